What follows belongs to an exercise in optimizing a design on an open flow for small area, a short achievable clock period and few clock cycles per item; a production flow would make more cautious choices. Where RTL was checked, it was by simulation tests only, not by an equivalence proof against the original. Runs are listed by start time; runs that overlapped did not see each other's results, and the first one shown may already differ from the original design. Some runs may be left out. An edit can pass the tests and still lose a function that they never use. The RTL of runs 2 and 3 was laid out without a check of its function.

**config.mk**
```make
export PLATFORM = sky130hd
export DESIGN_NAME = crc16_stream
export DESIGN_NICKNAME = crc16_stream
export VERILOG_FILES = /design/flow/design.v
export SDC_FILE = /design/flow/constraint.sdc
export NUM_CORES = 4
export LEC_CHECK = 0
export CAP_MARGIN = 20
export CORE_MARGIN = 2
export CORE_UTILIZATION = 40
export SLEW_MARGIN = 20
```
**constraint.sdc**
```tcl
create_clock -name core_clock -period 55.0 [get_ports {clk}]
set_input_delay 11.0000 -clock core_clock [delete_from_list [all_inputs] [get_ports {clk}]]
set_output_delay 11.0000 -clock core_clock [all_outputs]
set_load 0.01 [all_outputs]
```
**design.v**
```verilog
module crc16_stream (
    input  wire        clk,
    input  wire        rst,
    input  wire [15:0] cfg_poly,
    input  wire [15:0] cfg_init,
    input  wire [15:0] cfg_xorout,
    input  wire        cfg_refin,
    input  wire        cfg_refout,
    input  wire        in_valid,
    output wire        in_ready,
    input  wire [63:0] in_data,
    input  wire [3:0]  in_bytes,
    input  wire        in_last,
    output reg         out_valid,
    input  wire        out_ready,
    output reg  [15:0] out_crc
);
    reg        first;       
    reg [15:0] crc_q;       
    assign in_ready = !out_valid;
    reg [15:0] r, r2;
    reg [7:0]  byte_in, d;
    integer j, t;
    always @* begin
        r = first ? cfg_init : crc_q;
        for (j = 0; j < 8; j = j + 1) begin
            byte_in = in_data[8*j +: 8];
            for (t = 0; t < 8; t = t + 1)
                d[t] = cfg_refin ? byte_in[7-t] : byte_in[t];
            r2 = r ^ {d, 8'h00};
            for (t = 0; t < 8; t = t + 1)
                r2 = r2[15] ? ((r2 << 1) ^ cfg_poly) : (r2 << 1);
            if (j < in_bytes) r = r2;
        end
    end
    reg [15:0] fin;
    always @* begin
        for (t = 0; t < 16; t = t + 1)
            fin[t] = cfg_refout ? r[15-t] : r[t];
        fin = fin ^ cfg_xorout;
    end
    wire take_in = in_valid && in_ready;
    always @(posedge clk) begin
        if (rst) begin
            first <= 1'b1;
            out_valid <= 1'b0;
        end else begin
            if (take_in) first <= in_last;
            if (take_in && in_last) out_valid <= 1'b1;
            else if (out_ready) out_valid <= 1'b0;
        end
    end
    always @(posedge clk) begin
        if (take_in) crc_q <= r;
        if (take_in && in_last) out_crc <= fin;
    end
endmodule
```
**run.sh**
```bash
#!/bin/bash
# synth_recipe.tcl (not shown) runs the flow's synth.tcl, then flattens the netlist and writes it again
# the make line also repeats each setting of config.mk as NAME=value (left out here)
make -C /OpenROAD-flow-scripts/flow DESIGN_CONFIG=/design/flow/config.mk WORK_HOME=/design/flow/orfs CLKGATE_MAP_FILE= SYNTH_SCRIPT=/design/flow/synth_recipe.tcl finish
```
==> metrics.yaml, run 1 <==
outcome:
  status: "no timing/DRC/antenna violations"
logic_synthesis:
  syn-num-nets: 4443
  yosys.area_share.simple: 0.247
  yosys-top-cells-area: "xnor2_1 18%, nand2_1 8.9%, mux2i_1 5.3%"
  synth_area_um2: 29700
  synthCells: 4320
  synth_edf_count: 32
  synthMuxAreaShare: 0.0844
  synth_compound_area_frac: 0.303
  ys_seq_area_frac: 0.0337
  synth_top_cell_by_area: "xnor2_1"
  ys_ff_latch: 34
  synth_fa_ha_area_frac: 0
  yosysWarnings: 1
  synth_comb_area_leader: "compound AO/OA/AOI/OAI gates"
  synth.top_cell.area_share: 0.182
  synth.avg_cell_area_um2: 6.88
  synthXorXnorAreaFrac: 0.264
  synth-async-reset-ratio: 0
  synth_flop_cell: "edfxtp_1"
  ys_types: 130
floorplanning:
  die_h_um: 277
  die_area_um2: 76500
  num_io_pins: 141
  rows: 99
  die_w_um: 277
  start_util: 0.406
  coreArea_um2: 73300
setup_path:
  crit_path_end_kind: "flop"
  path_max_fanout: 40
  cpPeakStageDelay_ps: 870
  r2r-end: "out_crc[0]"
  cp-endpoint: "out_crc[0]"
  critPathMostFrequentCell: "mux2i_1"
  rr_worst_depth: 93
  critPathLaunchType: "input pin"
  rr_startpoint: "first"
  r2r_slack_ps: 17390
  critPathArrivalTime_ps: 48800
  startpoint: "cfg_refin"
  critPathSlowestCell: "nor3_2"
  path_class: "in -> reg"
  worst-endpoint-required_ps: 55030
drt:
  dr.pass1.iters: 7
  totalWireLength_um: 147000
  wl_per_cell_um: 28.4
  vias: 34684
  ant_nets: 0
  drc_errors: 0
  viasPerCell: 6.71
  drt_iter0_drc: 5064
place:
  hpwl_um: 106000
  io_buffers: 140
  dpl_cell_area_um2: 31300
  gp_congestion: 1.02
clocking:
  root_buffer: "clkbuf_16"
  clk_pin_slew_ps: 50
  cts_resized: 0
  cts_sinks: 34
  clk_latency_ps: 280
  max-clock-path-buffers: 2
  cts_tree: "done"
  numCtsBuffers: 5
  htreeDepth: 2
  postCtsHoldBufs: 0
  post_cts_buffers: 0
layout:
  nets: 4329
  utilization: 0.429
  mostFrequentLayoutCells: "705 x nand2_1, 617 x xnor2_1, 367 x nor2_1, 263 x a21oi_1, 261 x o21ai_0"
  syn_to_final_growth_pct: 5.91
  drive_gt1_frac: 0.0853
  final_common_cell: "nand2_1"
  nFillCells: 7668
  stdcell_area_um2: 31500
min_path:
  hold_class: "reg -> reg"
timing:
  finalSetupViolCount: 0
  fin_crit_sh: 0.887
  skew_ps: 5.67
  hold_ws_ps: 522
  period_minus_slack_ps: 48770
  tightest_slew_ps: 1170
  rsz0062_at_grt: "false"
  fmax_mhz: 20.5
  slew_violations: 0
  finalSetupTns_ps: 0
  hold_violations: 0
  relSlewSlack: 0.215
grt:
  track_usage: 0.362
  overflow: 0
  grt_pass1_wl_um: 213000
  grt_pass1_vias: 31249
  antenna_found_initial: 6
  grt_max_degree: 125
flow_run:
  max_cap_violations: 0
==> how the worst min path moves through the flow <==
stage	from	endpoint	slack, ps	depth (start not counted)
2_1_floorplan	out_valid	out_valid	510	2
3_3_place_gp	out_valid	out_valid	500	2
3_5_place_dp	out_valid	out_valid	510	2
4_1_cts	out_valid	out_valid	520	2
5_1_grt	out_valid	out_valid	570	2
6_report	out_valid	out_valid	520	2
==> synth_stat cells, types with 54 or more instances <==
library cell and instances:
xor2_1 102, nor2_1 376, a21oi_1 265, xnor2_1 619
nor3_1 92, nand2_1 705, o21ai_0 262, buf_2 88
nand3_1 88, mux2i_1 156, xnor3_1 54, o211ai_1 67
buf_4 71, clkbuf_1 161, a211oi_1 69
==> registers in the layout (all words and copies together), names as in the netlist <==
register,flops
out_crc,16
crc_q,16
first,1
out_valid,1
==> per-stage QoR <==
step / setup WS (ps) / std cells
2_1_floorplan: 16520 / 4320
3_3_place_gp: 8020 / 5157
3_5_place_dp: 6980 / 5157
4_1_cts: 7200 / 5165
5_1_grt: 3580 / 5166
6_report: 6230 / 5168
==> metal layers <==
layer,track usage,up-vias,wire length [um]
li1,-,15493,-
met1,0.473,16351,57600
met2,0.537,2272,60600
met3,0.0838,562,17400
met4,0.225,6,11000
met5,0,-,51
==> layout make-up <==
class                           instances  area [um^2]  share of cell area
Tap cell                              959         1200              0.0381
Sequential cell                        34         1000              0.0318
Clock inverter                          3         63.8             0.00203
Clock buffer                            5          125             0.00397
Timing Repair Buffer                  262         2260              0.0717
Antenna cell                            2         5.00            0.000159
Multi-Input combinational cell       3876        26700               0.849
Inverter                               27          104             0.00330
==> kinds of logic (layout without fill, tap and decap cells) <==
group | after synthesis | count (layout)
muxes | 220 | 220
AOI/OAI and AO/OA | 1267 | 1267
and+or+nand+nor | 1598 | 1598
DFF | 34 | 34
buffers and inverters | 410 | 297
xor gates and xnor gates | 791 | 791
other | 0 | 2
==> critical path, delay by kind of cell <==
kind	cells	cell delay, ps
AO/OA/AOI/OAI	42	14950
AND/OR/NAND/NOR	26	11330
XOR/XNOR	12	6430
multiplexers	12	3970
buffers and inverters	2	1000
Testbench counts, summed over its fixed seeds: cycles 25,188, bytes 164,741.
Power of run 1 is left out: the tool's default activity adds up to more than one toggle a clock period on the data nets, which glitch-free logic cannot reach.
==> inputs of run 2 (changes only) <==
==> design.v (replaced) <==
module crc16_stream (
    input  wire        clk,
    input  wire        rst,
    input  wire [15:0] cfg_poly,
    input  wire [15:0] cfg_init,
    input  wire [15:0] cfg_xorout,
    input  wire        cfg_refin,
    input  wire        cfg_refout,
    input  wire        in_valid,
    output wire        in_ready,
    input  wire [63:0] in_data,
    input  wire [3:0]  in_bytes,
    input  wire        in_last,
    output reg         out_valid,
    input  wire        out_ready,
    output reg  [15:0] out_crc
);
    integer j, t;
    reg        rdy_q;       
    reg        v_q;         
    reg [63:0] d_q;         
    reg [3:0]  n_q;         
    reg        last_q;      
    reg [15:0] poly_q;      
    assign in_ready = rdy_q;
    wire take_in = in_valid && rdy_q;
    reg [63:0] d_in;
    always @* begin
        for (j = 0; j < 8; j = j + 1)
            for (t = 0; t < 8; t = t + 1)
                d_in[8*j+t] = cfg_refin ? in_data[8*j+7-t] : in_data[8*j+t];
    end
    always @(posedge clk) begin
        poly_q <= cfg_poly;
        if (take_in) begin
            d_q <= d_in;
            n_q <= in_bytes;
            last_q <= in_last;
        end
    end
    reg        first;       
    reg [15:0] crc;
    reg [15:0] r;
    reg [15:0] rb [0:8];    
    always @* begin
        r = crc;
        rb[0] = r;
        for (j = 0; j < 8; j = j + 1) begin
            r = r ^ {d_q[8*j +: 8], 8'h00};
            for (t = 0; t < 8; t = t + 1)
                r = r[15] ? ((r << 1) ^ poly_q) : (r << 1);
            rb[j+1] = r;
        end
    end
    wire [15:0] nxt = (n_q[3] ? rb[8] : rb[n_q[2:0]]);
    reg [15:0] fin;
    always @* begin
        for (t = 0; t < 16; t = t + 1)
            fin[t] = cfg_refout ? nxt[15-t] : nxt[t];
        fin = fin ^ cfg_xorout;
    end
    always @(posedge clk) begin
        if (v_q && !last_q) crc <= nxt;
        else if (v_q || first) crc <= cfg_init;
    end
    reg        sk_v;
    reg [15:0] sk_crc;
    wire res  = v_q && last_q;
    wire take = out_valid && out_ready;
    wire a_free = !out_valid || out_ready;
    wire ov_n = a_free ? (sk_v || res) : 1'b1;
    wire sv_n = a_free ? (sk_v && res) : (sk_v || res);
    wire lp_n = take_in && in_last;
    always @(posedge clk) begin
        if (a_free) out_crc <= sk_v ? sk_crc : fin;
        if (!sk_v || a_free) sk_crc <= fin;
    end
    always @(posedge clk) begin
        if (rst) begin
            v_q <= 1'b0;
            first <= 1'b1;
            out_valid <= 1'b0;
            sk_v <= 1'b0;
            rdy_q <= 1'b1;
        end else begin
            v_q <= take_in;
            if (v_q) first <= last_q;
            out_valid <= ov_n;
            sk_v <= sv_n;
            rdy_q <= ({1'b0, ov_n} + {1'b0, sv_n} + {1'b0, lp_n}) <= 2'd1;
        end
    end
endmodule
==> run 2 against run 1 <==
Net effect:
- sequential cell count increased by 104
- die area increased by 7.9%
- setup slack improved by 12000 ps
- routed wire length grew 12%
- cell count up 5.0%
- critical endpoint is now out_crc[1]
- final area is 11% higher
- fmax is 34% higher
- clock skew up 13 ps
- area after synthesis increased by 8.0%
==> metrics.yaml, run 2 <==
logic_synthesis:
  ys_types: 122  # -6.2%
  ys_ff_latch: 138  # +310%
  synth.top_cell.area_share: 0.149  # -0.0334
  synth_area_um2: 32100  # +8.0%
  synthTopCellsByCount: "810 x nand2_1, 546 x xnor2_1, 336 x nor2_1"
  synth-async-reset-ratio: 0  # unchanged
  synth_compound_area_frac: 0.283  # -0.0201
  synth_most_common_cell: "nand2_1"
  yosys.area_share.simple: 0.222  # -0.0252
  yosysWarnings: 2  # +1
  yosys-top-cells-area: "xnor2_1 15%, edfxtp_1 11%, nand2_1 9.5%"
  synth_top_cell_by_area: "xnor2_1"
  synth_fa_ha_area_frac: 0.000390  # +0.000390
  synth_edf_count: 117  # +270%
  synthCells: 4472  # +3.5%
  syn-num-nets: 4596  # +3.4%
  synthMuxAreaShare: 0.0588  # -0.0256
  synth.avg_cell_area_um2: 7.18  # +4.3%
  synth_flop_cell: "edfxtp_1"
  synth_comb_area_leader: "compound AO/OA/AOI/OAI gates"
  ys_seq_area_frac: 0.122  # +0.0888
  synthXorXnorAreaFrac: 0.260  # -0.00366
layout:
  stdcell_area_um2: 34900  # +11%
  utilization: 0.440  # +0.0109
  largest_register_ffs: 64
  mostFrequentLayoutCells: "810 x nand2_1, 544 x xnor2_1, 331 x nor2_1, 308 x o21ai_0, 298 x a21oi_1"
  final_common_cell: "nand2_1"
  largest_register: "d_q"
  nFillCells: 8029  # +4.7%
  syn_to_final_growth_pct: 8.67
  drive_gt1_frac: 0.0971  # +0.0117
  nets: 4479  # +3.5%
drt:
  ant_nets: 0  # unchanged
  viasPerCell: 6.70  # -0.21%
  dr.pass1.iters: 6  # -1
  wl_per_cell_um: 30.2  # +6.5%
  vias: 36351  # +4.8%
  totalWireLength_um: 164000  # +12%
  drc_errors: 0  # unchanged
  drt_iter0_drc: 5590  # +10%
floorplanning:
  start_util: 0.405  # about the same
  die_h_um: 287  # +3.9%
  num_io_pins: 141  # unchanged
  die_area_um2: 82600  # +7.9%
  coreArea_um2: 79300  # +8.1%
  rows: 103  # +4.0%
  die_w_um: 287  # +3.9%
grt:
  overflow: 0  # unchanged
  track_usage: 0.385  # +0.0234
  grt_max_degree: 78  # -38%
  antenna_found_initial: 18  # +12
  grt_pass1_vias: 32824  # +5.0%
  grt_pass1_wl_um: 233000  # +9.8%
timing:
  hold_ws_ps: 534  # +11.4 ps
  rsz0062_at_grt: "false"
  finalSetupTns_ps: 0  # unchanged
  finalSetupViolCount: 0  # unchanged
  slew_violations: 0  # unchanged
  period_minus_slack_ps: 36470  # -12300 ps
  fin_crit_sh: 0.663  # -0.224
  relSlewSlack: 0.205  # -0.0100
  hold_violations: 0  # unchanged
  skew_ps: 18.3  # +12.6 ps
  tightest_slew_ps: 1190  # +14.7 ps
  fmax_mhz: 27.4  # +34%
clocking:
  post_cts_buffers: 0  # unchanged
  numCtsBuffers: 17  # +12
  postCtsHoldBufs: 0  # unchanged
  cts_tree: "done"
  htreeDepth: 4  # +2
  clk_pin_slew_ps: 80  # +30 ps
  clk_latency_ps: 500  # +220 ps
  root_buffer: "clkbuf_16"
  cts_sinks: 138  # +310%
  cts_resized: 0  # unchanged
  max-clock-path-buffers: 2  # unchanged
flow_run:
  max_cap_violations: 0  # unchanged
min_path:
  hold_class: "reg -> reg"
outcome:
  status: "no timing/DRC/antenna violations"
place:
  dpl_cell_area_um2: 34300  # +9.6%
  hpwl_um: 117000  # +11%
  gp_congestion: 1.06  # +4.2%
  io_buffers: 140  # unchanged
setup_path:
  path_max_fanout: 31  # -23%
  critPathSlowestCell: "nor2_1"
  cpPeakStageDelay_ps: 940  # +70 ps
  worst-endpoint-required_ps: 55250  # +220 ps
  crit_path_end_kind: "flop"
  critPathLaunchType: "flop"
  path_class: "reg -> reg"
  critPathArrivalTime_ps: 36720  # -12080 ps
[run 2: cell types whose count changed after synthesis, sizes merged, moves of 41 or more]
| cell | previous run | this run |
|---|---|---|
| nand2 | 709 | 813 |
| nor2 | 384 | 343 |
| buf | 220 | 101 |
| mux2 | 41 | 103 |
| clkbuf | 162 | 311 |
| edfxtp | 32 | 117 |
| mux2i | 163 | 59 |
| xnor2 | 627 | 560 |
| o21ai | 296 | 357 |
[run 2: kinds of logic (layout without fill, tap and decap cells)]
kind of cell,count (synthesis),in the layout
and+or+nand+nor,1600,1600
xor gates and xnor gates,783,783
AOI/OAI and AO/OA,1341,1341
buffers and inverters,441,337
muxes,168,168
DFF,138,138
other,0,10
adders and majority gates,1,1
[run 2: cell type report]
| type | instances | area [um^2] | area share |
|---|---|---|---|
| tap | 1050 | 1310 | 0.0376 |
| timing repair buffer | 276 | 2420 | 0.0693 |
| clock inverter | 14 | 135 | 0.00387 |
| inverter | 29 | 111 | 0.00319 |
| antenna | 10 | 25.0 | 0.000717 |
| clock buffer | 18 | 429 | 0.0123 |
| multi-input combinational | 3893 | 26500 | 0.759 |
| sequential | 138 | 3980 | 0.114 |
[run 2: worst paths after layout]
path / start / endpoint / slack (ps) / cells past startpoint
max: poly_q[14] / out_crc[1] / 18530 / 89
min: sk_crc[15] / out_crc[15] / 530 / 2
max reg2reg: poly_q[14] / out_crc[1] / 18530 / 89
min reg2reg: sk_crc[15] / out_crc[15] / 530 / 2
[run 2: worst max-delay path: cells and delay by family (launching register included)]
kind / cells / cell delay, ps
AO/OA/AOI/OAI: 37 / 13690
XOR/XNOR: 21 / 9410
AND/OR/NAND/NOR: 22 / 9320
buffers and inverters: 3 / 800
multiplexers: 6 / 2250
flip-flops: 1 / 650
[run 2: through the flow]
stage / worst slack (ps) / std cells
global route: 16480 / 5418
detailed placement: 19450 / 5386
global placement: 19830 / 5386
finish: 18530 / 5428
floorplan: 29250 / 4472
CTS: 19340 / 5418
[run 2: metal layers]
metal / vias up / track usage / share of wire
li1: 15990 / - / -
met5: - / 0 / 0.00083
met1: 16956 / 0.501 / 0.39
met4: 22 / 0.261 / 0.078
met3: 611 / 0.113 / 0.13
met2: 2772 / 0.547 / 0.40
Power of run 2 is left out for the same reason.
==> inputs of run 3 (changes only) <==
==> design.v (replaced) <==
module crc16_stream (
    input  wire        clk,
    input  wire        rst,
    input  wire [15:0] cfg_poly,
    input  wire [15:0] cfg_init,
    input  wire [15:0] cfg_xorout,
    input  wire        cfg_refin,
    input  wire        cfg_refout,
    input  wire        in_valid,
    output wire        in_ready,
    input  wire [63:0] in_data,
    input  wire [3:0]  in_bytes,
    input  wire        in_last,
    output reg         out_valid,
    input  wire        out_ready,
    output reg  [15:0] out_crc
);
    integer j, t;
    reg        rdy_q;       
    reg        v_q;         
    reg        h_q;         
    reg [63:0] d_q;         
    reg [3:0]  n_q;         
    reg        last_q;      
    reg [15:0] poly_q;      
    reg [15:0] crc;
    assign in_ready = rdy_q;
    wire take_in = in_valid && rdy_q;
    reg [63:0] d_in;
    always @* begin
        for (j = 0; j < 8; j = j + 1)
            for (t = 0; t < 8; t = t + 1)
                d_in[8*j+t] = cfg_refin ? in_data[8*j+7-t] : in_data[8*j+t];
    end
    wire [31:0] dh = h_q ? d_q[63:32] : d_q[31:0];
    wire [2:0]  nb = h_q ? {1'b0, n_q[1:0]} | {n_q[3], 2'b00} : (n_q[3] | n_q[2]) ? 3'd4 : {1'b0, n_q[1:0]};
    reg [15:0] r;
    reg [15:0] rb [0:4];
    always @* begin
        r = crc;
        rb[0] = r;
        for (j = 0; j < 4; j = j + 1) begin
            r = r ^ {dh[8*j +: 8], 8'h00};
            for (t = 0; t < 8; t = t + 1)
                r = r[15] ? ((r << 1) ^ poly_q) : (r << 1);
            rb[j+1] = r;
        end
    end
    wire [15:0] nxt = nb[2] ? rb[4] : rb[nb[1:0]];
    reg [15:0] fin;
    always @* begin
        for (t = 0; t < 16; t = t + 1)
            fin[t] = cfg_refout ? nxt[15-t] : nxt[t];
        fin = fin ^ cfg_xorout;
    end
    wire fin_half = h_q || !(n_q[3] || (n_q[2] && |n_q[1:0]));
    wire res      = v_q && fin_half && last_q;
    wire a_free   = !out_valid || out_ready;
    wire done     = v_q && fin_half && (!last_q || a_free);
    wire adv      = v_q && (!fin_half || a_free || !last_q);
    always @(posedge clk) begin
        poly_q <= cfg_poly;
        if (rdy_q) begin
            d_q <= d_in;
            n_q <= in_bytes;
        end
        if (res && a_free) out_crc <= fin;
        if (adv && !(fin_half && last_q)) crc <= nxt;
        else if (done || (!v_q && last_q)) crc <= cfg_init;
    end
    wire v_n    = take_in || (v_q && !done);
    wire h_n    = !take_in && (h_q || (v_q && adv));
    wire last_n = take_in ? in_last : last_q;
    wire ov_n   = res ? 1'b1 : (out_valid && !out_ready);
    wire fh_n   = take_in ? !(in_bytes[3] || (in_bytes[2] && |in_bytes[1:0])) : (h_n || fin_half);
    always @(posedge clk) begin
        if (rst) begin
            v_q <= 1'b0;
            h_q <= 1'b0;
            last_q <= 1'b1;
            out_valid <= 1'b0;
            rdy_q <= 1'b1;
        end else begin
            v_q <= v_n;
            h_q <= h_n;
            last_q <= last_n;
            out_valid <= ov_n;
            rdy_q <= !v_n || (fh_n && (!last_n || !ov_n));
        end
    end
endmodule
--- a/config.mk
+++ b/config.mk
@@ -5,6 +5,7 @@
 export SDC_FILE = /design/flow/constraint.sdc
 export NUM_CORES = 4
 export LEC_CHECK = 0
+export ABC_AREA = 1
 export CAP_MARGIN = 20
 export CORE_MARGIN = 2
 export CORE_UTILIZATION = 40
==> run 3 against run 2 <==
Net effect:
- setup slack improved by 21000 ps
- final area fell by 50%
- clock skew fell by 3.1 ps
- die area fell by 52%
- register-to-register slack improved by 21000 ps
- via count fell by 56%
==> metrics.yaml, run 3 <==
layout:
  largest_register_ffs: 64  # unchanged
  nets: 2656  # -41%
  mostFrequentLayoutCells: "797 x nand2_1, 297 x nand3_1, 232 x inv_1, 230 x nor2_1, 192 x xnor2_1"
  syn_to_final_growth_pct: 14.0
  instances_no_fill: 3057  # -44%
  multi_input_area_um2: 10200  # -61%
  nFillCells: 3900  # -51%
  largest_register: "d_q"
  register_area_um2: 3430  # -14%
  n_antenna_cell: 0  # -10
  drive_gt1_frac: 0.0797  # -0.0173
  final_common_cell: "nand2_1"
clocking:
  cts_sinks: 121  # -12%
  max-clock-path-buffers: 2  # unchanged
  postCtsHoldBufs: 0  # unchanged
  htreeDepth: 4  # unchanged
  post_cts_buffers: 0  # unchanged
  clk_pin_slew_ps: 60  # -20 ps
  cts_tree: "done"
  numCtsBuffers: 17  # unchanged
  cts_resized: 0  # unchanged
  clk_latency_ps: 430  # -70 ps
  root_buffer: "clkbuf_16"
setup_path:
  critPathSlowestCell: "xor2_1"
  path_class: "reg -> reg"
  crit_path_end_kind: "flop"
  critPathBufInv: 3  # unchanged
  cpPeakStageDelay_ps: 620  # -320 ps
  critPathLaunchType: "flop"
  critPathMostFrequentCell: "nand2_2"
  critPathArrivalTime_ps: 15980  # -20740 ps
  critPathTopFamily: "simple AND/OR/NAND/NOR gates"
  worst-endpoint-required_ps: 55180  # -70 ps
  path_max_fanout: 35  # +13%
drt:
  drt_iter0_drc: 1530  # -73%
  ant_nets: 0  # unchanged
  wl_per_cell_um: 17.9  # -41%
  dr.pass1.iters: 5  # -1
  viasPerCell: 5.20  # -22%
  totalWireLength_um: 54600  # -67%
  vias: 15900  # -56%
  drc_errors: 0  # unchanged
timing:
  hold_ws_ps: 539  # +4.95 ps
  period_minus_slack_ps: 15800  # -20680 ps
  fmax_mhz: 63.3  # +130%
  rsz0062_at_grt: "false"
  relSlewSlack: 0.228  # +0.0236
  skew_ps: 15.2  # -3.06 ps
  finalSetupTns_ps: 0  # unchanged
  fin_crit_sh: 0.287  # -0.376
  tightest_slew_ps: 1150  # -35.3 ps
  hold_violations: 0  # unchanged
  finalSetupViolCount: 0  # unchanged
  slew_violations: 0  # unchanged
logic_synthesis:
  synthCells: 2486  # -44%
  ys_seq_area_frac: 0.223  # +0.101
  yosys-top-cells-area: "edfxtp_1 20%, nand2_1 19%, xnor2_1 11%"
  synth_most_common_cell: "nand2_1"
  ys_ff_latch: 121  # -12%
  synthTopCellsByCount: "797 x nand2_1, 297 x nand3_1, 232 x inv_1"
  synth_edf_count: 100  # -15%
  synth_top_cell_by_area: "edfxtp_1"
  synth.top_cell.area_share: 0.196  # +0.0467
  syn-num-nets: 2609  # -43%
  synth_area_um2: 15300  # -52%
  ys_types: 44  # -64%
  yosysWarnings: 2  # unchanged
  synth_flop_cell: "edfxtp_1"
  synth.avg_cell_area_um2: 6.17  # -14%
  synth-async-reset-ratio: 0  # unchanged
grt:
  overflow: 0  # unchanged
  track_usage: 0.277  # -0.108
  grt_pass1_wl_um: 83500  # -64%
  grt_max_degree: 129  # +65%
  antenna_found_initial: 1  # -17
  grt_pass1_vias: 14778  # -55%
floorplanning:
  coreArea_um2: 37800  # -52%
  die_area_um2: 40000  # -52%
  die_w_um: 200  # -30%
  rows: 71  # -31%
  die_h_um: 200  # -30%
  num_io_pins: 141  # unchanged
  start_util: 0.407  # +0.00132
place:
  io_buffers: 140  # unchanged
  dp_cells: 3025  # -44%
  hpwl_um: 40500  # -65%
  gp_congestion: 1.00  # -5.6%
min_path:
  hold_class: "reg -> reg"
outcome:
  status: "no timing/DRC/antenna violations"
flow_run:
  max_cap_violations: 0  # unchanged
run 3: cell count changes in the layout (fill, tap and decap cells not counted), sizes merged, moves of 58 or more:
| cell | before | now |
|---|---|---|
| nor2 | 343 | 245 |
| mux2 | 103 | 0 |
| a21oi | 303 | 46 |
| xnor3 | 74 | 0 |
| xnor2 | 560 | 193 |
| mux2i | 59 | 1 |
| a211oi | 104 | 0 |
| nor3 | 106 | 0 |
| buf | 137 | 30 |
| nand3 | 89 | 319 |
| inv | 32 | 255 |
| o21ai | 357 | 102 |
| a32oi | 70 | 0 |
run 3: tightest hold or removal path: stages, from the launching register on:
cell and delay, ps:
dfxtp_1 330, o21ai_0 80, a21oi_1 70
run 3: logic make-up after synthesis:
kind of cell / Yosys count / share of synthesized area
AND/OR/NAND/NOR: 1464 / 0.418
flip-flops: 121 / 0.223
multiplexers: 1 / 0.000652
AO/OA/AOI/OAI: 185 / 0.0657
XOR/XNOR: 315 / 0.181
buffers and inverters: 400 / 0.111
run 3: layout make-up:
class	count	area share
Sequential cell	121	0.196
Clock buffer	19	0.0247
Multi-Input combinational cell	1965	0.584
Inverter	259	0.0557
Clock inverter	13	0.0111
Timing Repair Buffer	169	0.0924
Tap cell	511	0.0365
run 3: worst paths after layout:
kind,from,end,slack [ps],depth (start not counted)
min,v_q,v_q,540,2
max reg2reg,h_q,out_crc[8],39200,92
max,h_q,out_crc[8],39200,92
min reg2reg,v_q,v_q,540,2
run 3: metrics by stage:
step	area [um^2]	setup WS (ps)	util
2_1_floorplan	15300	42160	-
3_3_place_gp	16900	40140	0.447
3_5_place_dp	16900	39480	0.447
6_report	17500	39200	0.464
4_1_cts	17500	39450	0.464
5_1_grt	17500	37190	0.464
run 3: routing by layer:
metal,GRT usage,vias to the layer above,routed length (um)
met2,0.443,678,24400
met3,0.0469,130,4500
met5,0,-,13
li1,-,7873,-
met4,0.114,2,2040
met1,0.370,7217,23700
Power of run 3 is left out for the same reason.
==> inputs of run 4 (changes only) <==
==> design.v (replaced) <==
module crc16_stream (
    input  wire        clk,
    input  wire        rst,
    input  wire [15:0] cfg_poly,
    input  wire [15:0] cfg_init,
    input  wire [15:0] cfg_xorout,
    input  wire        cfg_refin,
    input  wire        cfg_refout,
    input  wire        in_valid,
    output wire        in_ready,
    input  wire [63:0] in_data,
    input  wire [3:0]  in_bytes,
    input  wire        in_last,
    output wire        out_valid,
    input  wire        out_ready,
    output reg  [15:0] out_crc
);
    localparam integer G = 4;           
    integer i, j, k;
    reg        rdy_q, rdy_o;   
    reg        ov_q, ov_o;     
    reg        v_q;            
    reg        h_q;            
    reg        pend;           
    reg [31:0] lo_q;           
    reg [31:0] hi_q;           
    reg [3:0]  n_q;            
    reg        last_q;         
    reg [15:0] poly_q;
    reg        refin_q;
    reg [15:0] crc;
    assign in_ready  = rdy_o;
    assign out_valid = ov_o;
    wire take_in = in_valid && rdy_q;
    reg [15:0] xv [0:G-1];
    always @* begin
        xv[0] = poly_q;
        for (k = 1; k < G; k = k + 1)
            xv[k] = {xv[k-1][14:0], 1'b0} ^ (xv[k-1][15] ? poly_q : 16'h0000);
    end
    reg [31:0] dl;
    always @* begin
        for (j = 0; j < 4; j = j + 1)
            for (k = 0; k < 8; k = k + 1)
                dl[8*j+k] = refin_q ? lo_q[8*j+7-k] : lo_q[8*j+k];
    end
    reg [15:0] r, s;
    reg [15:0] rb [0:4];
    integer g;
    always @* begin
        r = crc;
        rb[0] = r;
        for (j = 0; j < 4; j = j + 1) begin
            r = r ^ {dl[8*j +: 8], 8'h00};
            for (g = 0; g < 8 / G; g = g + 1) begin
                s = r << G;
                for (k = 0; k < G; k = k + 1)
                    s = s ^ (r[16-G+k] ? xv[k] : 16'h0000);
                r = s;
            end
            rb[j+1] = r;
        end
    end
    wire       big  = n_q[3] || (n_q[2] && |n_q[1:0]);      
    wire [2:0] nb   = pend ? 3'd0 : h_q ? {n_q[3], n_q[1:0]} : big ? 3'd4 : n_q[2:0];
    wire [15:0] nxt = nb[2] ? rb[4] : rb[nb[1:0]];
    reg [15:0] fin;
    always @* begin
        for (k = 0; k < 16; k = k + 1)
            fin[k] = cfg_refout ? nxt[15-k] : nxt[k];
        fin = fin ^ cfg_xorout;
    end
    wire fin_half = h_q || !big;
    wire a_free   = !ov_q;                             
    wire res      = pend || (v_q && fin_half && last_q);   
    wire put      = res && a_free;                          
    always @(posedge clk) begin
        poly_q  <= cfg_poly;
        refin_q <= cfg_refin;
        if (rdy_q) begin
            hi_q <= in_data[63:32];
            n_q  <= in_bytes;
        end
        lo_q <= rdy_q ? in_data[31:0] : hi_q;
        if (put) out_crc <= fin;
        if (put || (!v_q && !pend && last_q)) crc <= cfg_init;
        else if (v_q) crc <= nxt;
    end
    wire v_n    = take_in || (v_q && !fin_half);
    wire h_n    = !take_in && v_q && !fin_half;
    wire last_n = take_in ? in_last : last_q;
    wire pend_n = res && !a_free;
    wire ov_n   = put || (ov_q && !out_ready);
    wire big_in = in_bytes[3] || (in_bytes[2] && |in_bytes[1:0]);
    wire rdy_n  = !pend_n && (!v_n || (take_in ? !big_in && !(in_last && ov_n) : !(last_q && ov_n)));
    always @(posedge clk) begin
        if (rst) begin
            v_q <= 1'b0;
            h_q <= 1'b0;
            pend <= 1'b0;
            last_q <= 1'b1;
            ov_q <= 1'b0;
            ov_o <= 1'b0;
            rdy_q <= 1'b1;
            rdy_o <= 1'b1;
        end else begin
            v_q <= v_n;
            h_q <= h_n;
            pend <= pend_n;
            last_q <= last_n;
            ov_q <= ov_n;
            ov_o <= ov_n;
            rdy_q <= rdy_n;
            rdy_o <= rdy_n;
        end
    end
endmodule
==> flow/run.sh (new file) <==
#!/bin/bash
# Own layout flow: the standard ORFS flow (standard.sh, with the standard
# synthesis script synth_recipe.tcl), changed in three ways:
#  - ABC maps the logic with flow/abc_area.script (an area-oriented &nf
#    mapping) in place of ORFS's abc_area.script; registers are untouched;
#  - ports are buffered with sky130_fd_sc_hd__buf_1;
#  - timing repair aims at a setup slack of SETUP_MARGIN ns at the design's
#    clock period, so that the layout's achieved period is short.
# Each step's full log is in orfs/logs/; make's own output is in flow.log.
set -euo pipefail
W=$(pwd)
SETUP_MARGIN=43
rm -rf "$W/scripts_abc"
cp -r "$FLOW_HOME/scripts" "$W/scripts_abc"
cp "$W/flow/abc_area.script" "$W/scripts_abc/abc_area.script"
export SCRIPTS_DIR="$W/scripts_abc"
bash "$W/standard.sh" finish \
    "BUFFER_PORTS_ARGS=-buffer_cell sky130_fd_sc_hd__buf_1" \
    "SETUP_SLACK_MARGIN=$SETUP_MARGIN" > "$W/flow.log" 2>&1
==> flow/abc_area.script (new file) <==
strash
&get -n
&st
&dch
&nf -R 1000
&put
topo
stime -c
==> standard.sh (new file) <==
#!/bin/bash
# synth_recipe.tcl (not shown) runs the flow's synth.tcl, then flattens the netlist and writes it again
# the make line also repeats each setting of config.mk as NAME=value (left out here)
make -C /OpenROAD-flow-scripts/flow DESIGN_CONFIG=/design/flow/config.mk WORK_HOME=/design/flow/orfs CLKGATE_MAP_FILE= SYNTH_SCRIPT=/design/flow/synth_recipe.tcl "${@:-finish}"
--- a/config.mk
+++ b/config.mk
@@ -8,5 +8,6 @@
 export ABC_AREA = 1
 export CAP_MARGIN = 20
 export CORE_MARGIN = 2
-export CORE_UTILIZATION = 40
+export CORE_UTILIZATION = 65
+export CTS_BUF_LIST = sky130_fd_sc_hd__clkbuf_8
 export SLEW_MARGIN = 20
removed: run.sh
==> run 4 against run 3 <==
Net effect:
- setup slack gained 3700 ps
- global-route usage increased by 16 points
- largest cell class unchanged
- critical endpoint is now in_ready
- clock skew increased by 12 ps
==> metrics.yaml, run 4 <==
drt:
  drt_iter0_drc: 1459  # -4.6%
  wl_met3_um: 5300  # +18%
  ant_nets: 0  # unchanged
  highest_layer: "met4"
  wl_per_cell_um: 21.8  # +22%
  viasPerCell: 6.01  # +15%
  totalWireLength_um: 42900  # -21%
  drt-met1-wl_um: 15600  # -34%
  drc_errors: 0  # unchanged
  vias: 11807  # -26%
  dr.pass1.iters: 22  # +17
  met2_length_um: 19400  # -20%
clocking:
  clk_pin_slew_ps: 100  # +40 ps
  htreeDepth: 4  # unchanged
  clk_latency_ps: 470  # +40 ps
  postCtsHoldBufs: 0  # unchanged
  cts_tree: "done"
  root_buffer: "clkbuf_8"
  cts_sinks: 123  # +1.7%
  numCtsBuffers: 17  # unchanged
  max-clock-path-buffers: 2  # unchanged
min_path:
  worst_hold_startpoint: "hi_q[23]"
  hold_class: "reg -> reg"
layout:
  utilization: 0.779  # +0.316
  nFillCells: 1325  # -66%
  reg.largest.list: "hi_q (32), lo_q (32)"
  final_common_cell: "xnor2_1"
  instances_no_fill: 1966  # -36%
  n_antenna_cell: 0  # unchanged
  nets: 1850  # -30%
  drive_gt1_frac: 0.0818  # +0.00202
  mostFrequentLayoutCells: "465 x xnor2_1, 339 x nor2_1, 222 x nand2_1, 132 x buf_1, 103 x xor2_1"
  syn_to_final_growth_pct: 17.2
grt:
  antenna_found_initial: 0  # -1
  grt_pass1_wl_um: 64500  # -23%
  track_usage: 0.433  # +0.156
  grt_pass1_vias: 11294  # -24%
  grt_max_degree: 36  # -72%
  overflow: 0  # unchanged
place:
  gp_congestion: 1.01  # +1.1%
  io_buffers: 140  # unchanged
  dp_cells: 1926  # -36%
  hpwl_um: 30000  # -26%
logic_synthesis:
  synth_area_um2: 12000  # -22%
  synth_edf_count: 68  # -32%
  synth_most_common_cell: "xnor2_1"
  synth-async-reset-ratio: 0  # unchanged
  ys_types: 34  # -23%
  ys_ff_latch: 123  # +1.7%
  synthCells: 1470  # -41%
  yosysWarnings: 3  # +1
  synth.avg_cell_area_um2: 8.18  # +33%
  ys_seq_area_frac: 0.261  # +0.0383
  yosys-top-cells-area: "xnor2_1 34%, edfxtp_1 17%, nor2_1 11%"
  synth_top_cell_by_area: "xnor2_1"
  synthTopCellsByCount: "467 x xnor2_1, 340 x nor2_1, 222 x nand2_1"
  synth_flop_cell: "edfxtp_1"
  syn-num-nets: 1596  # -39%
  synth.top_cell.area_share: 0.340  # +0.144
timing:
  fmax_mhz: 82.9  # +31%
  relSlewSlack: 0.261  # +0.0325
  tightest_slew_ps: 1100  # -52.4 ps
  hold_violations: 0  # unchanged
  rsz0062_at_grt: "true"
  finalSetupViolCount: 0  # unchanged
  fin_crit_sh: 0.219  # -0.0680
  slew_violations: 0  # unchanged
  finalSetupTns_ps: 0  # unchanged
  skew_ps: 26.9  # +11.7 ps
  period_minus_slack_ps: 12060  # -3740 ps
setup_path:
  path_max_fanout: 2  # -94%
  critPathArrivalTime_ps: 1060  # -14920 ps
  rr_startpoint: "poly_q[15]"
  worst-endpoint-required_ps: 44000  # -11180 ps
  crit_path_end_kind: "output port"
  path_class: "reg -> out"
  critPathLaunchType: "flop"
  startpoint: "rdy_o"
floorplanning:
  rows: 49  # -31%
  die_h_um: 140  # -30%
  die_w_um: 140  # -30%
  coreArea_um2: 18100  # -52%
  die_area_um2: 19600  # -51%
  num_io_pins: 141  # unchanged
  start_util: 0.665  # +0.259
outcome:
  status: "no timing/DRC/antenna violations"
flow_run:
  max_cap_violations: 0  # unchanged
==> run 4: cell count changes after synthesis, sizes merged, moves of 34 or more <==
cell,previous run,this run
buf,78,0
clkbuf,63,0
dfxtp,21,55
inv,253,0
mux2,0,48
mux2i,1,49
nand2,852,222
nand3,319,0
nor2,245,340
o21ai,102,9
xnor2,193,467
==> run 4: kinds of logic after synthesis <==
family	synth area share
muxes	0.0857
buffers and inverters	0.00156
DFF	0.261
adders and majority gates	0.00312
xor gates and xnor gates	0.415
and+or+nand+nor	0.190
AOI/OAI and AO/OA	0.0436
==> run 4: timing repair <==
item	CTS	global route
setup buffers	2	4
hold endpoints to repair	0	0
pin swaps	0	1
gates resized for setup	10	7
endpoints found under the setup margin	23	36
cloned	2	0
==> run 4: worst paths after layout <==
check                endpoint  slack, ps  cells past startpoint
setup / recovery     in_ready      42940                      2
hold / removal       lo_q[23]        460                      1
setup reg to reg  out_crc[10]      43560                     47
hold reg to reg      lo_q[23]        460                      1
==> run 4: cell type report <==
cell class	instances	area [um^2]	share of cell area
tap	229	287	0.0203
multi-input combinational	1342	8900	0.631
sequential	123	3150	0.223
timing repair buffer	235	1330	0.0945
clock inverter	15	175	0.0124
clock buffer	17	234	0.0166
inverter	5	18.8	0.00133
==> run 4: worst max-delay path, cell delays in order, from the launching register on <==
cell and delay, ps:
dfxtp_4 360, buf_16 130, buf_6 110
==> run 4: stage by stage <==
stage          setup WS, ps  area [um^2]  hold slack, ps
2_1_floorplan         43020        12000             425
3_3_place_gp          42520        13500             428
3_5_place_dp          42430        13500             439
4_1_cts               42920        14000             461
5_1_grt               42920        14100             469
6_report              42940        14100             457
==> run 4: layer usage <==
layer / global-route usage / up-vias
li1: - / 5252
met1: 0.538 / 5481
met2: 0.705 / 864
met3: 0.0937 / 210
met4: 0.236 / 0
met5: 0 / -
Testbench counts for the RTL of run 4, summed over its fixed seeds: cycles 42,459, bytes 164,741.
Power of run 4 is left out for the same reason.
==> inputs of run 5 (changes only) <==
--- a/design.v
+++ b/design.v
@@ -17,8 +17,8 @@
 );
     localparam integer G = 4;           
     integer i, j, k;
-    reg        rdy_q, rdy_o;   
-    reg        ov_q, ov_o;     
+    reg        rdy_q, rdy_x;   
+    reg        ov_q, ov_x;     
     reg        v_q;            
     reg        h_q;            
     reg        pend;           
@@ -29,8 +29,8 @@
     reg [15:0] poly_q;
     reg        refin_q;
     reg [15:0] crc;
-    assign in_ready  = rdy_o;
-    assign out_valid = ov_o;
+    assign in_ready  = !rdy_x;
+    assign out_valid = !ov_x;
     wire take_in = in_valid && rdy_q;
     reg [15:0] xv [0:G-1];
     always @* begin
@@ -100,18 +100,18 @@
             pend <= 1'b0;
             last_q <= 1'b1;
             ov_q <= 1'b0;
-            ov_o <= 1'b0;
+            ov_x <= 1'b1;
             rdy_q <= 1'b1;
-            rdy_o <= 1'b1;
+            rdy_x <= 1'b0;
         end else begin
             v_q <= v_n;
             h_q <= h_n;
             pend <= pend_n;
             last_q <= last_n;
             ov_q <= ov_n;
-            ov_o <= ov_n;
+            ov_x <= !ov_n;
             rdy_q <= rdy_n;
-            rdy_o <= rdy_n;
+            rdy_x <= !rdy_n;
         end
     end
 endmodule
==> run 5 against run 4 <==
Net effect:
- sequential cell count increased by 2
- still clean
- final area increased by 0.35%
- clock skew decreased by 5.1 ps
==> metrics.yaml, run 5 <==
outcome:
  status: "no timing/DRC/antenna violations"
setup_path:
  r2r_slack_ps: 43420  # -140 ps
  critPathLaunchType: "flop"
  cpPeakStageDelay_ps: 380  # +20 ps
  critPathTopFamily: "flip-flops"
  cp_cell_sequence: "buf_1"
  crit_path_end_kind: "output port"
  critPathSlowestCell: "edfxtp_1"
  worst-endpoint-required_ps: 44000  # about the same
  path_class: "reg -> out"
  critPathArrivalTime_ps: 970  # -90 ps
  path_max_fanout: 1  # -1
  critPathBufInv: 1  # -1
clocking:
  clk_pin_slew_ps: 80  # -20 ps
  numCtsBuffers: 17  # unchanged
  cts_sinks: 125  # +1.6%
  cts_tree: "done"
  postCtsHoldBufs: 0  # unchanged
  root_buffer: "clkbuf_8"
  htreeDepth: 4  # unchanged
  clk_latency_ps: 460  # about the same
  max-clock-path-buffers: 2  # unchanged
place:
  hpwl_um: 30900  # +3.0%
  dpl_cell_area_um2: 13600  # +0.74%
  gp_congestion: 1.05  # +3.5%
  io_buffers: 140  # unchanged
  dp_cells: 1933  # +0.36%
logic_synthesis:
  synth-async-reset-ratio: 0  # unchanged
  ys_ff_latch: 125  # +1.6%
  synth.avg_cell_area_um2: 8.18  # about the same
  synthTopCellsByCount: "460 x xnor2_1, 339 x nor2_1, 220 x nand2_1"
  synth_area_um2: 12100  # +0.61%
  ys_seq_area_frac: 0.263  # +0.00171
  synthCells: 1480  # +0.68%
  synth_most_common_cell: "xnor2_1"
  synth_edf_count: 68  # unchanged
  synth.top_cell.area_share: 0.333  # -0.00714
  ys_types: 33  # -2.9%
  yosysWarnings: 3  # unchanged
  syn-num-nets: 1606  # +0.63%
  synth_top_cell_by_area: "xnor2_1"
  synth_flop_cell: "edfxtp_1"
  yosys-top-cells-area: "xnor2_1 33%, edfxtp_1 17%, nor2_1 11%"
floorplanning:
  num_io_pins: 141  # unchanged
  die_h_um: 140  # +0.30%
  coreArea_um2: 18100  # unchanged
  die_area_um2: 19700  # +0.59%
  rows: 49  # unchanged
  start_util: 0.669  # +0.00408
  die_w_um: 140  # +0.30%
drt:
  ant_nets: 0  # unchanged
  drc_errors: 0  # unchanged
  wl_per_cell_um: 22.6  # +3.7%
  dr.pass1.iters: 6  # -73%
  totalWireLength_um: 44600  # +4.0%
  vias: 12018  # +1.8%
  viasPerCell: 6.10  # +1.5%
  drt_iter0_drc: 1513  # +3.7%
timing:
  finalSetupViolCount: 0  # unchanged
  tightest_slew_ps: 1170  # +66.4 ps
  hold_ws_ps: 446  # -11.2 ps
  relSlewSlack: 0.222  # -0.0390
  period_minus_slack_ps: 11970  # -84.9 ps
  rsz0062_at_grt: "true"
  slew_violations: 0  # unchanged
  fmax_mhz: 83.5  # +0.71%
  finalSetupTns_ps: 0  # unchanged
  fin_crit_sh: 0.218  # -0.00154
  hold_violations: 0  # unchanged
  skew_ps: 21.8  # -5.11 ps
layout:
  stdcell_area_um2: 14100  # +0.35%
  drive_gt1_frac: 0.0816  # -0.000188
  instances_no_fill: 1971  # +0.25%
  nFillCells: 1297  # -2.1%
  syn_to_final_growth_pct: 16.9
  nets: 1854  # +0.22%
  final_common_cell: "xnor2_1"
  reg.largest.list: "hi_q (32), lo_q (32)"
  mostFrequentLayoutCells: "448 x xnor2_1, 338 x nor2_1, 220 x nand2_1, 139 x buf_1, 103 x xor2_1"
grt:
  grt_max_degree: 69  # +92%
  overflow: 0  # unchanged
  track_usage: 0.446  # +0.0133
  antenna_found_initial: 1  # +1
  grt_pass1_vias: 11817  # +4.6%
  grt_pass1_wl_um: 66300  # +2.8%
flow_run:
  max_cap_violations: 0  # unchanged
min_path:
  hold_class: "reg -> reg"
==> run 5: changes by cell type in the layout (fill, tap and decap cells not counted), sizes merged, moves of 3 or more <==
cell | before | now
inv | 9 | 4
nand2b | 17 | 23
xnor2 | 467 | 460
clkinv | 10 | 17
a31oi | 6 | 10
clkbuf | 22 | 18
or3 | 0 | 6
clkinvlp | 0 | 3
a41oi | 0 | 3
o22ai | 4 | 1
==> run 5: layer usage <==
metal  routed length [um]  GRT usage  share of wire  vias up
met5                    0          0              0        -
met4                 4130      0.344          0.092        0
met3                 5250      0.115           0.12      298
met2                19800      0.710           0.44      909
met1                15400      0.515           0.35     5535
li1                     -          -              -     5276
==> run 5: path summary, 6_finish.rpt <==
check              from         end  depth (start not counted)
max          out_crc[8]  out_crc[8]                          1
min            hi_q[29]    lo_q[29]                          1
max reg2reg     refin_q  out_crc[6]                         51
min reg2reg    hi_q[29]    lo_q[29]                          1
==> run 5: stage by stage <==
| step | utilization | setup WS, ps |
|---|---|---|
| floorplan | - | 43010 |
| global placement | 0.752 | 42990 |
| detailed placement | 0.753 | 42860 |
| CTS | 0.775 | 43000 |
| global route | 0.782 | 43000 |
| finish | 0.782 | 43030 |
==> run 5: cell families after synthesis <==
logic type      after synthesis  synth area share
compound gates               86            0.0449
xor+xnor                    565             0.409
fa+ha+maj                     3           0.00310
buf+inv                      10           0.00310
flops                       125             0.263
mux                          97            0.0852
simple gates                594             0.192
==> run 5: repair_timing <==
item | in CTS | in global routing
setup buffers | 0 | 5
gates resized for setup | 2 | 12
pin swaps | 0 | 1
endpoints found under the setup margin | 30 | 33
==> run 5: area by class of cell <==
| type | count | area (um^2) | area share |
|---|---|---|---|
| antenna | 1 | 2.50 | 0.000177 |
| clock buffer | 17 | 234 | 0.0165 |
| clock inverter | 15 | 140 | 0.00991 |
| inverter | 10 | 37.5 | 0.00265 |
| multi-input combinational | 1345 | 9040 | 0.639 |
| sequential | 125 | 3190 | 0.225 |
| tap | 229 | 287 | 0.0203 |
| timing repair buffer | 229 | 1210 | 0.0856 |
Testbench counts for the RTL of run 5, summed over its fixed seeds: cycles 42,459, bytes 164,741.
Power of run 5 is left out for the same reason.
==> inputs of run 6 (changes only) <==
==> flow/abc_area.script (replaced) <==
strash
&get -n
&st
&dch
&nf -R 1000
&st
&dch
&nf -R 1000
&put
topo
stime -c
==> run 6 against run 5 <==
Net effect:
- synthesized cell count shrank 0.41%
- highest routed layer unchanged
- worst hold slack gained 2.7 ps
- routed wire length shrank 9.4%
- sequential share of layout area grew 0.32 points
- global-route usage shrank 4.0 points
- final area shrank 1.4%
- via count shrank 3.2%
- still clean on timing, DRC and antenna
- setup slack lost 29 ps
- sequential cell count is the same
- cell count shrank 1.0%
- area after synthesis shrank 0.53%
- non-clock buffer count shrank 13
==> metrics.yaml, run 6 <==
outcome:
  status: "no timing/DRC/antenna violations"
setup_path:
  path_max_fanout: 1  # unchanged
  cp_cell_sequence: "buf_1"
  worst-endpoint-required_ps: 44000  # about the same
  critPathLaunchType: "flop"
  crit_path_end_kind: "output port"
  critPathBufInv: 1  # unchanged
  critPathSlowestCell: "edfxtp_1"
  path_class: "reg -> out"
  cpPeakStageDelay_ps: 400  # +20 ps
  critPathTopFamily: "flip-flops"
  critPathArrivalTime_ps: 1000  # +30 ps
timing:
  slew_violations: 0  # unchanged
  finalSetupTns_ps: 0  # unchanged
  fin_crit_sh: 0.218  # +0.000520
  period_minus_slack_ps: 12000  # +28.6 ps
  hold_ws_ps: 448  # +2.74 ps
  hold_violations: 0  # unchanged
  skew_ps: 22.3  # +0.487 ps
  rsz0062_at_grt: "true"
  relSlewSlack: 0.200  # -0.0220
  fmax_mhz: 83.3  # -0.24%
  tightest_slew_ps: 1200  # +32.3 ps
  finalSetupViolCount: 0  # unchanged
clocking:
  numCtsBuffers: 17  # unchanged
  root_buffer: "clkbuf_8"
  htreeDepth: 4  # unchanged
  max-clock-path-buffers: 2  # unchanged
  cts_tree: "done"
  clk_latency_ps: 460  # about the same
  clk_pin_slew_ps: 80  # about the same
  cts_sinks: 125  # unchanged
  postCtsHoldBufs: 0  # unchanged
layout:
  reg.largest.list: "hi_q (32), lo_q (32)"
  final_common_cell: "xnor2_1"
  drive_gt1_frac: 0.0738  # -0.00781
  mostFrequentLayoutCells: "402 x xnor2_1, 284 x nor2_1, 256 x nand2_1, 138 x buf_1, 134 x xor2_1"
  n_antenna_cell: 0  # -1
  multi_input_area_um2: 8930  # -1.2%
  nFillCells: 1361  # +4.9%
  syn_to_final_growth_pct: 15.8
  register_area_um2: 3190  # about the same
  nets: 1835  # -1.0%
grt:
  grt_pass1_wl_um: 61000  # -8.0%
  track_usage: 0.407  # -0.0396
  grt_max_degree: 65  # -5.8%
  antenna_found_initial: 0  # -1
  grt_pass1_vias: 11158  # -5.6%
  overflow: 0  # unchanged
floorplanning:
  die_w_um: 140  # -0.26%
  rows: 49  # unchanged
  num_io_pins: 141  # unchanged
  die_h_um: 140  # -0.26%
  die_area_um2: 19600  # -0.51%
  start_util: 0.666  # -0.00353
  coreArea_um2: 18100  # unchanged
place:
  io_buffers: 140  # unchanged
  gp_congestion: 0.952  # -9.4%
  hpwl_um: 27800  # -10%
logic_synthesis:
  synthTopCellsByCount: "411 x xnor2_1, 285 x nor2_1, 256 x nand2_1"
  yosys-top-cells-area: "xnor2_1 30%, edfxtp_1 17%, xor2_1 10%"
  synth.avg_cell_area_um2: 8.17  # -0.12%
  ys_ff_latch: 125  # unchanged
  synthCells: 1474  # -0.41%
  synth_top_cell_by_area: "xnor2_1"
  synth_edf_count: 68  # unchanged
  yosysWarnings: 3  # unchanged
  ys_seq_area_frac: 0.264  # +0.00139
  synth_flop_cell: "edfxtp_1"
  synth.top_cell.area_share: 0.299  # -0.0339
  synth_most_common_cell: "xnor2_1"
  ys_types: 34  # +3.0%
  synth-async-reset-ratio: 0  # unchanged
  synth_area_um2: 12000  # -0.53%
  syn-num-nets: 1600  # -0.37%
drt:
  dr.pass1.iters: 25  # +19
  wl_per_cell_um: 20.7  # -8.5%
  drt-met1-wl_um: 14400  # -6.8%
  vias: 11634  # -3.2%
  wl_met3_um: 4800  # -8.6%
  met2_length_um: 18400  # -7.3%
  highest_layer: "met4"
  ant_nets: 0  # unchanged
  totalWireLength_um: 40400  # -9.4%
  drt_iter0_drc: 1386  # -8.4%
  viasPerCell: 5.96  # -2.2%
  drc_errors: 0  # unchanged
min_path:
  hold_class: "reg -> reg"
flow_run:
  max_cap_violations: 0  # unchanged
==> run 6: cell count changes in the layout (fill, tap and decap cells not counted), moves of 4 or more <==
cell      delta
clkinv_1     +5
a21oi_1     +21
xnor2_1     -46
nor2_1      -54
a311oi_1     +6
a22oi_1      -9
nand3_1      +7
xor2_1      +31
a221oi_1     +7
o221ai_1     +5
buf_4       -12
a211oi_1     -5
nand2_1     +36
nand2b_1     -4
==> run 6: layout make-up <==
type,count,share of cell area
clock inverter,14,0.00871
tap,229,0.0206
timing repair buffer,216,0.0797
inverter,15,0.00404
multi-input combinational,1334,0.641
sequential,125,0.229
clock buffer,18,0.0178
==> run 6: path summary, 6_finish.rpt <==
check,start,to,slack (ps),cells after the start
setup / recovery,out_crc[15],out_crc[15],43000,1
hold / removal,hi_q[6],lo_q[6],450,1
setup reg to reg,poly_q[14],crc[10],43740,48
hold reg to reg,hi_q[6],lo_q[6],450,1
==> run 6: metal layers <==
metal	GRT usage	vias to the layer above
li1	-	5240
met1	0.492	5320
met2	0.660	827
met3	0.0851	247
met4	0.263	0
met5	0	-
==> run 6: what timing repair did <==
action,CTS,global route
setup buffers,0,6
endpoints found under the setup margin,25,35
resized for setup,2,10
pin swaps,0,2
==> run 6: cell families (layout without fill, tap and decap cells) <==
| logic type | Yosys count | count (layout) | synth area share |
|---|---|---|---|
| AND/OR/NAND/NOR | 587 | 587 | 0.192 |
| XOR/XNOR | 550 | 550 | 0.400 |
| flip-flops | 125 | 125 | 0.264 |
| AO/OA/AOI/OAI | 97 | 97 | 0.0498 |
| multiplexers | 97 | 97 | 0.0856 |
| buffers and inverters | 15 | 263 | 0.00468 |
| adder cells (fa/ha/maj) | 3 | 3 | 0.00312 |
==> run 6: worst reg2reg max path: cells and delay by family (launching register included) <==
kind,cells,cell delay [ps]
xor gates and xnor gates,26,5760
buffers and inverters,8,2190
and+or+nand+nor,9,1060
DFF,1,600
AOI/OAI and AO/OA,3,600
adders and majority gates,1,460
muxes,1,350
==> run 6: metrics by stage <==
| stage | instance area [um^2] | cells | util | worst slack [ps] |
|---|---|---|---|---|
| finish | 13900 | 1951 | 0.771 | 43000 |
| global route | 13900 | 1951 | 0.771 | 42970 |
| CTS | 13800 | 1945 | 0.764 | 42990 |
| detailed placement | 13400 | 1913 | 0.743 | 42860 |
| global placement | 13400 | 1913 | 0.743 | 43000 |
| floorplan | 12100 | 1474 | - | 43040 |
Power of run 6 is left out for the same reason.
==> inputs of run 7 (changes only) <==
--- a/design.v
+++ b/design.v
@@ -77,10 +77,8 @@
     always @(posedge clk) begin
         poly_q  <= cfg_poly;
         refin_q <= cfg_refin;
-        if (rdy_q) begin
-            hi_q <= in_data[63:32];
-            n_q  <= in_bytes;
-        end
+        hi_q <= in_data[63:32];
+        if (rdy_q) n_q <= in_bytes;
         lo_q <= rdy_q ? in_data[31:0] : hi_q;
         if (put) out_crc <= fin;
         if (put || (!v_q && !pend && last_q)) crc <= cfg_init;
==> run 7 against run 6 <==
Net effect:
- via count decreased by 1.8%
- final area fell by 2.5%
- sequential cell count is the same
- cell count fell by 0.10%
- first-iteration DRC count fell by 4.1%
- non-clock buffer count decreased by 1
- area after synthesis decreased by 2.7%
- setup slack gained 21 ps
- worst hold slack worse by 11 ps
==> metrics.yaml, run 7 <==
drt:
  dr.pass1.iters: 37  # +48%
  drc_errors: 0  # unchanged
  vias: 11429  # -1.8%
  viasPerCell: 5.86  # -1.7%
  drt_iter0_drc: 1329  # -4.1%
  ant_nets: 0  # unchanged
  wl_per_cell_um: 20.6  # -0.72%
  totalWireLength_um: 40100  # -0.82%
timing:
  relSlewSlack: 0.176  # -0.0234
  hold_violations: 0  # unchanged
  finalSetupTns_ps: 0  # unchanged
  finalSetupViolCount: 0  # unchanged
  slew_violations: 0  # unchanged
  fin_crit_sh: 0.218  # -0.000384
  rsz0062_at_grt: "true"
  tightest_slew_ps: 1240  # +35.7 ps
  fmax_mhz: 83.5  # +0.18%
  skew_ps: 25.0  # +2.76 ps
  period_minus_slack_ps: 11980  # -21.1 ps
logic_synthesis:
  ys_types: 34  # unchanged
  yosys-top-cells-area: "xnor2_1 31%, dfxtp_1 15%, xor2_1 10%"
  synth_flop_cell: "dfxtp_1"
  synthTopCellsByCount: "411 x xnor2_1, 285 x nor2_1, 256 x nand2_1"
  synth-async-reset-ratio: 0  # unchanged
  synth_most_common_cell: "xnor2_1"
  ys_ff_latch: 125  # unchanged
  synth.avg_cell_area_um2: 7.95  # -2.7%
  synth.top_cell.area_share: 0.307  # +0.00817
  synth_area_um2: 11700  # -2.7%
  yosysWarnings: 3  # unchanged
  synth_edf_count: 36  # -47%
  ys_seq_area_frac: 0.244  # -0.0201
  synthCells: 1474  # unchanged
  syn-num-nets: 1600  # unchanged
  synth_top_cell_by_area: "xnor2_1"
clocking:
  clk_latency_ps: 450  # about the same
  cts_sinks: 125  # unchanged
  clk_pin_slew_ps: 80  # about the same
  numCtsBuffers: 17  # unchanged
  cts_tree: "done"
  postCtsHoldBufs: 0  # unchanged
  htreeDepth: 4  # unchanged
  max-clock-path-buffers: 2  # unchanged
  root_buffer: "clkbuf_8"
setup_path:
  path_max_fanout: 1  # unchanged
  crit_path_end_kind: "output port"
  rr_startpoint: "poly_q[15]"
  r2r-end: "crc[7]"
  critPathSlowestCell: "edfxtp_1"
  worst-endpoint-required_ps: 44000  # about the same
  critPathLaunchType: "flop"
  cpPeakStageDelay_ps: 400  # about the same
  rr_worst_depth: 48  # unchanged
  critPathBufInv: 1  # unchanged
  startpoint: "out_crc[8]"
  r2r_slack_ps: 43550  # -190 ps
  path_class: "reg -> out"
  critPathTopFamily: "flip-flops"
  critPathArrivalTime_ps: 980  # -20 ps
  cp_cell_sequence: "buf_1"
min_path:
  hold_depth: 1  # unchanged
  hold_end: "lo_q[4]"
  hold_class: "reg -> reg"
  worst_hold_startpoint: "hi_q[4]"
floorplanning:
  num_io_pins: 141  # unchanged
  die_w_um: 138  # -1.3%
  die_area_um2: 19100  # -2.6%
  rows: 49  # unchanged
  die_h_um: 138  # -1.3%
  start_util: 0.657  # -0.00880
  coreArea_um2: 17800  # -1.4%
layout:
  nets: 1834  # -0.054%
  n_antenna_cell: 0  # unchanged
  nFillCells: 1399  # +2.8%
  mostFrequentLayoutCells: "402 x xnor2_1, 284 x nor2_1, 256 x nand2_1, 139 x buf_1, 137 x xor2_1"
  drive_gt1_frac: 0.0698  # -0.00398
  syn_to_final_growth_pct: 15.9
  reg.largest.list: "hi_q (32), lo_q (32)"
  register_area_um2: 2860  # -10%
  final_common_cell: "xnor2_1"
  multi_input_area_um2: 8910  # -0.25%
grt:
  grt_pass1_vias: 10971  # -1.7%
  overflow: 0  # unchanged
  track_usage: 0.408  # +0.000989
  grt_pass1_wl_um: 60600  # -0.68%
  antenna_found_initial: 0  # unchanged
  grt_max_degree: 37  # -43%
place:
  gp_congestion: 0.992  # +4.2%
  io_buffers: 140  # unchanged
  hpwl_um: 27000  # -2.6%
outcome:
  status: "no timing/DRC/antenna violations"
flow_run:
  max_cap_violations: 0  # unchanged
==> run 7: changes by cell type after synthesis <==
cell	previous run	this run
dfxtp_1	57	89
edfxtp_1	68	36
==> run 7: final cells by class <==
type                    instances  area share
multi-input cells            1334       0.656
clock inverters                14      0.0108
flip-flops and latches        125       0.211
repair buffers                215      0.0802
well taps                     229      0.0211
clock buffers                  17      0.0172
inverters                      15     0.00414
==> run 7: per-stage QoR <==
stage               worst slack, ps  instance area (um^2)  utilization  instances  hold slack (ps)
floorplan                     43040                 11800            -       1474              410
global placement              42940                 13100        0.737       1916              415
detailed placement            42610                 13100        0.737       1916              423
CTS                           43000                 13500        0.759       1947              440
global route                  43000                 13600        0.761       1949              455
finish                        43020                 13600        0.761       1949              437
==> run 7: worst max path at each step <==
stage	endpoint	slack (ps)	cells past startpoint
floorplan	crc[8]	43040	40
global placement	crc[4]	42940	48
detailed placement	out_crc[13]	42610	49
CTS	out_crc[5]	43000	1
global route	out_crc[8]	43000	1
finish	out_crc[8]	43020	1
==> run 7: routing by layer <==
| layer | vias up | track usage | routed length (um) |
|---|---|---|---|
| met5 | - | 0 | 0 |
| met4 | 0 | 0.239 | 2700 |
| met3 | 220 | 0.102 | 4670 |
| met2 | 796 | 0.655 | 18000 |
| met1 | 5204 | 0.497 | 14700 |
| li1 | 5209 | - | - |
==> run 7: repair_timing <==
| action | CTS | global route |
|---|---|---|
| endpoints found under the setup margin | 32 | 33 |
| setup buffers | 0 | 2 |
| pin swaps | 0 | 1 |
| resized for setup | 2 | 5 |
==> run 7: logic make-up (layout without fill, tap and decap cells) <==
group,count (synthesis),in the layout,share of synthesized area
xor+xnor,550,550,0.411
compound gates,97,97,0.0511
mux,97,97,0.0880
simple gates,587,587,0.197
flops,125,125,0.244
fa+ha+maj,3,3,0.00320
buf+inv,15,261,0.00480
Testbench counts for the RTL of run 7, summed over its fixed seeds: cycles 42,459, bytes 164,741.
Power of run 7 is left out for the same reason.
==> inputs of run 8 (changes only) <==
--- a/design.v
+++ b/design.v
@@ -20,7 +20,6 @@
     reg        rdy_q, rdy_x;   
     reg        ov_q, ov_x;     
     reg        v_q;            
-    reg        h_q;            
     reg        pend;           
     reg [31:0] lo_q;           
     reg [31:0] hi_q;           
@@ -62,7 +61,7 @@
         end
     end
     wire       big  = n_q[3] || (n_q[2] && |n_q[1:0]);      
-    wire [2:0] nb   = pend ? 3'd0 : h_q ? {n_q[3], n_q[1:0]} : big ? 3'd4 : n_q[2:0];
+    wire [2:0] nb   = (pend || !v_q) ? 3'd0 : big ? 3'd4 : n_q[2:0];
     wire [15:0] nxt = nb[2] ? rb[4] : rb[nb[1:0]];
     reg [15:0] fin;
     always @* begin
@@ -70,7 +69,7 @@
             fin[k] = cfg_refout ? nxt[15-k] : nxt[k];
         fin = fin ^ cfg_xorout;
     end
-    wire fin_half = h_q || !big;
+    wire fin_half = !big;
     wire a_free   = !ov_q;                             
     wire res      = pend || (v_q && fin_half && last_q);   
     wire put      = res && a_free;                          
@@ -78,14 +77,12 @@
         poly_q  <= cfg_poly;
         refin_q <= cfg_refin;
         hi_q <= in_data[63:32];
-        if (rdy_q) n_q <= in_bytes;
+        n_q <= rdy_q ? in_bytes : {1'b0, n_q[3], n_q[1:0]};
         lo_q <= rdy_q ? in_data[31:0] : hi_q;
         if (put) out_crc <= fin;
-        if (put || (!v_q && !pend && last_q)) crc <= cfg_init;
-        else if (v_q) crc <= nxt;
+        crc <= (put || (!v_q && !pend && last_q)) ? cfg_init : nxt;
     end
     wire v_n    = take_in || (v_q && !fin_half);
-    wire h_n    = !take_in && v_q && !fin_half;
     wire last_n = take_in ? in_last : last_q;
     wire pend_n = res && !a_free;
     wire ov_n   = put || (ov_q && !out_ready);
@@ -94,7 +91,6 @@
     always @(posedge clk) begin
         if (rst) begin
             v_q <= 1'b0;
-            h_q <= 1'b0;
             pend <= 1'b0;
             last_q <= 1'b1;
             ov_q <= 1'b0;
@@ -103,7 +99,6 @@
             rdy_x <= 1'b0;
         end else begin
             v_q <= v_n;
-            h_q <= h_n;
             pend <= pend_n;
             last_q <= last_n;
             ov_q <= ov_n;
==> run 8 against run 7 <==
Net effect:
- cell count rose by 1.9%
- clock skew decreased by 5.2 ps
- largest cell class unchanged
- area after synthesis fell by 1.6%
- still clean
- final area grew 0.52%
- via count grew 2.7%
==> metrics.yaml, run 8 <==
outcome:
  status: "no timing/DRC/antenna violations"
clocking:
  max-clock-path-buffers: 2  # unchanged
  cts_tree: "done"
  clk_latency_ps: 480  # +30 ps
  cts_sinks: 124  # -0.80%
  clk_pin_slew_ps: 90  # about the same
  postCtsHoldBufs: 0  # unchanged
  root_buffer: "clkbuf_8"
  numCtsBuffers: 17  # unchanged
  htreeDepth: 4  # unchanged
timing:
  finalSetupTns_ps: 0  # unchanged
  finalSetupViolCount: 0  # unchanged
  period_minus_slack_ps: 12000  # +17.4 ps
  fin_crit_sh: 0.218  # +0.000316
  relSlewSlack: 0.421  # +0.244
  fmax_mhz: 83.4  # -0.14%
  hold_violations: 0  # unchanged
  skew_ps: 19.8  # -5.23 ps
  tightest_slew_ps: 865  # -371 ps
  rsz0062_at_grt: "true"
  slew_violations: 0  # unchanged
grt:
  use_met3: 0.156  # +0.0538
  track_usage: 0.443  # +0.0354
  grt_pass1_vias: 11245  # +2.5%
  grt_use_met1: 0.560  # +0.0630
  grt_busiest_layer: "met2"
  grt_max_degree: 33  # -11%
  grt_pass1_wl_um: 62400  # +3.0%
  grtUsageMet2: 0.656  # +0.00141
  antenna_found_initial: 1  # +1
  overflow: 0  # unchanged
setup_path:
  cpPeakStageDelay_ps: 390  # about the same
  critPathLaunchType: "flop"
  rr_startpoint: "poly_q[14]"
  path_class: "reg -> out"
  critPathTopFamily: "flip-flops"
  crit_path_end_kind: "output port"
  critPathBufInv: 1  # unchanged
  critPathArrivalTime_ps: 1000  # +20 ps
  path_max_fanout: 1  # unchanged
  cp_cell_sequence: "clkbuf_2"
  startpoint: "out_crc[12]"
  worst-endpoint-required_ps: 44000  # about the same
  critPathSlowestCell: "edfxtp_1"
layout:
  reg.largest.list: "hi_q (32), lo_q (32)"
  drive_gt1_frac: 0.0863  # +0.0165
  syn_to_final_growth_pct: 18.4
  final_common_cell: "xnor2_1"
  nFillCells: 1229  # -12%
  mostFrequentLayoutCells: "395 x xnor2_1, 294 x nand2_1, 282 x nor2_1, 156 x xor2_1, 126 x buf_1"
  nets: 1874  # +2.2%
place:
  gp_congestion: 1.07  # +7.4%
  hpwl_um: 28700  # +6.2%
  io_buffers: 140  # unchanged
floorplanning:
  rows: 48  # -2.0%
  die_h_um: 137  # -0.78%
  coreArea_um2: 17300  # -3.1%
  die_area_um2: 18800  # -1.5%
  die_w_um: 137  # -0.78%
  start_util: 0.667  # +0.00989
  num_io_pins: 141  # unchanged
drt:
  vias: 11733  # +2.7%
  dr.pass1.iters: 9  # -76%
  wl_per_cell_um: 21.0  # +1.9%
  ant_nets: 0  # unchanged
  viasPerCell: 5.90  # +0.70%
  drt_iter0_drc: 1789  # +35%
  drc_errors: 0  # unchanged
  totalWireLength_um: 41600  # +3.9%
min_path:
  worst_hold_startpoint: "hi_q[28]"
  hold_class: "reg -> reg"
logic_synthesis:
  synth_edf_count: 18  # -50%
  yosys-top-cells-area: "xnor2_1 31%, dfxtp_1 18%, xor2_1 12%"
  synth_area_um2: 11500  # -1.6%
  synth_top_cell_by_area: "xnor2_1"
  yosysWarnings: 3  # unchanged
  synthTopCellsByCount: "403 x xnor2_1, 294 x nand2_1, 282 x nor2_1"
  synthCells: 1500  # +1.8%
  ys_types: 32  # -5.9%
  synth-async-reset-ratio: 0  # unchanged
  syn-num-nets: 1626  # +1.6%
  ys_ff_latch: 124  # -0.80%
  synth_most_common_cell: "xnor2_1"
  synth.top_cell.area_share: 0.306  # -0.00111
  ys_seq_area_frac: 0.231  # -0.0134
  synth.avg_cell_area_um2: 7.69  # -3.3%
  synth_flop_cell: "dfxtp_1"
flow_run:
  max_cap_violations: 0  # unchanged
-- run 8: metal layers --
| layer | share of wire | vias to the layer above |
|---|---|---|
| met3 | 0.15 | 222 |
| met5 | 0 | - |
| met1 | 0.37 | 5313 |
| met2 | 0.42 | 922 |
| li1 | - | 5276 |
| met4 | 0.055 | 0 |
-- run 8: kinds of logic (layout without fill, tap and decap cells) --
family	count (synthesis)	after routing	synth area share
AOI/OAI and AO/OA	101	101	0.0513
xor gates and xnor gates	561	561	0.426
adders and majority gates	3	3	0.00326
buffers and inverters	9	270	0.00293
DFF	124	124	0.231
muxes	83	83	0.0756
other	0	1	0
and+or+nand+nor	619	619	0.210
-- run 8: through the flow --
stage,hold slack [ps],std cells,setup slack (ps),utilization,cell area [um^2]
final,437,1987,43000,0.789,13700
after global placement,413,1942,42580,0.750,13000
after global routing,456,1986,42890,0.789,13700
after CTS,441,1980,42980,0.782,13500
after detailed placement,421,1942,42440,0.751,13000
after floorplan,410,1500,43090,-,11600
-- run 8: final timing paths --
check | end | slack [ps] | cells past startpoint
setup / recovery | out_crc[12] | 43000 | 1
hold / removal | lo_q[28] | 440 | 1
hold reg to reg | lo_q[28] | 440 | 1
setup reg to reg | out_crc[7] | 43560 | 49
-- run 8: final cells by class --
| type | instances | area [um^2] | share of cell area |
|---|---|---|---|
| inverter | 9 | 33.8 | 0.00247 |
| clock buffer | 17 | 234 | 0.0171 |
| sequential | 124 | 2670 | 0.195 |
| timing repair buffer | 229 | 1230 | 0.0901 |
| multi-input combinational | 1367 | 9000 | 0.659 |
| clock inverter | 15 | 204 | 0.0149 |
| antenna | 1 | 2.50 | 0.000183 |
| tap | 225 | 282 | 0.0206 |
-- run 8: repair_timing --
action | CTS | global route
resized for setup | 7 | 25
setup buffers | 6 | 6
pin swaps | 1 | 2
setup endpoints to repair | 28 | 40
cloned | 0 | 0
Testbench counts for the RTL of run 8, summed over its fixed seeds: cycles 42,459, bytes 164,741.
Power of run 8 is left out for the same reason.
==> inputs of run 9 (changes only) <==
--- a/design.v
+++ b/design.v
@@ -20,6 +20,7 @@
     reg        rdy_q, rdy_x;   
     reg        ov_q, ov_x;     
     reg        v_q;            
+    reg        h_q;            
     reg        pend;           
     reg [31:0] lo_q;           
     reg [31:0] hi_q;           
@@ -61,7 +62,7 @@
         end
     end
     wire       big  = n_q[3] || (n_q[2] && |n_q[1:0]);      
-    wire [2:0] nb   = (pend || !v_q) ? 3'd0 : big ? 3'd4 : n_q[2:0];
+    wire [2:0] nb   = pend ? 3'd0 : h_q ? {n_q[3], n_q[1:0]} : big ? 3'd4 : n_q[2:0];
     wire [15:0] nxt = nb[2] ? rb[4] : rb[nb[1:0]];
     reg [15:0] fin;
     always @* begin
@@ -69,7 +70,7 @@
             fin[k] = cfg_refout ? nxt[15-k] : nxt[k];
         fin = fin ^ cfg_xorout;
     end
-    wire fin_half = !big;
+    wire fin_half = h_q || !big;
     wire a_free   = !ov_q;                             
     wire res      = pend || (v_q && fin_half && last_q);   
     wire put      = res && a_free;                          
@@ -77,12 +78,14 @@
         poly_q  <= cfg_poly;
         refin_q <= cfg_refin;
         hi_q <= in_data[63:32];
-        n_q <= rdy_q ? in_bytes : {1'b0, n_q[3], n_q[1:0]};
+        if (rdy_q) n_q <= in_bytes;
         lo_q <= rdy_q ? in_data[31:0] : hi_q;
         if (put) out_crc <= fin;
-        crc <= (put || (!v_q && !pend && last_q)) ? cfg_init : nxt;
+        if (put || (!v_q && !pend && last_q)) crc <= cfg_init;
+        else if (v_q) crc <= nxt;
     end
     wire v_n    = take_in || (v_q && !fin_half);
+    wire h_n    = !take_in && v_q && !fin_half;
     wire last_n = take_in ? in_last : last_q;
     wire pend_n = res && !a_free;
     wire ov_n   = put || (ov_q && !out_ready);
@@ -91,6 +94,7 @@
     always @(posedge clk) begin
         if (rst) begin
             v_q <= 1'b0;
+            h_q <= 1'b0;
             pend <= 1'b0;
             last_q <= 1'b1;
             ov_q <= 1'b0;
@@ -99,6 +103,7 @@
             rdy_x <= 1'b0;
         end else begin
             v_q <= v_n;
+            h_q <= h_n;
             pend <= pend_n;
             last_q <= last_n;
             ov_q <= ov_n;
--- a/flow/run.sh
+++ b/flow/run.sh
@@ -9,7 +9,7 @@
 # Each step's full log is in orfs/logs/; make's own output is in flow.log.
 set -euo pipefail
 W=$(pwd)
-SETUP_MARGIN=43
+SETUP_MARGIN=0
 rm -rf "$W/scripts_abc"
 cp -r "$FLOW_HOME/scripts" "$W/scripts_abc"
 cp "$W/flow/abc_area.script" "$W/scripts_abc/abc_area.script"
==> run 9 against run 8 <==
Net effect:
- sequential share of layout area rose by 1.8 points
- worst hold slack worse by 0.83 ps
- routed wire length is 4.6% lower
- final area fell by 1.4%
==> metrics.yaml, run 9 <==
outcome:
  status: "no timing/DRC/antenna violations"
grt:
  grt_pass1_vias: 11036  # -1.9%
  antenna_found_initial: 0  # -1
  grt_pass1_wl_um: 60500  # -3.0%
  track_usage: 0.409  # -0.0342
  overflow: 0  # unchanged
  grt_max_degree: 33  # unchanged
clocking:
  cts_tree: "done"
  root_buffer: "clkbuf_8"
  htreeDepth: 4  # unchanged
  post_cts_buffers: 0  # -6
  clk_latency_ps: 480  # about the same
  numCtsBuffers: 17  # unchanged
  max-clock-path-buffers: 2  # unchanged
  clk_pin_slew_ps: 90  # about the same
  cts_resized: 0  # -7
  postCtsHoldBufs: 0  # unchanged
  cts_sinks: 125  # +0.81%
setup_path:
  critPathSlowestCell: "xnor2_2"
  critPathLaunchType: "flop"
  rr_startpoint: "poly_q[14]"
  rr_worst_depth: 47  # -4.1%
  cpPeakStageDelay_ps: 890  # +500 ps
  worst-endpoint-required_ps: 55220  # +11220 ps
  path_max_fanout: 22  # +21
  crit_path_end_kind: "flop"
  r2r_slack_ps: 41850  # -1710 ps
  r2r-end: "out_crc[7]"
  critPathMostFrequentCell: "xnor2_1"
  path_class: "reg -> reg"
  critPathArrivalTime_ps: 13370  # +12370 ps
drt:
  met2_length_um: 17800  # +0.45%
  totalWireLength_um: 39700  # -4.6%
  wl_per_cell_um: 20.5  # -2.2%
  vias: 11384  # -3.0%
  ant_nets: 0  # unchanged
  wl_met3_um: 4970  # -21%
  viasPerCell: 5.88  # -0.47%
  dr.pass1.iters: 6  # -3
  highest_layer: "met4"
  drc_errors: 0  # unchanged
  drt_iter0_drc: 1297  # -28%
  drt-met1-wl_um: 14000  # -8.7%
logic_synthesis:
  ys_types: 34  # +6.3%
  yosysWarnings: 3  # unchanged
  synth.avg_cell_area_um2: 7.95  # +3.4%
  synthTopCellsByCount: "411 x xnor2_1, 285 x nor2_1, 256 x nand2_1"
  ys_seq_area_frac: 0.244  # +0.0134
  yosys-top-cells-area: "xnor2_1 31%, dfxtp_1 15%, xor2_1 10%"
  syn-num-nets: 1600  # -1.6%
  synth_edf_count: 36  # +18
  synth.top_cell.area_share: 0.307  # +0.00111
  synth_area_um2: 11700  # +1.6%
  synth-async-reset-ratio: 0  # unchanged
  ys_ff_latch: 125  # +0.81%
  synthCells: 1474  # -1.7%
  synth_flop_cell: "dfxtp_1"
  synth_most_common_cell: "xnor2_1"
  synth_top_cell_by_area: "xnor2_1"
layout:
  syn_to_final_growth_pct: 14.9
  nets: 1821  # -2.8%
  reg.largest.list: "hi_q (32), lo_q (32)"
  multi_input_area_um2: 8840  # -1.8%
  nFillCells: 1383  # +13%
  drive_gt1_frac: 0.0585  # -0.0278
  register_area_um2: 2860  # +7.5%
  n_antenna_cell: 0  # -1
  mostFrequentLayoutCells: "408 x xnor2_1, 284 x nor2_1, 256 x nand2_1, 140 x buf_1, 137 x xor2_1"
  final_common_cell: "xnor2_1"
min_path:
  hold_end: "lo_q[5]"
  hold_class: "reg -> reg"
  worst_hold_startpoint: "hi_q[5]"
  hold_depth: 1  # unchanged
timing:
  fin_crit_sh: 0.239  # +0.0210
  period_minus_slack_ps: 13150  # +1150 ps
  relSlewSlack: 0.210  # -0.211
  rsz0062_at_grt: "false"
  fmax_mhz: 76.0  # -8.8%
  tightest_slew_ps: 1190  # +320 ps
  hold_violations: 0  # unchanged
  finalSetupTns_ps: 0  # unchanged
  finalSetupViolCount: 0  # unchanged
  slew_violations: 0  # unchanged
  skew_ps: 26.6  # +6.80 ps
floorplanning:
  die_w_um: 138  # +0.78%
  die_area_um2: 19100  # +1.6%
  start_util: 0.657  # -0.00989
  coreArea_um2: 17800  # +3.1%
  die_h_um: 138  # +0.78%
  num_io_pins: 141  # unchanged
  rows: 49  # +2.1%
flow_run:
  max_cap_violations: 0  # unchanged
place:
  io_buffers: 140  # unchanged
  gp_congestion: 0.990  # -7.1%
  hpwl_um: 26300  # -8.4%
run 9: changes by cell type in the layout (fill, tap and decap cells not counted), sizes merged, moves of 12 or more:
cell and change:
mux2 +15, a21oi +21, edfxtp +18, o21ai -33, nand2 -38, clkbuf -12, buf -14, dfxtp -17
xor2 -19
run 9: logic make-up after synthesis:
group,synth area share
AO/OA/AOI/OAI,0.0511
XOR/XNOR,0.411
adder cells (fa/ha/maj),0.00320
buffers and inverters,0.00480
flip-flops,0.244
multiplexers,0.0880
AND/OR/NAND/NOR,0.197
run 9: final cells by class:
cell class,instances,share of cell area
clock buffer,17,0.0174
clock inverter,15,0.0136
inverter,15,0.00418
multi-input combinational,1334,0.657
sequential,125,0.213
tap,229,0.0213
timing repair buffer,202,0.0742
run 9: layer usage:
layer,global-route usage,up-vias
met5,0,-
met4,0.274,0
met3,0.100,228
met2,0.652,763
met1,0.489,5215
li1,-,5178
run 9: stage by stage:
| step | instances | hold slack (ps) | instance area, um^2 | util | setup WS, ps |
|---|---|---|---|---|---|
| 2_1_floorplan | 1474 | 410 | 11700 | - | 42350 |
| 3_3_place_gp | 1904 | 415 | 13000 | 0.730 | 42780 |
| 3_5_place_dp | 1904 | 418 | 13000 | 0.730 | 42360 |
| 4_1_cts | 1936 | 436 | 13400 | 0.754 | 42220 |
| 5_1_grt | 1937 | 448 | 13500 | 0.754 | 41170 |
| 6_report | 1937 | 436 | 13500 | 0.754 | 41850 |
run 9: critical path: cells and delay by family (launching register included):
family          cells  cell delay [ps]
xor+xnor           27             8100
buf+inv             6             1700
simple gates        9             1090
compound gates      3              620
flops               1              590
fa+ha+maj           1              570
mux                 1              180
run 9: worst max path at each step:
stage                          start    endpoint  slack, ps
final                     poly_q[14]  out_crc[7]      41850
after global routing      poly_q[14]  out_crc[7]      41170
after CTS                 poly_q[14]  out_crc[7]      42220
after detailed placement  poly_q[14]  out_crc[5]      42360
after global placement    poly_q[14]  out_crc[7]      42780
after floorplan           poly_q[15]      crc[2]      42350
Testbench counts for the RTL of run 9, summed over its fixed seeds: cycles 42,459, bytes 164,741.
Power of run 9 is left out for the same reason.
==> inputs of run 10 (changes only) <==
==> run.sh (new file) <==
#!/bin/bash
# synth_recipe.tcl (not shown) runs the flow's synth.tcl, then flattens the netlist and writes it again
# the make line also repeats each setting of config.mk as NAME=value (left out here)
make -C /OpenROAD-flow-scripts/flow DESIGN_CONFIG=/design/flow/config.mk WORK_HOME=/design/flow/orfs CLKGATE_MAP_FILE= SYNTH_SCRIPT=/design/flow/synth_recipe.tcl finish
--- a/config.mk
+++ b/config.mk
@@ -10,4 +10,5 @@
 export CORE_MARGIN = 2
 export CORE_UTILIZATION = 65
 export CTS_BUF_LIST = sky130_fd_sc_hd__clkbuf_8
+export SETUP_SLACK_MARGIN = 5
 export SLEW_MARGIN = 20
removed: flow/run.sh
removed: flow/abc_area.script
removed: standard.sh
==> run 10 against run 9 <==
Net effect:
- synthesized cell count rose by 130%
- critical endpoint is now out_crc[6]
- via count rose by 120%
- clock-buffer cell count rose by 1
- die area rose by 54%
- final area increased by 49%
- clock skew is 5.5 ps lower
- core utilization fell by 3.0 points
- worst hold slack improved by 25 ps
- critical path type unchanged
- critical path depth grew 11
- area after synthesis is 56% higher
- largest cell class unchanged
- first-iteration DRC count rose to 3.4 times the previous value
- sequential share of layout area decreased by 7.0 points
==> metrics.yaml, run 10 <==
logic_synthesis:
  synthCells: 3384  # +130%
  yosysWarnings: 3  # unchanged
  synth_most_common_cell: "nand2_1"
  syn-num-nets: 3510  # +120%
  synth_edf_count: 36  # unchanged
  synth_flop_cell: "dfxtp_1"
  synth_top_cell_by_area: "nand2_1"
  synth.avg_cell_area_um2: 5.40  # -32%
  synth.top_cell.area_share: 0.276  # -0.0311
  synth-async-reset-ratio: 0  # unchanged
  synth_area_um2: 18300  # +56%
  ys_seq_area_frac: 0.157  # -0.0875
  synthTopCellsByCount: "1343 x nand2_1, 602 x nand3_1, 367 x inv_1"
  ys_types: 58  # +71%
  ys_ff_latch: 125  # unchanged
  yosys-top-cells-area: "nand2_1 28%, nand3_1 16%, dfxtp_1 9.8%"
layout:
  drive_gt1_frac: 0.0691  # +0.0105
  reg.largest.list: "hi_q (32), lo_q (32)"
  nFillCells: 2433  # +76%
  mostFrequentLayoutCells: "1343 x nand2_1, 602 x nand3_1, 368 x inv_1, 328 x nor2_1, 140 x clkdlybuf4s50_1"
  utilization: 0.725  # -0.0298
  syn_to_final_growth_pct: 9.96
  final_common_cell: "nand2_1"
  nets: 3587  # +97%
  instances_no_fill: 3855  # +99%
drt:
  ant_nets: 0  # unchanged
  wl_per_cell_um: 21.8  # +6.4%
  vias: 24752  # +120%
  viasPerCell: 6.42  # +9.2%
  totalWireLength_um: 84100  # +110%
  drt_iter0_drc: 4425  # +240%
  drc_errors: 0  # unchanged
  dr.pass1.iters: 14  # +8
setup_path:
  path_max_fanout: 22  # unchanged
  path_class: "reg -> reg"
  r2r_slack_ps: 41300  # -550 ps
  worst-endpoint-required_ps: 55250  # +30 ps
  cpPeakStageDelay_ps: 750  # -140 ps
  rr_worst_depth: 58  # +23%
  rr_startpoint: "poly_q[14]"
  r2r-end: "out_crc[6]"
  critPathTopFamily: "simple AND/OR/NAND/NOR gates"
  path_depth: 58  # +23%
  crit_path_end_kind: "flop"
  critPathBufInv: 10  # +4
  critPathLaunchType: "flop"
  critPathSlowestCell: "ha_1"
  critPathArrivalTime_ps: 13950  # +580 ps
  critPathMostFrequentCell: "nand2_1"
clocking:
  cts_tree: "done"
  htreeDepth: 4  # unchanged
  clk_pin_slew_ps: 80  # about the same
  post_cts_buffers: 0  # unchanged
  numCtsBuffers: 17  # unchanged
  root_buffer: "clkbuf_8"
  max-clock-path-buffers: 2  # unchanged
  postCtsHoldBufs: 0  # unchanged
  clk_latency_ps: 500  # +20 ps
  cts_sinks: 125  # unchanged
  cts_resized: 0  # unchanged
outcome:
  status: "no timing/DRC/antenna violations"
grt:
  overflow: 0  # unchanged
  grt_pass1_wl_um: 124000  # +100%
  antenna_found_initial: 4  # +4
  track_usage: 0.563  # +0.155
  grt_pass1_vias: 22458  # +100%
  grt_max_degree: 59  # +79%
place:
  hpwl_um: 60600  # +130%
  gp_congestion: 1.12  # +14%
  pre_cts_ws_ps: 41990  # -373 ps
  io_buffers: 140  # unchanged
  dp_cells: 3820  # +100%
timing:
  relSlewSlack: 0.321  # +0.111
  hold_violations: 0  # unchanged
  setup_slack_ps: 41300  # -551 ps
  rsz0062_at_grt: "false"
  tightest_slew_ps: 1010  # -178 ps
  fmax_mhz: 73.0  # -4.0%
  slew_violations: 0  # unchanged
  finalSetupTns_ps: 0  # unchanged
  finalSetupViolCount: 0  # unchanged
  skew_ps: 21.1  # -5.52 ps
  fin_crit_sh: 0.249  # +0.0100
  period_minus_slack_ps: 13700  # +551 ps
floorplanning:
  coreArea_um2: 27700  # +55%
  start_util: 0.659  # +0.00230
  die_h_um: 172  # +24%
  num_io_pins: 141  # unchanged
  die_w_um: 172  # +24%
  rows: 61  # +24%
  die_area_um2: 29400  # +54%
min_path:
  hold_end: "lo_q[12]"
  hold_class: "reg -> reg"
  worst_hold_startpoint: "hi_q[12]"
  hold_depth: 1  # unchanged
flow_run:
  max_cap_violations: 0  # unchanged
[run 10: how the worst max path moves through the flow]
| stage | start | endpoint |
|---|---|---|
| 3_3_place_gp | cfg_refout | out_crc[5] |
| 3_5_place_dp | cfg_refout | out_crc[13] |
| 2_1_floorplan | cfg_refout | out_crc[11] |
| 4_1_cts | cfg_refout | out_crc[4] |
| 5_1_grt | poly_q[14] | out_crc[6] |
| 6_report | poly_q[14] | out_crc[6] |
[run 10: kinds of logic (layout without fill, tap and decap cells)]
group           count (synthesis)  in the layout  synth area share
simple gates                 2435           2435             0.581
buf+inv                       490            580             0.115
xor+xnor                      164            164            0.0826
compound gates                134            134            0.0421
flops                         125            125             0.157
mux                            33             33            0.0203
fa+ha+maj                       3              3           0.00206
other cells                     0              3                 0
[run 10: per-layer routing]
metal	wire length, um	track usage	part of all wire
met4	9750	0.499	0.12
met1	26000	0.612	0.31
met2	32100	0.794	0.38
met5	15	0.00870	0.00018
met3	16300	0.294	0.19
[run 10: layout make-up]
type | instances | area (um^2) | share of cell area
antenna | 3 | 7.51 | 0.000374
clock buffer | 18 | 248 | 0.0123
multi-input combinational | 2769 | 13300 | 0.662
sequential | 125 | 2870 | 0.143
timing repair buffer | 157 | 1530 | 0.0762
clock inverter | 14 | 191 | 0.00953
tap | 378 | 473 | 0.0236
inverter | 391 | 1470 | 0.0731
[run 10: worst reg2reg max path, delay by kind of cell, from the launching register on]
family / cells / cell delay, ps
and+or+nand+nor: 45 / 9600
adders and majority gates: 1 / 750
DFF: 1 / 350
xor gates and xnor gates: 2 / 320
buffers and inverters: 10 / 2400
[run 10: through the flow]
step                      hold WS, ps  cell area [um^2]
after floorplan                   434             18300
after global placement            437             19600
after detailed placement          442             19600
after CTS                         463             20100
after global routing              467             20100
final                             461             20100
Power of run 10 is left out for the same reason.
==> inputs of run 11 (changes only) <==
--- a/design.v
+++ b/design.v
@@ -62,7 +62,7 @@
         end
     end
     wire       big  = n_q[3] || (n_q[2] && |n_q[1:0]);      
-    wire [2:0] nb   = pend ? 3'd0 : h_q ? {n_q[3], n_q[1:0]} : big ? 3'd4 : n_q[2:0];
+    wire [2:0] nb   = (pend || !v_q) ? 3'd0 : h_q ? {n_q[3], n_q[1:0]} : big ? 3'd4 : n_q[2:0];
     wire [15:0] nxt = nb[2] ? rb[4] : rb[nb[1:0]];
     reg [15:0] fin;
     always @* begin
@@ -81,8 +81,7 @@
         if (rdy_q) n_q <= in_bytes;
         lo_q <= rdy_q ? in_data[31:0] : hi_q;
         if (put) out_crc <= fin;
-        if (put || (!v_q && !pend && last_q)) crc <= cfg_init;
-        else if (v_q) crc <= nxt;
+        crc <= (put || (!v_q && !pend && last_q)) ? cfg_init : nxt;
     end
     wire v_n    = take_in || (v_q && !fin_half);
     wire h_n    = !take_in && v_q && !fin_half;
==> flow/run.sh (new file) <==
#!/bin/bash
# Own layout flow: the standard ORFS flow (standard.sh, with the standard
# synthesis script synth_recipe.tcl), changed in three ways:
#  - ABC maps the logic with flow/abc_area.script (an area-oriented &nf
#    mapping) in place of ORFS's abc_area.script; registers are untouched;
#  - ports are buffered with sky130_fd_sc_hd__buf_1;
#  - timing repair aims at a setup slack of SETUP_MARGIN ns at the design's
#    clock period, so that the layout's achieved period is short.
# Each step's full log is in orfs/logs/; make's own output is in flow.log.
set -euo pipefail
W=$(pwd)
SETUP_MARGIN=43
rm -rf "$W/scripts_abc"
cp -r "$FLOW_HOME/scripts" "$W/scripts_abc"
cp "$W/flow/abc_area.script" "$W/scripts_abc/abc_area.script"
export SCRIPTS_DIR="$W/scripts_abc"
bash "$W/standard.sh" finish \
    "BUFFER_PORTS_ARGS=-buffer_cell sky130_fd_sc_hd__buf_1" \
    "SETUP_SLACK_MARGIN=$SETUP_MARGIN" > "$W/flow.log" 2>&1
==> flow/abc_area.script (new file) <==
strash
&get -n
&st
&dch
&nf -R 1000
&st
&dch
&nf -R 1000
&put
topo
stime -c
==> standard.sh (new file) <==
#!/bin/bash
# synth_recipe.tcl (not shown) runs the flow's synth.tcl, then flattens the netlist and writes it again
# the make line also repeats each setting of config.mk as NAME=value (left out here)
make -C /OpenROAD-flow-scripts/flow DESIGN_CONFIG=/design/flow/config.mk WORK_HOME=/design/flow/orfs CLKGATE_MAP_FILE= SYNTH_SCRIPT=/design/flow/synth_recipe.tcl "${@:-finish}"
--- a/config.mk
+++ b/config.mk
@@ -10,5 +10,4 @@
 export CORE_MARGIN = 2
 export CORE_UTILIZATION = 65
 export CTS_BUF_LIST = sky130_fd_sc_hd__clkbuf_8
-export SETUP_SLACK_MARGIN = 5
 export SLEW_MARGIN = 20
removed: run.sh
==> run 11 against run 10 <==
Net effect:
- clock skew is 0.97 ps lower
- cell count is 49% lower
- area after synthesis is 37% lower
- via count is 53% lower
- synthesized cell count is 56% lower
- critical path type is now reg -> out
- routed wire length is 49% lower
- still clean
==> metrics.yaml, run 11 <==
logic_synthesis:
  synth_top_cell_by_area: "xnor2_1"
  yosys-top-cells-area: "xnor2_1 32%, dfxtp_1 18%, xor2_1 10%"
  ys_ff_latch: 125  # unchanged
  synthCells: 1479  # -56%
  synth_most_common_cell: "xnor2_1"
  synth.avg_cell_area_um2: 7.81  # +45%
  synth.top_cell.area_share: 0.317  # +0.0409
  synthTopCellsByCount: "418 x xnor2_1, 291 x nor2_1, 258 x nand2_1"
  ys_seq_area_frac: 0.234  # +0.0772
  synth_edf_count: 20  # -44%
  synth_flop_cell: "dfxtp_1"
  syn-num-nets: 1605  # -54%
  ys_types: 35  # -40%
  synth_area_um2: 11500  # -37%
  synth-async-reset-ratio: 0  # unchanged
  yosysWarnings: 3  # unchanged
setup_path:
  path_class: "reg -> out"
  crit_path_end_kind: "output port"
  rr_startpoint: "poly_q[14]"
  path_max_fanout: 1  # -95%
  cpPeakStageDelay_ps: 390  # -360 ps
  r2r_slack_ps: 43400  # +2100 ps
  critPathTopFamily: "flip-flops"
  r2r-end: "out_crc[3]"
  critPathBufInv: 1  # -9
  cp-endpoint: "out_crc[5]"
  critPathLaunchType: "flop"
  startpoint: "out_crc[5]"
  rr_worst_depth: 47  # -19%
  worst-endpoint-required_ps: 44000  # -11250 ps
  cp_cell_sequence: "clkbuf_2"
  critPathSlowestCell: "edfxtp_1"
  path_depth: 1  # -98%
  critPathArrivalTime_ps: 1010  # -12940 ps
layout:
  mostFrequentLayoutCells: "410 x xnor2_1, 291 x nor2_1, 258 x nand2_1, 126 x xor2_1, 124 x buf_1"
  nFillCells: 1273  # -48%
  syn_to_final_growth_pct: 17.5
  reg.largest.list: "hi_q (32), lo_q (32)"
  final_common_cell: "xnor2_1"
  drive_gt1_frac: 0.0855  # +0.0164
  nets: 1845  # -49%
drt:
  vias: 11745  # -53%
  wl_met3_um: 5830  # -64%
  viasPerCell: 6.00  # -6.6%
  dr.pass1.iters: 8  # -6
  highest_layer: "met4"
  totalWireLength_um: 42700  # -49%
  drt_iter0_drc: 1654  # -63%
  wl_per_cell_um: 21.8  # -0.11%
  drc_errors: 0  # unchanged
  ant_nets: 0  # unchanged
  drt-met1-wl_um: 15200  # -42%
  met2_length_um: 18600  # -42%
floorplanning:
  rows: 48  # -21%
  start_util: 0.665  # +0.00629
  coreArea_um2: 17400  # -37%
  num_io_pins: 141  # unchanged
  die_h_um: 137  # -20%
  die_w_um: 137  # -20%
  die_area_um2: 18800  # -36%
grt:
  grt_pass1_wl_um: 63200  # -49%
  track_usage: 0.454  # -0.110
  grt_max_degree: 37  # -37%
  antenna_found_initial: 1  # -3
  grt_pass1_vias: 11219  # -50%
  overflow: 0  # unchanged
timing:
  fmax_mhz: 83.2  # +14%
  hold_violations: 0  # unchanged
  finalSetupTns_ps: 0  # unchanged
  slew_violations: 0  # unchanged
  rsz0062_at_grt: "true"
  period_minus_slack_ps: 12010  # -1690 ps
  fin_crit_sh: 0.218  # -0.0307
  skew_ps: 20.1  # -0.970 ps
  tightest_slew_ps: 1200  # +195 ps
  setup_slack_ps: 42990  # +1690 ps
  finalSetupViolCount: 0  # unchanged
  relSlewSlack: 0.198  # -0.123
clocking:
  postCtsHoldBufs: 0  # unchanged
  cts_sinks: 125  # unchanged
  clk_latency_ps: 480  # -20 ps
  max-clock-path-buffers: 2  # unchanged
  clk_pin_slew_ps: 80  # about the same
  cts_tree: "done"
  root_buffer: "clkbuf_8"
  numCtsBuffers: 17  # unchanged
  htreeDepth: 4  # unchanged
flow_run:
  max_cap_violations: 0  # unchanged
place:
  gp_congestion: 1.02  # -9.0%
  pre_cts_ws_ps: 42290  # +296 ps
  io_buffers: 140  # unchanged
  hpwl_um: 28900  # -52%
outcome:
  status: "no timing/DRC/antenna violations"
min_path:
  hold_class: "reg -> reg"
## run 11: metal layers
metal / GRT usage / up-vias
met5: 0 / -
met4: 0.302 / 0
met3: 0.153 / 249
met2: 0.695 / 914
met1: 0.537 / 5364
li1: - / 5218
## run 11: metrics by stage
| stage | hold slack, ps | instances | area, um^2 | util |
|---|---|---|---|---|
| floorplan | 410 | 1479 | 11600 | - |
| global placement | 416 | 1919 | 13000 | 0.749 |
| detailed placement | 422 | 1919 | 13000 | 0.749 |
| CTS | 433 | 1951 | 13500 | 0.776 |
| global route | 440 | 1957 | 13600 | 0.782 |
| finish | 430 | 1958 | 13600 | 0.782 |
## run 11: worst min-delay path by stage
| stage | from | end | slack, ps | depth (start not counted) |
|---|---|---|---|---|
| finish | hi_q[7] | lo_q[7] | 430 | 1 |
| detailed placement | hi_q[7] | lo_q[7] | 420 | 1 |
| global placement | hi_q[19] | lo_q[19] | 420 | 1 |
| floorplan | hi_q[0] | lo_q[0] | 410 | 1 |
| CTS | hi_q[7] | lo_q[7] | 430 | 1 |
| global route | hi_q[15] | lo_q[15] | 440 | 1 |
## run 11: logic make-up (layout without fill, tap and decap cells)
| kind of cell | count (synthesis) | count (layout) | synth area share |
|---|---|---|---|
| compound gates | 101 | 101 | 0.0544 |
| xor+xnor | 550 | 550 | 0.417 |
| fa+ha+maj | 3 | 3 | 0.00325 |
| buf+inv | 16 | 269 | 0.00520 |
| flops | 125 | 125 | 0.234 |
| mux | 94 | 94 | 0.0866 |
| other cells | 0 | 1 | 0 |
| simple gates | 590 | 590 | 0.199 |
## run 11: area by class of cell
| cell class | instances | area, um^2 | area share |
|---|---|---|---|
| Antenna cell | 1 | 2.50 | 0.000184 |
| Clock buffer | 17 | 234 | 0.0172 |
| Clock inverter | 15 | 173 | 0.0127 |
| Inverter | 16 | 60.1 | 0.00442 |
| Multi-Input combinational cell | 1338 | 8960 | 0.660 |
| Sequential cell | 125 | 2710 | 0.199 |
| Tap cell | 225 | 282 | 0.0207 |
| Timing Repair Buffer | 221 | 1150 | 0.0850 |
## run 11: timing repair
item | CTS | global route
pin swaps | 0 | 2
setup buffers | 0 | 6
gates resized for setup | 8 | 24
setup endpoints to repair | 33 | 48
Testbench counts for the RTL of run 11, summed over its fixed seeds: cycles 42,459, bytes 164,741.
Power of run 11 is left out for the same reason.

## port drivers added, routing unchanged
Ports are ideal in the flow. The routed layouts listed here were re-timed in OpenROAD. Step 1 sets driving cells, clkbuf_16 on the clock port and buf_2 on the other inputs (assumed; they add their load-dependent delay and slew). Step 2 also shifts input and output timing later by t, the mid clock arrival at the registers, as if the neighbouring blocks saw the same clock. Slacks: ideal ports / drivers / drivers and shift; pairs: ideal ports / drivers.
run	shift t [ns]	setup WS [ns]	hold WS [ns]	pins driven straight from the clock port
run 1	0.311	6.228 / 6.232 / 5.921	0.522 / 0.522 / 0.522	1
run 2	0.553	18.526 / 18.526 / 18.526	0.534 / 0.534 / 0.534	1
run 3	0.469	39.201 / 39.202 / 39.202	0.539 / 0.539 / 0.539	1
run 4	0.502	42.944 / 42.902 / 42.709	0.457 / 0.457 / 0.457	1
run 5	0.492	43.029 / 42.986 / 42.970	0.446 / 0.446 / 0.446	1
run 6	0.495	43.000 / 42.959 / 42.943	0.448 / 0.448 / 0.448	1
run 7	0.485	43.021 / 42.978 / 42.945	0.437 / 0.437 / 0.437	1
run 8	0.513	43.004 / 42.959 / 42.728	0.437 / 0.437 / 0.437	1
run 9	0.502	41.850 / 41.850 / 41.850	0.436 / 0.436 / 0.436	1
run 10	0.534	41.299 / 41.299 / 41.299	0.461 / 0.461 / 0.461	1
run 11	0.513	42.986 / 42.946 / 42.826	0.430 / 0.430 / 0.430	1
After both steps setup and hold are still met in every run listed. The setup slack of run 1, which loses most, moves by +0.004 ns with the drivers and by -0.307 ns with both steps.
